Context: an optimization exercise on an open-source flow, tuned for small area, a short achievable clock period and few clock cycles. The choices shown serve that exercise and are no tape-out recipe.
RTL that was checked went through simulation tests only; none was proved equivalent to the original.
Order is by start time. A run may have started before the one above it ended, and the first run may already hold edits.
The series may have gaps, and a smaller design here may also do less where the tests do not look.
No functional check of the RTL was part of runs 1 and 2.
The clock port is modelled as an ideal driver; clocking choices that lean on that would not hold on a real chip.

--- design/flow/design.v ---
module motor_loop (
    input  wire        clk,
    input  wire        rst,            
    input  wire        cmd_valid,
    output wire        cmd_ready,
    input  wire [3:0]  cmd_op,
    input  wire [7:0]  cmd_imm,
    input  wire [15:0] meas_current,   
    input  wire [15:0] meas_clicks,    
    input  wire [15:0] bus_voltage,    
    output reg         done,
    output reg  [6:0]  duty_a,
    output reg  [6:0]  duty_b,
    output reg  [7:0]  v_out           
);
    localparam signed [23:0] KP = 4, KD = 2;
    localparam signed [23:0] KPS = 4, KIS = 1, KDS = 2;
    localparam signed [19:0] I_LIMIT = 500;
    localparam integer       I_LIMIT_SCALE = 16;
    localparam integer       CL_FACTOR = 16;
    localparam [31:0]        P_NOMINAL = 10000;
    localparam [2:0]         DECAY_MAX = 5;
    localparam [3:0] OP_SETSP = 4'd0, OP_SETLAW = 4'd1, OP_TICK = 4'd2,
                     OP_DIRECT = 4'd3, OP_PD = 4'd4, OP_PID = 4'd5,
                     OP_CLIM = 4'd6, OP_PLIM = 4'd7, OP_ACT = 4'd8;
    reg signed [7:0]  setpoint;
    reg        [1:0]  law;
    reg signed [16:0] last_error;
    reg signed [23:0] integral_error;
    reg signed [13:0] acc;
    reg signed [11:0] correction;
    reg        [15:0] ring [0:99];
    reg        [6:0]  ring_idx;
    reg        [2:0]  decay_counter;
    reg signed [1:0]  last_direction;
    assign cmd_ready = 1'b1;
    wire accept = cmd_valid && cmd_ready;
    wire imm_zero = (cmd_imm == 8'd0);
    wire legal = (cmd_op == OP_SETSP) ||
                 (cmd_op == OP_SETLAW && cmd_imm[7:2] == 6'd0 && cmd_imm[1:0] != 2'd3) ||
                 (cmd_op >= OP_TICK && cmd_op <= OP_ACT && imm_zero);
    wire signed [15:0] clicks = meas_clicks;
    wire neutral = (setpoint == 8'sd0) || (setpoint > 8'sd100) || (setpoint < -8'sd100);
    wire signed [16:0] e  = (setpoint <<< 2) - clicks;
    wire signed [17:0] de = e - last_error;
    wire signed [23:0] pd_p = e * KP;
    wire signed [23:0] pd_d = de * KD;
    wire signed [23:0] pd_t = acc + pd_p + pd_d;
    wire signed [13:0] pd_acc = (pd_t > 24'sd8128) ? 14'sd8128 :
                                (pd_t < -24'sd8128) ? -14'sd8128 : pd_t[13:0];
    wire signed [29:0] ie63   = integral_error * 30'sd63;
    wire signed [29:0] leak   = (ie63 < 0) ? ((ie63 + 30'sd63) >>> 6) : (ie63 >>> 6);
    wire signed [23:0] pid_ig = leak + e;
    wire signed [23:0] pid_u  = e * KPS + pid_ig * KIS + de * KDS;
    wire signed [13:0] pid_acc = (pid_u > 24'sd8128) ? 14'sd8128 :
                                 (pid_u < -24'sd8128) ? -14'sd8128 : pid_u[13:0];
    wire signed [7:0] pd_out  = neutral ? 8'sd0 : (pd_acc >>> 6);
    wire signed [7:0] pid_out = neutral ? 8'sd0 : (pid_acc >>> 6);
    wire signed [7:0] direct_out = (setpoint == -8'sd128) ? -8'sd127 : setpoint;
    reg signed [7:0] law_out;
    always @(*) begin
        case (law)
            2'd1:    law_out = pd_out;
            2'd2:    law_out = pid_out;
            default: law_out = direct_out;
        endcase
    end
    function automatic signed [11:0] clim_corr(input signed [7:0] x,
                                               input signed [11:0] corr,
                                               input [15:0] cur);
        reg signed [17:0] err;
        reg signed [17:0] t;
        reg signed [17:0] lo;
        reg        [7:0]  ax;
        begin
            err = I_LIMIT - $signed({2'b00, cur});
            ax  = x[7] ? -x : x;
            lo  = -($signed({10'd0, ax}) * CL_FACTOR);
            t   = corr + err;
            if (t < lo)       clim_corr = lo[11:0];
            else if (t > 0)   clim_corr = 12'sd0;
            else              clim_corr = t[11:0];
        end
    endfunction
    function automatic signed [7:0] clim_out(input signed [7:0] x,
                                             input signed [11:0] corr);
        reg signed [11:0] q;
        reg signed [11:0] r;
        begin
            q = (corr < 0) ? -((-corr) / I_LIMIT_SCALE) : 12'sd0;
            if (x > 0)      r = x + q;
            else if (x < 0) r = x - q;
            else            r = 12'sd0;
            if (r > 12'sd127)       clim_out = 8'sd127;
            else if (r < -12'sd127) clim_out = -8'sd127;
            else                    clim_out = r[7:0];
        end
    endfunction
    reg [22:0] ring_sum;
    integer k;
    always @(*) begin
        ring_sum = 23'd0;
        for (k = 0; k < 100; k = k + 1)
            if (ring_idx == k)
                ring_sum = ring_sum + {7'd0, meas_current};
            else
                ring_sum = ring_sum + {7'd0, ring[k]};
    end
    wire [15:0] avg   = ring_sum / 23'd100;
    wire [31:0] est   = avg * bus_voltage;
    wire        trip  = est > (4 * P_NOMINAL);
    wire [6:0]  ring_idx_next = (ring_idx == 7'd99) ? 7'd0 : ring_idx + 7'd1;
    wire [2:0]  decay_next = trip ? DECAY_MAX :
                             (decay_counter != 3'd0) ? decay_counter - 3'd1 : 3'd0;
    wire        plim_block = trip || (decay_counter != 3'd0);
    wire signed [11:0] tick_corr = clim_corr(law_out, correction, meas_current);
    wire signed [7:0]  tick_clim = clim_out(law_out, tick_corr);
    wire signed [7:0]  tick_x    = plim_block ? 8'sd0 : tick_clim;
    wire signed [7:0]  v_cur     = v_out;
    wire signed [11:0] op_corr   = clim_corr(v_cur, correction, meas_current);
    wire signed [7:0]  op_clim   = clim_out(v_cur, op_corr);
    wire signed [7:0]  op_plim   = plim_block ? 8'sd0 : v_cur;
    function automatic signed [1:0] sgn8(input signed [7:0] x);
        sgn8 = (x > 0) ? 2'sd1 : (x < 0) ? -2'sd1 : 2'sd0;
    endfunction
    wire signed [7:0] act_in  = (cmd_op == OP_TICK) ? tick_x : v_cur;
    wire signed [1:0] act_dir = sgn8(act_in);
    wire              act_dead = (act_dir != last_direction);
    integer j;
    always @(posedge clk) begin
        if (rst) begin
            setpoint       <= 8'sd0;
            law            <= 2'd0;
            last_error     <= 17'sd0;
            integral_error <= 24'sd0;
            acc            <= 14'sd0;
            correction     <= 12'sd0;
            for (j = 0; j < 100; j = j + 1)
                ring[j] <= 16'd0;
            ring_idx       <= 7'd0;
            decay_counter  <= 3'd0;
            last_direction <= 2'sd0;
            duty_a         <= 7'd0;
            duty_b         <= 7'd0;
            v_out          <= 8'sd0;
            done           <= 1'b0;
        end else begin
            done <= accept;
            if (accept && legal) begin
                case (cmd_op)
                    OP_SETSP:  setpoint <= cmd_imm;
                    OP_SETLAW: law <= cmd_imm[1:0];
                    OP_DIRECT: v_out <= direct_out;
                    OP_PD: begin
                        v_out <= pd_out;
                        if (!neutral) begin
                            acc        <= pd_acc;
                            last_error <= e;
                        end
                    end
                    OP_PID: begin
                        v_out <= pid_out;
                        if (!neutral) begin
                            acc            <= pid_acc;
                            integral_error <= pid_ig;
                            last_error     <= e;
                        end
                    end
                    OP_CLIM: begin
                        correction <= op_corr;
                        v_out      <= op_clim;
                    end
                    OP_PLIM: begin
                        ring[ring_idx] <= meas_current;
                        ring_idx       <= ring_idx_next;
                        decay_counter  <= decay_next;
                        v_out          <= op_plim;
                    end
                    OP_ACT, OP_TICK: begin
                        if (cmd_op == OP_TICK) begin
                            if (law == 2'd1 && !neutral) begin
                                acc        <= pd_acc;
                                last_error <= e;
                            end
                            if (law == 2'd2 && !neutral) begin
                                acc            <= pid_acc;
                                integral_error <= pid_ig;
                                last_error     <= e;
                            end
                            correction     <= tick_corr;
                            ring[ring_idx] <= meas_current;
                            ring_idx       <= ring_idx_next;
                            decay_counter  <= decay_next;
                            v_out          <= tick_x;
                        end
                        last_direction <= act_dir;
                        if (act_dead) begin
                            duty_a <= 7'd0;
                            duty_b <= 7'd0;
                        end else begin
                            duty_a <= (act_in > 0) ? act_in[6:0] : 7'd0;
                            duty_b <= (act_in < 0) ? (-act_in) : 7'd0;
                        end
                    end
                    default: ;
                endcase
            end
        end
    end
endmodule
--- design/flow/run.sh ---
#!/bin/bash
# synth_recipe.tcl (not shown) runs the flow's synth.tcl, then flattens the netlist and writes it again
# the make line also repeats each setting of config.mk as NAME=value (left out here)
make -C /OpenROAD-flow-scripts/flow DESIGN_CONFIG=/design/flow/config.mk WORK_HOME=/design/flow/orfs CLKGATE_MAP_FILE= SYNTH_SCRIPT=/design/flow/synth_recipe.tcl finish
--- design/flow/config.mk ---
export PLATFORM = sky130hd
export DESIGN_NAME = motor_loop
export DESIGN_NICKNAME = motor_loop
export VERILOG_FILES = /design/flow/design.v
export SDC_FILE = /design/flow/constraint.sdc
export NUM_CORES = 4
export LEC_CHECK = 0
export CAP_MARGIN = 20
export CORE_MARGIN = 2
export CORE_UTILIZATION = 40
export SLEW_MARGIN = 20
--- design/flow/constraint.sdc ---
create_clock -name core_clock -period 120.0 [get_ports {clk}]
set_input_delay 24.0000 -clock core_clock [delete_from_list [all_inputs] [get_ports {clk}]]
set_output_delay 24.0000 -clock core_clock [all_outputs]
set_load 0.01 [all_outputs]
==> qor.csv, run 1 <==
metric,value,unit
status,"complete, no violations",
cp.required,120.84,ns
cts_inserted_buffers,219,
grt_max_degree,78,
max_slew.worst_pin.slew,1.15,ns
synthAdderAreaFrac,20.7,%
antenna_found_initial,43,
synth_top_area_cell,edfxtp_1,
crit_top_cell,ha_1,
io_buffers,85,
clock-sinks,1712,
viasPerCell,5.56,
avgRoutedWirePerCell,21.0,µm
relSlewSlack,22.5,%
gp_congestion,0.923,
synthesis.nets,23500,
ant_nets,0,
synthesis.area,196000,µm²
ys.warnings.count,1,
rsz0062_at_grt,false,
firstDrtPassIters,7,
drc,0,
synth_edf_count,1600,
hp-class,reg -> reg,
max_stage_delay,0.86,ns
yosysMostFrequentCell,ha_1,
nFillCells,46700,
grtUsageTotal,22.3,%
core,487000,µm²
crit_fanout,31,
fin_nets,23400,
grt_pass1_vias,147000,
met3_usage,2.96,%
ys_async_sr_fraction,0,%
netlist_top_cells_count,"2532 x ha_1, 1600 x edfxtp_1, 1565 x mux2_2, 1551 x and2_1, 1487 x a21oi_1",
synth_xor_area_share,11.3,%
period_minus_slack,111.01,ns
ys_types,139,
yosysTopAreaCellShare,24.6,%
synthSimpleGateAreaFrac,14.6,%
synth.avg_cell_area,9.55,µm²
cts_resized,0,
wirelength,566,mm
rows,256,
ios,87,
regArea,50300,µm²
cts-hold-fix-buffers,0,
clock_tree.root_cell,clkbuf_16,
areaGrowthSynthToFinish,8.17,%
syn-instance-count,20500,
slew_viol_final,0,
synth_comb_area_leader,adder cells,
setup_viol,0,
dp_hpwl,432,mm
crit_slowest_cell,a2111oi_0,
die_area,494000,µm²
synthTopCellsByArea,"edfxtp_1 25%, ha_1 16%, mux2_2 9.0%",
max_cap_viol_count,0,
clkSlewWorstSetupHoldPaths,0.06,ns
clock_latency,0.95,ns
ys_ff_latch,1712,
busiest_layer,met2,
vias,150000,
gr-total-overflow,0,
fin_skew,0.0594,ns
grt_pass1_wl,870,mm
die_w,703,µm
start_kind,input pin,
synth_mux_area_share,9.82,%
hold_viol,0,
yosys_most_used_dff,edfxtp_1,
multi_input_area,139000,µm²
drive_above_1_share,13.1,%
cts_buffer_depth,4,
gr-usage-met2,35.9,%
synth-compound-area-share,14.5,%
htreeDepth,4,
grt_use_met1,31.4,%
post_cts_buffers,0,
worst_ep_arrival_time,111.85,ns
critPathKind,in -> reg,
fp.dieH,703,µm
synth_seq_area_share,25.7,%
min_period_over_period,92.5,%
first_iter_violations,11500,
cp-end-kind,register,
initial_utilization,40.2,%
cts_tree,done,
fin_setup_tns,0,ns
fmax,9.01,MHz
==> sequential cells by signal, indices dropped and copies added, names as in the netlist <==
name	cells
ring	1600
integral_error	24
last_error	17
acc	14
correction	12
setpoint	8
v_out	8
duty_a	7
duty_b	7
ring_idx	7
decay_counter	3
last_direction	2
law	2
done	1
==> path summary, 6_finish.rpt <==
| check | from | to | slack (ns) | cells after the start |
|---|---|---|---|---|
| worst min-delay path | last_error[9] | last_error[9] | 0.45 | 2 |
| worst min register to register | last_error[9] | last_error[9] | 0.45 | 2 |
| worst max-delay path | meas_current[0] | last_direction[0] | 8.99 | 326 |
| worst max register to register | ring_idx[0] | last_direction[0] | 30.10 | 330 |
==> per-layer routing <==
metal,vias up,wire length (µm)
met5,-,21
met4,4,15000
li1,72800,-
met3,639,35400
met1,72900,263000
met2,3782,253000
==> area by class of cell <==
type                            instances  share of cell area [%]
Timing Repair Buffer                  457                    1.85
Multi-Input combinational cell      17000                    65.6
Antenna cell                           11                  0.0130
Clock buffer                          270                    2.72
Sequential cell                      1712                    23.8
Tap cell                             6450                    3.82
Inverter                              970                    1.73
Clock inverter                        126                   0.538
==> cells in the final DEF, fill, tap and decap left out, types with 680 or more instances in the layout <==
| cell type | Yosys | final |
|---|---|---|
| o21ai_0 | 715 | 713 |
| ha_1 | 2532 | 2532 |
| xor2_1 | 942 | 941 |
| edfxtp_1 | 1600 | 1600 |
| mux2_2 | 1565 | 1565 |
| nor2_1 | 1013 | 1008 |
| nand2_1 | 1298 | 1295 |
| a21o_1 | 680 | 680 |
| and2_1 | 1551 | 1551 |
| xnor2_1 | 1182 | 1180 |
| inv_1 | 967 | 967 |
| a21oi_1 | 1487 | 1487 |
==> cell families (layout without fill, tap and decap cells) <==
kind of cell,count (synthesis),in the layout
AOI/OAI and AO/OA,4427,4427
buffers and inverters,1781,1823
muxes,1721,1721
DFF,1712,1712
adders and majority gates,2983,2983
xor gates and xnor gates,2283,2283
other,1,12
and+or+nand+nor,5572,5572
==> through the flow <==
stage               hold slack (ns)  cell area (µm²)  setup slack, ns  utilization [%]  std cells
CTS                           0.455           211000             9.40             43.5      27000
floorplan                     0.436           196000            22.65                -      20500
global placement              0.444           205000            10.08             42.0      26600
finish                        0.453           212000             8.99             43.5      27000
global route                  0.468           212000             2.48             43.5      27000
detailed placement            0.447           205000             8.93             42.0      26600
==> worst max-delay path: cells and delay by family <==
family          cells  cell delay [ns]
compound gates     84            21.80
xor+xnor           95            24.64
fa+ha+maj         105            34.28
buf+inv            12             1.63
simple gates       30             5.21
Power of run 1 is not shown: default switching activity piles up to over one toggle a cycle in this logic, so the estimate is an artifact.
==> run 2, diff against run 1 <==
==> design/flow/design.v (replaced) <==
module motor_loop (
    input  wire        clk,
    input  wire        rst,            
    input  wire        cmd_valid,
    output wire        cmd_ready,
    input  wire [3:0]  cmd_op,
    input  wire [7:0]  cmd_imm,
    input  wire [15:0] meas_current,   
    input  wire [15:0] meas_clicks,    
    input  wire [15:0] bus_voltage,    
    output reg         done,
    output reg  [6:0]  duty_a,
    output reg  [6:0]  duty_b,
    output reg  [7:0]  v_out           
);
    assign cmd_ready = 1'b1;
    reg        a_v;
    reg [3:0]  a_op;
    reg [7:0]  a_imm;
    reg [15:0] a_cur, a_clk, a_vb;
    always @(posedge clk) begin
        a_v   <= cmd_valid && !rst;
        a_op  <= cmd_op;
        a_imm <= cmd_imm;
        a_cur <= meas_current;
        a_clk <= meas_clicks;
        a_vb  <= bus_voltage;
    end
    reg signed [7:0]  setpoint;
    reg        [1:0]  law;
    reg signed [16:0] last_error;
    reg signed [22:0] integral_error;
    reg signed [13:0] acc;
    reg        [10:0] corr_m;         
    reg        [1599:0] ring;         
    reg        [6:0]  fill;           
    reg        [22:0] ring_sum;
    reg        [2:0]  decay_counter;
    reg               ld_nz, ld_neg;  
    wire imm_zero  = (a_imm == 8'd0);
    wire do_setsp  = a_v && a_op == 4'd0;
    wire do_setlaw = a_v && a_op == 4'd1 && a_imm[7:2] == 6'd0 && a_imm[1:0] != 2'd3;
    wire ex        = a_v && imm_zero && a_op >= 4'd2 && a_op <= 4'd8;
    wire is_tick   = a_op == 4'd2;
    wire use_law   = a_op >= 4'd2 && a_op <= 4'd5;
    wire clim_en   = ex && (is_tick || a_op == 4'd6);
    wire plim_en   = ex && (is_tick || a_op == 4'd7);
    wire act_en    = ex && (is_tick || a_op == 4'd8);
    wire [1:0] lk  = is_tick ? law : (a_op[1:0] == 2'd3 ? 2'd0 : a_op[1:0] == 2'd0 ? 2'd1 : 2'd2);
    wire lk_pd     = lk == 2'd1;
    wire lk_pid    = lk == 2'd2;
    wire neutral = (setpoint == 8'sd0) || (setpoint > 8'sd100) || (setpoint < -8'sd100);
    wire signed [16:0] e = {{7{setpoint[7]}}, setpoint, 2'b00} - {a_clk[15], a_clk};
    wire signed [19:0] kd = ({{3{e[16]}}, e} <<< 2) + ({{3{e[16]}}, e} <<< 1)
                          - ({{3{last_error[16]}}, last_error} <<< 1);
    wire        ie_rnd = !integral_error[22] && (integral_error[5:0] != 6'd0);
    wire        [22:0] ie_asr = {{6{integral_error[22]}}, integral_error[22:6]};
    wire signed [22:0] ig = integral_error - ie_asr + {{6{e[16]}}, e} - {22'd0, ie_rnd};
    wire signed [22:0] base = lk_pid ? ig : {{9{acc[13]}}, acc};
    wire signed [22:0] u    = base + {{3{kd[19]}}, kd};
    wire signed [13:0] acc_n = (u > 23'sd8128)  ? 14'sd8128 :
                               (u < -23'sd8128) ? -14'sd8128 : u[13:0];
    wire signed [7:0]  step_out = neutral ? 8'sd0 : acc_n[13:6];
    wire signed [7:0]  direct_out = (setpoint == -8'sd128) ? -8'sd127 : setpoint;
    wire signed [7:0]  law_out = (lk_pd || lk_pid) ? step_out : direct_out;
    wire               law_upd = ex && use_law && (lk_pd || lk_pid) && !neutral;
    wire signed [7:0] x0 = use_law ? law_out : v_out;
    wire        sx = x0[7];
    wire [6:0]  ax = sx ? -x0[6:0] : x0[6:0];
    wire signed [17:0] w   = $signed({7'd0, corr_m}) + $signed({2'd0, a_cur}) - 18'sd500;
    wire        [10:0] lim = {ax, 4'd0};
    wire        [10:0] corr_n = w[17] ? 11'd0 :
                                (w > $signed({7'd0, lim})) ? lim : w[10:0];
    wire        [6:0]  m1 = clim_en ? ax - corr_n[10:4] : ax;
    wire        full   = (fill == 7'd100);
    wire [15:0] oldest = full ? ring[1599:1584] : 16'd0;
    wire [22:0] sum_n  = ring_sum - {7'd0, oldest} + {7'd0, a_cur};
    wire [15:0] avg    = sum_n / 23'd100;
    wire [31:0] est    = avg * a_vb;
    wire        trip   = est > 32'd40000;
    wire        block  = trip || (decay_counter != 3'd0);
    wire [6:0]  m2 = (plim_en && block) ? 7'd0 : m1;
    wire        d_nz   = (m2 != 7'd0);
    wire        d_neg  = d_nz && sx;
    wire        dead   = (d_nz != ld_nz) || (d_neg != ld_neg);
    always @(posedge clk) begin
        if (plim_en)
            ring <= {ring[1583:0], a_cur};
    end
    always @(posedge clk) begin
        if (rst) begin
            setpoint       <= 8'sd0;
            law            <= 2'd0;
            last_error     <= 17'sd0;
            integral_error <= 23'sd0;
            acc            <= 14'sd0;
            corr_m         <= 11'd0;
            fill           <= 7'd0;
            ring_sum       <= 23'd0;
            decay_counter  <= 3'd0;
            ld_nz          <= 1'b0;
            ld_neg         <= 1'b0;
            duty_a         <= 7'd0;
            duty_b         <= 7'd0;
            v_out          <= 8'sd0;
            done           <= 1'b0;
        end else begin
            done <= a_v;
            if (do_setsp)  setpoint <= a_imm;
            if (do_setlaw) law <= a_imm[1:0];
            if (law_upd) begin
                acc        <= acc_n;
                last_error <= e;
                if (lk_pid) integral_error <= ig;
            end
            if (clim_en) corr_m <= corr_n;
            if (plim_en) begin
                ring_sum      <= sum_n;
                if (!full) fill <= fill + 7'd1;
                decay_counter <= trip ? 3'd5 :
                                 (decay_counter != 3'd0) ? decay_counter - 3'd1 : 3'd0;
            end
            if (act_en) begin
                ld_nz  <= d_nz;
                ld_neg <= d_neg;
                duty_a <= (!dead && d_nz && !sx) ? m2 : 7'd0;
                duty_b <= (!dead && d_neg) ? m2 : 7'd0;
            end
            if (ex) v_out <= sx ? -{1'b0, m2} : {1'b0, m2};
        end
    end
endmodule
==> run 2 against run 1 <==
  * Wire length decreased by 77%
  * Count of clock-buffer cells in the layout fell by 56
  * Flip-flop and latch count grew 82
  * First-iteration DRC count is 74% lower
  * Critical path depth fell by 227
  * Fmax rose to 4.3 times the previous value
  * Synthesized area decreased by 62%
  * Worst setup slack improved by 85 ns
  * Global-route usage is 8.4 points lower
==> qor.csv, run 2 <==
metric,value,unit
wirelength,133,mm
endpoint,v_out[6],
cts-hold-fix-buffers,0,
max_stage_delay,0.83,ns
cp.required,120.68,ns
top_regs,"ring x1600, integral_error x23, ring_sum x23",
post_cts_buffers,0,
core,186000,µm²
synth_top_area_cell,edfxtp_1,
firstDrtPassIters,5,
clock-sinks,1794,
clock_tree.root_cell,clkbuf_16,
period_minus_slack,26.02,ns
crit_top_cell,a21oi_1,
first_iter_violations,3032,
reg2reg_depth,99,
vias,38800,
synthTopCellsByArea,"edfxtp_1 64%, fa_1 6.7%, dfxtp_1 5.2%",
ys.warnings.count,1,
rows,158,
ios,87,
yosys_most_used_dff,edfxtp_1,
r2r_slack,93.98,ns
fin_area,85000,µm²
htreeDepth,4,
hp-class,reg -> reg,
initial_utilization,40.4,%
yosysTopAreaCellShare,64.1,%
fin_nets,5787,
gr-total-overflow,0,
clock_latency,0.81,ns
cts_tree,done,
max_cap_viol_count,0,
synthesis.area,75000,µm²
grt_pass1_wl,212,mm
io_buffers,85,
netlist_top_cells_count,"1600 x edfxtp_1, 542 x inv_1, 475 x nand2_1, 276 x ha_1, 261 x a21oi_1",
rsz0062_at_grt,false,
yosysMostFrequentCell,edfxtp_1,
start_kind,register,
avgRoutedWirePerCell,16.9,µm
cts_buffer_depth,3,
critPathKind,reg -> reg,
final_cell_count_no_fill,7830,
largest_register_ffs,1600,
synth_seq_area_share,69.3,%
viasPerCell,4.95,
die_area,191000,µm²
drc,0,
antenna_found_initial,3,
ys_async_sr_fraction,0,%
synth.avg_cell_area,15.0,µm²
grt_max_degree,217,
crit_start,fill[0],
worst_ep_arrival_time,26.69,ns
cp-end-kind,register,
setup_viol,0,
fp.dieH,437,µm
fin_setup_tns,0,ns
crit_slowest_cell,xnor2_1,
grt_pass1_vias,38500,
clkSlewWorstSetupHoldPaths,0.06,ns
grtUsageTotal,13.9,%
fmax,38.4,MHz
regToRegStartpoint,fill[0],
ys_ff_latch,1794,
syn-instance-count,5010,
relSlewSlack,29.3,%
status,"complete, no violations",
ys_types,115,
dp_cells,7497,
cts_resized,0,
reg2reg_to,v_out[6],
cts_inserted_buffers,176,
gp_congestion,0.849,
placed_area,78900,µm²
layout_commonest_cell,edfxtp_1,
hold_viol,0,
largest_register,ring,
areaGrowthSynthToFinish,13.3,%
ant_nets,0,
synth_edf_count,1600,
synthesis.nets,5601,
dp_hpwl,83.9,mm
max_slew.worst_pin.slew,1.05,ns
min_period_over_period,21.7,%
drive_above_1_share,7.91,%
final_core_util,45.7,%
die_w,437,µm
crit_fanout,26,
final_cell_mix,"1600 x edfxtp_1, 541 x inv_1, 475 x nand2_1",
fin_skew,0.0494,ns
slew_viol_final,0,
[run 2: cell types whose count changed in the layout (fill, tap and decap cells not counted), sizes merged, moves of 311 or more]
cell | previous run | this run
inv | 975 | 549
nand2 | 1298 | 476
xnor2 | 1224 | 128
o21ai | 760 | 127
mux2 | 1568 | 18
and2 | 1554 | 106
nor3 | 386 | 57
ha | 2532 | 276
nor2 | 1014 | 158
xor2 | 956 | 39
a21o | 680 | 26
nand3 | 372 | 61
a21oi | 1494 | 268
buf | 389 | 59
[run 2: cells by family (layout without fill, tap and decap cells)]
group                    after synthesis  count (layout)  synth area share, %
flip-flops                          1794            1794                 69.3
other                                  1               2              0.00500
buffers and inverters                677            1016                 3.48
multiplexers                          36              36                0.511
AO/OA/AOI/OAI                        775             775                 6.91
XOR/XNOR                             167             167                 1.95
adder cells (fa/ha/maj)              529             529                 11.3
AND/OR/NAND/NOR                     1031            1031                 6.54
[run 2: final cells by class]
cell class	instances	area, µm²
Fill cell	16300	101000
Timing Repair Buffer	143	1360
Inverter	542	2040
Antenna cell	1	2.50
Clock buffer	214	4590
Clock inverter	117	1430
Tap cell	2480	3100
Sequential cell	1794	51900
Multi-Input combinational cell	2539	20500
[run 2: critical path, delay by kind of cell (launching register included)]
family	cells	cell delay, ns
AOI/OAI and AO/OA	43	10.87
buffers and inverters	11	1.21
adders and majority gates	12	4.46
muxes	2	0.53
DFF	1	0.34
and+or+nand+nor	30	7.59
xor gates and xnor gates	1	0.83
[run 2: layer usage]
layer / global-route usage, % / wire (µm) / vias to the layer above
met5: 0 / 0 / -
met4: 4.83 / 3810 / 0
met3: 2.20 / 4820 / 221
met2: 21.3 / 59600 / 731
met1: 20.1 / 64300 / 19500
li1: - / - / 18400
[run 2: worst min-delay path by stage]
stage	startpoint	to	slack, ns	cells after the start
2_1_floorplan	ring[984]	ring[1000]	0.40	0
3_3_place_gp	ring[1568]	ring[1584]	0.40	0
3_5_place_dp	ring[84]	ring[100]	0.40	0
4_1_cts	ring[917]	ring[933]	0.39	0
5_1_grt	ring[409]	ring[425]	0.40	0
6_report	ring[917]	ring[933]	0.39	0
[run 2: metrics by stage]
stage          hold WS (ns)  worst slack, ns
2_1_floorplan         0.400            71.98
3_3_place_gp          0.401            94.29
3_5_place_dp          0.405            94.24
4_1_cts               0.390            93.97
5_1_grt               0.399            91.47
6_report              0.385            93.98
Power of run 2 is left out for the same reason.
==> run 3, diff against run 2 <==
--- a/design/flow/design.v
+++ b/design/flow/design.v
@@ -76,8 +76,18 @@
     wire [15:0] oldest = full ? ring[1599:1584] : 16'd0;
     wire [22:0] sum_n  = ring_sum - {7'd0, oldest} + {7'd0, a_cur};
     wire [15:0] avg    = sum_n / 23'd100;
-    wire [31:0] est    = avg * a_vb;
-    wire        trip   = est > 32'd40000;
+    reg  [19:0] est_lo;
+    reg         est_hi;
+    integer pi;
+    always @(*) begin
+        est_lo = 20'd0;
+        est_hi = 1'b0;
+        for (pi = 0; pi < 16; pi = pi + 1) begin
+            est_lo = est_lo + ({4'd0, avg[pi] ? (a_vb & (16'hffff >> pi)) : 16'd0} << pi);
+            est_hi = est_hi | (avg[pi] & |(a_vb >> (16 - pi)));
+        end
+    end
+    wire        trip   = est_hi || (est_lo > 20'd40000);
     wire        block  = trip || (decay_counter != 3'd0);
     wire [6:0]  m2 = (plim_en && block) ? 7'd0 : m1;
     wire        d_nz   = (m2 != 7'd0);
==> run 3 against run 2 <==
  * Clock skew decreased by 0.012 ns
  * Utilization decreased by 0.14 points
  * Worst setup slack improved by 0.24 ns
  * Flip-flop and latch count unchanged
  * Global-route usage decreased by 0.58 points
  * Synthesized cell count decreased by 8.7%
  * Die area decreased by 4.5%
  * Sequential share of layout area increased by 2.9 points
  * Synthesized area decreased by 4.5%
==> qor.csv, run 3 <==
metric,value,unit
wirelength,122,mm
gp_congestion,0.836,
die_w,427,µm
post_cts_buffers,0,
viasPerCell,4.98,
critPathKind,reg -> out,
hp-class,reg -> reg,
rows,155,
grt_max_degree,196,
synth.avg_cell_area,15.6,µm²
vias,36300,
max_stage_delay,0.57,ns
synth_edf_count,1600,
nFillCells,15500,
crit_chain,clkdlybuf4s50_1,
final_cell_mix,"1600 x edfxtp_1, 394 x inv_1, 362 x nand2_1",
slew_viol_final,0,
yosysTopAreaCellShare,67.1,%
synthTopCellsByArea,"edfxtp_1 67%, dfxtp_1 5.4%, fa_1 4.6%",
initial_utilization,40.2,%
ys_ff_latch,1794,
ys.warnings.count,1,
top_regs,"ring x1600, integral_error x23, ring_sum x23",
worst_ep_arrival_time,1.78,ns
htreeDepth,4,
netlist_top_cells_count,"1600 x edfxtp_1, 394 x inv_1, 362 x nand2_1, 254 x a21oi_1, 220 x ha_1",
period_minus_slack,25.78,ns
status,"complete, no violations",
first_iter_violations,2743,
cts_inserted_buffers,180,
hold_viol,0,
largest_register,ring,
final_core_util,45.6,%
fin_ws,94.22,ns
fin_nets,5218,
fp.dieH,427,µm
final_cell_count_no_fill,7279,
yosysMostFrequentCell,edfxtp_1,
fmax,38.8,MHz
synthesis.nets,5021,
cts_tree,done,
rsz0062_at_grt,false,
avgRoutedWirePerCell,16.8,µm
clock-sinks,1794,
ant_nets,0,
min_period_over_period,21.5,%
crit_fanout,3,
dp_cells,6945,
die_area,182000,µm²
grt_pass1_vias,35200,
largest_register_ffs,1600,
cp_top_family,buffers and inverters,
relSlewSlack,27.8,%
syn-instance-count,4575,
cts_resized,0,
fin_skew,0.0378,ns
synth_seq_area_share,72.6,%
crit_slowest_cell,clkdlybuf4s50_1,
drc,0,
clock_latency,0.81,ns
n_antenna_cell,0,
yosys_most_used_dff,edfxtp_1,
firstDrtPassIters,6,
io_buffers,85,
drive_above_1_share,8.37,%
cp.required,96.00,ns
core,178000,µm²
dp_hpwl,75.5,mm
worst-path-buf-inv,1,
layout_commonest_cell,edfxtp_1,
antenna_found_initial,3,
cts-hold-fix-buffers,0,
ys_types,118,
clock_tree.root_cell,clkbuf_16,
max_slew.worst_pin.slew,1.08,ns
fin_setup_tns,0,ns
pre_cts_slack,93.63,ns
areaGrowthSynthToFinish,13.4,%
ios,87,
start_kind,register,
cp-end-kind,output port,
max_cap_viol_count,0,
synthesis.area,71600,µm²
clkSlewWorstSetupHoldPaths,0.06,ns
cts_buffer_depth,3,
gr-total-overflow,0,
grtUsageTotal,13.3,%
ys_async_sr_fraction,0,%
setup_viol,0,
grt_pass1_wl,194,mm
synth_top_area_cell,edfxtp_1,
## run 3: cell count changes after synthesis, moves of 11 or more
cell,before,now
inv_1,542,394
nand2_1,475,362
fa_1,252,163
ha_1,276,220
o21ai_0,102,71
nor2_1,154,180
and2_1,104,79
o21a_1,37,24
xnor2_1,128,115
a211o_1,5,17
buf_2,29,18
## run 3: cells by family after synthesis
| logic type | count (synthesis) | share of synthesized area, % |
|---|---|---|
| multiplexers | 38 | 0.584 |
| adder cells (fa/ha/maj) | 387 | 8.46 |
| other | 1 | 0.00524 |
| AO/OA/AOI/OAI | 782 | 7.72 |
| AND/OR/NAND/NOR | 898 | 5.93 |
| flip-flops | 1794 | 72.6 |
| buffers and inverters | 519 | 2.83 |
| XOR/XNOR | 156 | 1.92 |
## run 3: path summary, 6_finish.rpt
path	slack, ns	startpoint	end	depth (start not counted)
max	94.22	v_out[0]	v_out[0]	1
min	0.40	ring[1578]	ring[1594]	0
max reg2reg	94.68	fill[0]	v_out[4]	82
min reg2reg	0.40	ring[1578]	ring[1594]	0
## run 3: cell type report
class                           count  area [µm²]  share of cell area (%)
Clock inverter                    114        1190                    1.46
Inverter                          396        1490                    1.83
Tap cell                         2355        2950                    3.63
Sequential cell                  1794       51900                    64.0
Timing Repair Buffer              138        1270                    1.57
Clock buffer                      220        4670                    5.76
Multi-Input combinational cell   2262       17600                    21.7
## run 3: layer usage
metal	global-route usage, %	wire (µm)
met5	0	0
met3	2.51	5270
met1	19.8	60500
met4	4.75	3300
met2	19.4	53300
## run 3: through the flow
step	hold WS [ns]	instance area [µm²]
6_report	0.397	81100
3_3_place_gp	0.401	75300
2_1_floorplan	0.400	71600
4_1_cts	0.400	81100
5_1_grt	0.410	81100
3_5_place_dp	0.405	75300
Testbench counts for the RTL of run 3, summed over its fixed seeds: cycles 32,008.
Power of run 3 is left out for the same reason.
==> run 4, diff against run 3 <==
==> design/flow/design.v (replaced) <==
module motor_loop (
    input  wire        clk,
    input  wire        rst,            
    input  wire        cmd_valid,
    output wire        cmd_ready,
    input  wire [3:0]  cmd_op,
    input  wire [7:0]  cmd_imm,
    input  wire [15:0] meas_current,   
    input  wire [15:0] meas_clicks,    
    input  wire [15:0] bus_voltage,    
    output reg         done,
    output reg  [6:0]  duty_a,
    output reg  [6:0]  duty_b,
    output reg  [7:0]  v_out           
);
    assign cmd_ready = 1'b1;
    function [23:0] add24(input [23:0] a, input [23:0] b, input ci);
        integer i;
        reg c;
        begin
            c = ci;
            for (i = 0; i < 24; i = i + 1) begin
                add24[i] = a[i] ^ b[i] ^ c;
                c = (a[i] & b[i]) | (c & (a[i] ^ b[i]));
            end
        end
    endfunction
    reg        a_v, rst_q;
    reg [3:0]  a_op;
    reg [7:0]  a_imm;
    reg [15:0] a_cur, a_clk, a_vb;
    always @(posedge clk) begin
        a_v   <= cmd_valid && !rst;
        rst_q <= rst;
        a_op  <= cmd_op;
        a_imm <= cmd_imm;
        a_cur <= meas_current;
        a_clk <= meas_clicks;
        a_vb  <= bus_voltage;
    end
    reg signed [7:0]  setpoint;
    reg        [1:0]  law;
    reg signed [16:0] last_error;
    reg signed [22:0] integral_error;
    reg signed [13:0] acc;
    reg        [1599:0] ring;         
    reg        [6:0]  fill;           
    reg               full;           
    reg        [22:0] ring_part;      
    reg op_setsp, op_setlaw, op_tick, op_direct, op_pd, op_pid, op_clim, op_plim, op_act;
    always @(*) begin
        {op_setsp, op_setlaw, op_tick, op_direct, op_pd, op_pid, op_clim, op_plim, op_act} = 9'd0;
        case (a_op)
            4'd0: op_setsp  = 1'b1;
            4'd1: op_setlaw = 1'b1;
            4'd2: op_tick   = 1'b1;
            4'd3: op_direct = 1'b1;
            4'd4: op_pd     = 1'b1;
            4'd5: op_pid    = 1'b1;
            4'd6: op_clim   = 1'b1;
            4'd7: op_plim   = 1'b1;
            4'd8: op_act    = 1'b1;
            default: ;
        endcase
    end
    wire imm_zero  = (a_imm == 8'd0);
    wire do_setsp  = a_v && op_setsp;
    wire do_setlaw = a_v && op_setlaw && a_imm[7:2] == 6'd0 && a_imm[1:0] != 2'd3;
    wire b_ex      = a_v && imm_zero;
    wire b_law     = op_tick || op_direct || op_pd || op_pid;
    wire use_pd    = op_pd  || (op_tick && law == 2'd1);
    wire use_pid   = op_pid || (op_tick && law == 2'd2);
    wire ring_we   = b_ex && (op_tick || op_plim);
    wire sp_big  = setpoint[7] ? (setpoint[6:0] < 7'd28)    
                               : (setpoint[6:0] > 7'd100);  
    wire neutral = (setpoint == 8'sd0) || sp_big;
    wire [16:0] e  = add24({{14{setpoint[7]}}, setpoint, 2'b00}, ~{{8{a_clk[15]}}, a_clk}, 1'b1);
    wire [18:0] e3 = add24({{7{e[16]}}, e}, {{6{e[16]}}, e, 1'b0}, 1'b0);
    wire [18:0] k2 = add24({{5{e3[18]}}, e3}, ~{{7{last_error[16]}}, last_error}, 1'b1);
    wire        ie_rnd = !integral_error[22] && (integral_error[5:0] != 6'd0);
    wire [22:0] ie_e = add24({integral_error[22], integral_error}, {{7{e[16]}}, e}, 1'b0);
    wire [22:0] ig   = add24({ie_e[22], ie_e}, ~{{7{integral_error[22]}}, integral_error[22:6]}, !ie_rnd);
    wire [22:0] base = use_pid ? ig : {{9{acc[13]}}, acc};
    wire [22:0] u    = add24({base[22], base}, {{4{k2[18]}}, k2, 1'b0}, 1'b0);
    wire        u_hi = !u[22] && (u[21:13] != 9'd0 || (u[12:6] == 7'h7f && u[5:0] != 6'd0));
    wire        u_lo =  u[22] && (u[21:13] != 9'h1ff || u[12:6] == 7'd0);
    wire [13:0] acc_n = u_hi ? 14'd8128 : u_lo ? -14'sd8128 : u[13:0];
    wire [7:0]  step_out   = neutral ? 8'd0 : acc_n[13:6];
    wire [7:0]  direct_out = (setpoint == -8'sd128) ? -8'sd127 : setpoint;
    wire [7:0]  law_out    = (use_pd || use_pid) ? step_out : direct_out;
    wire        law_upd    = b_ex && (use_pd || use_pid) && !neutral;
    wire [22:0] sum_n = add24({1'b0, ring_part}, {8'd0, a_cur}, 1'b0);
    reg  [20:0] dr;
    reg  [5:0]  dw, dd;
    reg  [15:0] avg;
    reg         dge;
    integer di;
    always @(*) begin
        dr = sum_n[22:2];
        for (di = 15; di >= 0; di = di - 1) begin
            dw  = dr[di+5 -: 6];
            dge = dw[5] | (dw[4] & dw[3] & (dw[2] | dw[1] | dw[0]));
            dd  = add24({18'd0, dw}, 24'd39, 1'b0);     
            avg[di] = dge;
            if (dge) dr[di+5 -: 6] = dd;
        end
    end
    wire [15:0] next_old = (full || fill == 7'd99) ? ring[1583:1568] : 16'd0;
    wire [22:0] part_n = add24({1'b0, sum_n}, ~{8'd0, next_old}, 1'b1);
    wire [6:0]  fill_n = add24({17'd0, fill}, 24'd1, 1'b0);
    always @(posedge clk) begin
        if (ring_we)
            ring <= {ring[1583:0], a_cur};
    end
    always @(posedge clk) begin
        if (rst_q) begin
            setpoint       <= 8'sd0;
            law            <= 2'd0;
            last_error     <= 17'sd0;
            integral_error <= 23'sd0;
            acc            <= 14'sd0;
            fill           <= 7'd0;
            full           <= 1'b0;
            ring_part      <= 23'd0;
        end else begin
            if (do_setsp)  setpoint <= a_imm;
            if (do_setlaw) law <= a_imm[1:0];
            if (law_upd) begin
                acc        <= acc_n;
                last_error <= e;
                if (use_pid) integral_error <= ig;
            end
            if (ring_we) begin
                ring_part <= part_n;
                if (!full) begin
                    fill <= fill_n;
                    if (fill == 7'd99) full <= 1'b1;
                end
            end
        end
    end
    reg        c_v, c_ex, c_law, c_clim, c_plim, c_act;
    reg [7:0]  c_x;
    reg [11:0] c_cur;
    reg        c_big;
    reg [15:0] c_vb, c_avg;
    always @(posedge clk) begin
        c_v    <= a_v && !rst;
        c_ex   <= b_ex && (b_law || op_clim || op_plim || op_act);
        c_law  <= b_law;
        c_clim <= op_tick || op_clim;
        c_plim <= op_tick || op_plim;
        c_act  <= op_tick || op_act;
        c_x    <= law_out;
        c_cur  <= a_cur[11:0];
        c_big  <= a_cur[15:12] != 4'd0;
        c_vb   <= a_vb;
        c_avg  <= avg;
    end
    reg        [10:0] corr_m;         
    reg        [2:0]  decay_counter;
    reg               ld_nz, ld_neg;  
    reg        [7:0]  v;              
    wire       ex      = c_v && c_ex;
    wire       clim_en = ex && c_clim;
    wire       plim_en = ex && c_plim;
    wire       act_en  = ex && c_act;
    wire [7:0] x0 = c_law ? c_x : v;
    wire       sx = x0[7];
    wire [6:0] ax = add24({17'd0, x0[6:0] ^ {7{sx}}}, 24'd0, sx);
    wire [12:0] wsum  = add24({13'd0, corr_m}, {12'd0, c_cur}, 1'b0);
    wire [13:0] w     = add24({11'd0, wsum}, 24'hfffe0c, 1'b0);     
    wire        w_neg = w[13] && !c_big;
    wire [10:0] dq    = add24({17'd0, ax}, ~{14'd0, w[13:4]}, 1'b1);  
    wire        sat   = c_big || dq[10] || dq == 11'd0;               
    wire [10:0] corr_n = w_neg ? 11'd0 : sat ? {ax, 4'd0} : w[10:0];
    wire [6:0]  m1 = (!clim_en || w_neg) ? ax : sat ? 7'd0 : dq[6:0];
    reg  [19:0] est_lo;
    reg         est_hi;
    integer pi;
    always @(*) begin
        est_lo = 20'd0;
        est_hi = 1'b0;
        for (pi = 0; pi < 16; pi = pi + 1) begin
            est_lo = add24({4'd0, est_lo}, {8'd0, c_avg[pi] ? (c_vb & (16'hffff >> pi)) : 16'd0} << pi, 1'b0);
            est_hi = est_hi | (c_avg[pi] & |(c_vb >> (16 - pi)));
        end
    end
    wire        est_gt = (est_lo[19:16] != 4'd0) ||
                         (est_lo[15] && (est_lo[14:13] != 2'd0 || (est_lo[12:10] == 3'b111 &&
                          (est_lo[9:7] != 3'd0 || (est_lo[6] && est_lo[5:0] != 6'd0)))));
    wire        trip  = est_hi || est_gt;
    wire        block = trip || (decay_counter != 3'd0);
    wire [6:0]  m2 = (plim_en && block) ? 7'd0 : m1;
    wire [2:0]  decay_dec = add24({21'd0, decay_counter}, 24'hffffff, 1'b0);
    wire        d_nz   = (m2 != 7'd0);
    wire        d_neg  = d_nz && sx;
    wire        dead   = (d_nz != ld_nz) || (d_neg != ld_neg);
    wire [7:0]  x_fin  = add24({16'd0, {1'b0, m2} ^ {8{d_neg}}}, 24'd0, d_neg);
    always @(posedge clk) begin
        if (rst_q) begin
            corr_m        <= 11'd0;
            decay_counter <= 3'd0;
            ld_nz         <= 1'b0;
            ld_neg        <= 1'b0;
            v             <= 8'd0;
        end else begin
            if (clim_en) corr_m <= corr_n;
            if (plim_en)
                decay_counter <= trip ? 3'd5 : (decay_counter != 3'd0) ? decay_dec : 3'd0;
            if (act_en) begin
                ld_nz  <= d_nz;
                ld_neg <= d_neg;
            end
            if (ex) v <= x_fin;
        end
    end
    always @(posedge clk) begin
        if (rst) begin
            duty_a <= 7'd0;
            duty_b <= 7'd0;
            v_out  <= 8'd0;
            done   <= 1'b0;
        end else begin
            done <= c_v;
            if (act_en) begin
                duty_a <= (!dead && d_nz && !sx) ? m2 : 7'd0;
                duty_b <= (!dead && d_neg) ? m2 : 7'd0;
            end
            if (ex) v_out <= x_fin;
        end
    end
endmodule
--- a/design/flow/config.mk
+++ b/design/flow/config.mk
@@ -5,7 +5,11 @@
 export SDC_FILE = /design/flow/constraint.sdc
 export NUM_CORES = 4
 export LEC_CHECK = 0
+export ABC_AREA = 1
 export CAP_MARGIN = 20
 export CORE_MARGIN = 2
 export CORE_UTILIZATION = 40
+export CTS_BUF_LIST = sky130_fd_sc_hd__clkbuf_16
+export CTS_CLUSTER_DIAMETER = 60
+export CTS_CLUSTER_SIZE = 30
 export SLEW_MARGIN = 20
==> run 4 against run 3 <==
  * Sequential share of layout area rose by 6.3 points
  * Cell area fell by 7.1%
  * Synthesized cell count fell by 16%
  * Hold slack got worse by 0.066 ns
  * Non-clock buffer count fell by 33
  * Count of clock-buffer cells in the layout fell by 104
  * Synthesized area fell by 6.0%
  * Worst setup slack improved by 0.12 ns
  * Fmax rose by 0.45%
  * Highest routed layer unchanged
  * Global-route usage fell by 2.4 points
  * Clock skew rose by 0.018 ns
  * Flip-flop and latch count rose by 58
==> qor.csv, run 4 <==
metric,value,unit
wl_met1,47.1,mm
holdPathStages,0,
hp-class,reg -> reg,
wl_met2,40.9,mm
vias,28500,
fin_setup_tns,0,ns
clock-sinks,1852,
clock_latency,0.77,ns
dp_cells,6090,
die_area,171000,µm²
regToRegStartpoint,c_avg[1],
cts_tree,done,
cp_top_family,buffers and inverters,
areaGrowthSynthToFinish,12.0,%
ios,87,
period_minus_slack,25.66,ns
fin_skew,0.0556,ns
htreeDepth,3,
cp-end-kind,output port,
post_cts_buffers,0,
die_w,414,µm
regArea,52900,µm²
hold_viol,0,
io_buffers,85,
viasPerCell,4.52,
synthesis.nets,4324,
grtUsageTotal,10.9,%
gp_congestion,0.795,
final_cell_count_no_fill,6311,
max_cap_viol_count,0,
avgRoutedWirePerCell,14.9,µm
max_slew.worst_pin.slew,1.09,ns
status,"complete, no violations",
max_stage_delay,0.54,ns
largest_register,ring,
crit_chain,clkdlybuf4s50_1,
min_period_over_period,21.4,%
rsz0062_at_grt,false,
ant_nets,0,
ys.warnings.count,1,
highest_layer,met4,
multi_input_area,12300,µm²
largest_register_ffs,1584,
min_to,c_vb[4],
drive_above_1_share,8.36,%
ys_types,49,
placed_area,70800,µm²
synthTopCellsByArea,"edfxtp_1 71%, dfxtp_1 8.0%, fa_1 7.9%",
synth_seq_area_share,78.7,%
reg2reg_to,v_out[6],
initial_utilization,40.3,%
fp.dieH,414,µm
crit_slowest_cell,clkdlybuf4s50_1,
first_iter_violations,2478,
clkSlewWorstSetupHoldPaths,0.09,ns
syn-instance-count,3848,
setup_viol,0,
nFillCells,14400,
fmax,39.0,MHz
r2r_slack,100.99,ns
cts-hold-fix-buffers,0,
ys_async_sr_fraction,0,%
layout_commonest_cell,edfxtp_1,
cts_inserted_buffers,115,
fin_area,75300,µm²
worstHoldStart,a_vb[4],
gr-total-overflow,0,
grt_pass1_wl,151,mm
worst_ep_arrival_time,1.66,ns
final_cell_mix,"1584 x edfxtp_1, 460 x inv_1, 422 x nand2_1",
synth_edf_count,1584,
relSlewSlack,27.1,%
crit_fanout,2,
core,167000,µm²
top_regs,"ring x1584, integral_error x23, ring_part x23",
synth_top_area_cell,edfxtp_1,
cts_buffer_depth,3,
antenna_found_initial,4,
clock_tree.root_cell,clkbuf_16,
reg2reg_depth,61,
ys_ff_latch,1852,
cts_resized,0,
firstDrtPassIters,5,
dp_hpwl,56.4,mm
wl_met3,4.16,mm
rows,150,
wirelength,94.3,mm
netlist_top_cells_count,"1584 x edfxtp_1, 455 x inv_1, 422 x nand2_1, 268 x dfxtp_1, 264 x fa_1",
yosysMostFrequentCell,edfxtp_1,
yosysTopAreaCellShare,70.7,%
start_kind,register,
yosys_most_used_dff,edfxtp_1,
slew_viol_final,0,
grt_max_degree,212,
synthesis.area,67300,µm²
worst-path-buf-inv,1,
drc,0,
critPathKind,reg -> out,
fin_nets,4479,
synth.avg_cell_area,17.5,µm²
grt_pass1_vias,27800,
cp.required,96.00,ns
[run 4: area by class of cell]
cell class	count	share of cell area [%]
flip-flops and latches	1852	70.2
multi-input cells	1457	16.4
clock buffers	116	3.85
well taps	2204	3.66
inverters	472	2.35
clock inverters	101	2.09
repair buffers	105	1.40
diodes	4	0.0133
[run 4: metal layers]
metal,up-vias,global-route usage [%]
met4,0,3.43
li1,13700,-
met1,14300,16.5
met5,-,0
met3,121,2.31
met2,349,15.9
[run 4: kinds of logic after synthesis]
group	after synthesis	share of synthesized area [%]
flip-flops	1852	78.7
AO/OA/AOI/OAI	289	2.32
other	1	0.00557
multiplexers	7	0.104
AND/OR/NAND/NOR	703	4.67
adder cells (fa/ha/maj)	413	10.6
buffers and inverters	539	3.01
XOR/XNOR	44	0.584
[run 4: how the worst max path moves through the flow]
stage / from / to / slack (ns) / depth (start not counted)
after floorplan: a_imm[2] / fill[6] / 36.80 / 8
after global placement: rst / a_v / 94.71 / 2
after detailed placement: rst / done / 94.69 / 2
after CTS: duty_b[2] / duty_b[2] / 94.23 / 1
after global routing: v_out[7] / v_out[7] / 94.23 / 1
final: duty_a[2] / duty_a[2] / 94.34 / 1
[run 4: through the flow]
step                util (%)  worst slack [ns]  hold WS, ns
floorplan                  -             36.80        0.310
global placement        42.4             94.71        0.314
detailed placement      42.4             94.69        0.313
CTS                     45.1             94.23        0.333
global route            45.1             94.23        0.340
finish                  45.1             94.34        0.331
Testbench counts for the RTL of run 4, summed over its fixed seeds: cycles 32,016.
Power of run 4 is left out for the same reason.
==> run 5, diff against run 4 <==
==> design/flow/flow/run.sh (new file) <==
#!/bin/bash
# Standard layout, except that the port buffers buffer_ports inserts
# (clkdlybuf4s50_1, a delay cell) are swapped for plain buffers after CTS.
set -euo pipefail
here=$(pwd)
res=$here/orfs/results/$FLOW_PLATFORM/motor_loop/base
bash standard.sh cts > $here/standard_cts.log 2>&1
openroad -no_init -exit $here/flow/port_buffers.tcl > $here/port_buffers.log 2>&1
bash standard.sh > $here/standard_finish.log 2>&1
test -f $here/out/final.def
==> design/flow/flow/port_buffers.tcl (new file) <==
# Swap the port buffers for plain buffers and re-legalise the placement.
set plat $::env(FLOW_HOME)/platforms/$::env(FLOW_PLATFORM)
set res [pwd]/orfs/results/$::env(FLOW_PLATFORM)/motor_loop/base
read_liberty $plat/lib/sky130_fd_sc_hd__tt_025C_1v80.lib
read_db $res/4_cts.odb
set n 0
foreach inst [[ord::get_db_block] getInsts] {
  set name [$inst getName]
  set m [[$inst getMaster] getName]
  if {$m ne "sky130_fd_sc_hd__clkdlybuf4s50_1"} { continue }
  if {![regexp {^(input|output)[0-9]+$} $name]} { continue }
  set fo 0
  foreach it [$inst getITerms] {
    if {[$it isOutputSignal]} {
      set net [$it getNet]
      if {$net ne "NULL"} { set fo [expr {[llength [$net getITerms]] + [llength [$net getBTerms]] - 1}] }
    }
  }
  set new [expr {$fo > 2 ? "sky130_fd_sc_hd__buf_2" : "sky130_fd_sc_hd__buf_1"}]
  if {[string match output* $name]} { set new sky130_fd_sc_hd__buf_2 }
  replace_cell [get_cells $name] $new
  incr n
}
puts "replaced $n port buffers"
detailed_placement
check_placement -verbose
write_db $res/4_cts.odb
==> design/flow/standard.sh (new file) <==
#!/bin/bash
# synth_recipe.tcl (not shown) runs the flow's synth.tcl, then flattens the netlist and writes it again
# the make line also repeats each setting of config.mk as NAME=value (left out here)
make -C /OpenROAD-flow-scripts/flow DESIGN_CONFIG=/design/flow/config.mk WORK_HOME=/design/flow/orfs CLKGATE_MAP_FILE= SYNTH_SCRIPT=/design/flow/synth_recipe.tcl "${@:-finish}"
removed: design/flow/run.sh
==> run 5 against run 4 <==
  * Die area stayed put
  * Critical endpoint unchanged
  * Cell area fell by 0.66%
  * Utilization down 0.30 points
  * Flip-flop and latch count unchanged
  * Global-route usage about the same
  * Synthesized cell count unchanged
  * Count of clock-buffer cells in the layout is the same
  * Worst setup slack improved by 0.41 ns
  * Via count hardly changed
  * Hold slack hardly changed
==> qor.csv, run 5 <==
metric,value,unit
status,"complete, no violations",
hold_viol,0,
post_cts_buffers,0,
nFillCells,14500,
largest_register,ring,
die_area,171000,µm²
ys.warnings.count,1,
cp.required,96.00,ns
min_period_over_period,21.0,%
ys_types,49,
cts-hold-fix-buffers,0,
top_regs,"ring x1584, integral_error x23, ring_part x23",
firstDrtPassIters,5,
relSlewSlack,28.3,%
grt_pass1_wl,152,mm
yosysTopAreaCellShare,70.7,%
crit_fanout,2,
holdPathStages,0,
largest_register_ffs,1584,
fmax,39.6,MHz
synthesis.area,67300,µm²
multi_input_area,12300,µm²
first_iter_violations,2519,
synthesis.nets,4324,
netlist_top_cells_count,"1584 x edfxtp_1, 455 x inv_1, 422 x nand2_1, 268 x dfxtp_1, 264 x fa_1",
gr-total-overflow,0,
synth_top_area_cell,edfxtp_1,
areaGrowthSynthToFinish,11.3,%
max_stage_delay,0.35,ns
critPathKind,reg -> out,
cp_top_family,flip-flops,
avgRoutedWirePerCell,15.0,µm
worst-path-buf-inv,1,
grtUsageTotal,11.0,%
antenna_found_initial,4,
regToRegStartpoint,c_avg[1],
gp_congestion,0.795,
setup_viol,0,
viasPerCell,4.52,
slew_viol_final,0,
cts_inserted_buffers,115,
grt_pass1_vias,27900,
dp_hpwl,56.4,mm
clock_tree.root_cell,clkbuf_16,
io_buffers,85,
layout_commonest_cell,edfxtp_1,
cts_buffer_depth,3,
cp-end-kind,output port,
die_w,414,µm
fin_skew,0.0533,ns
max_cap_viol_count,0,
synth_seq_area_share,78.7,%
fp.dieH,414,µm
min_to,c_vb[4],
clock_latency,0.78,ns
period_minus_slack,25.25,ns
yosysMostFrequentCell,edfxtp_1,
clkSlewWorstSetupHoldPaths,0.09,ns
cts_resized,0,
fin_setup_tns,0,ns
rsz0062_at_grt,false,
synth.avg_cell_area,17.5,µm²
ys_ff_latch,1852,
max_slew.worst_pin.slew,1.08,ns
cts_tree,done,
core,167000,µm²
reg2reg_to,v[6],
hp-class,reg -> reg,
ant_nets,0,
vias,28500,
htreeDepth,3,
final_core_util,44.8,%
crit_slowest_cell,dfxtp_1,
ios,87,
final_cell_mix,"1584 x edfxtp_1, 460 x inv_1, 422 x nand2_1",
synthTopCellsByArea,"edfxtp_1 71%, dfxtp_1 8.0%, fa_1 7.9%",
ys_async_sr_fraction,0,%
syn-instance-count,3848,
synth_edf_count,1584,
fin_nets,4479,
initial_utilization,40.3,%
worst_ep_arrival_time,1.25,ns
yosys_most_used_dff,edfxtp_1,
wirelength,94.5,mm
start_kind,register,
worstHoldStart,a_vb[4],
clock-sinks,1852,
reg2reg_depth,61,
regArea,52900,µm²
rows,150,
grt_max_degree,212,
drc,0,
drive_above_1_share,9.02,%
r2r_slack,101.03,ns
crit_chain,buf_2,
[run 5: worst max-delay path by stage]
| stage | to | from | slack [ns] | depth (start not counted) |
|---|---|---|---|---|
| final | duty_a[2] | duty_a[2] | 94.75 | 1 |
| after global placement | a_v | rst | 94.71 | 2 |
| after CTS | duty_b[2] | duty_b[2] | 94.23 | 1 |
| after floorplan | fill[6] | a_imm[2] | 36.80 | 8 |
| after detailed placement | done | rst | 94.69 | 2 |
| after global routing | v_out[7] | v_out[7] | 94.64 | 1 |
[run 5: routing by layer]
metal | track usage (%) | share of wire (%) | wire length, µm
met5 | 0 | 0 | 0
met3 | 2.31 | 4.4 | 4200
met1 | 16.6 | 50 | 47200
met2 | 15.9 | 43 | 41000
met4 | 3.45 | 2.2 | 2110
[run 5: cell type report]
class                   count  area share [%]
clock inverters           101            2.11
clock buffers             116            3.88
inverters                 472            2.37
flip-flops and latches   1852            70.7
well taps                2204            3.68
multi-input cells        1457            16.5
repair buffers            105           0.749
diodes                      5          0.0167
[run 5: per-stage QoR]
step,hold slack [ns],instances,instance area [µm²],worst slack [ns]
2_1_floorplan,0.310,3848,67300,36.80
3_3_place_gp,0.314,6090,70800,94.71
3_5_place_dp,0.313,6090,70800,94.69
4_1_cts,0.333,6307,75300,94.23
5_1_grt,0.340,6307,74800,94.64
6_report,0.331,6312,74900,94.75
[run 5: kinds of logic (layout without fill, tap and decap cells)]
| logic type | Yosys count | count (layout) | synth area share [%] |
|---|---|---|---|
| flops | 1852 | 1852 | 78.7 |
| buf+inv | 539 | 794 | 3.01 |
| simple gates | 703 | 703 | 4.67 |
| xor+xnor | 44 | 44 | 0.584 |
| compound gates | 289 | 289 | 2.32 |
| fa+ha+maj | 413 | 413 | 10.6 |
| other cells | 1 | 6 | 0.00557 |
| mux | 7 | 7 | 0.104 |
Power of run 5 is left out for the same reason.
==> run 6, diff against run 5 <==
==> design/flow/flow/run.sh (replaced) <==
#!/bin/bash
# Standard layout with two changes:
#  - CTS without dummy load cells (clock_tree_synthesis -dont_use_dummy_load);
#  - the port buffers buffer_ports inserts (clkdlybuf4s50_1, a delay cell) are
#    swapped for plain buffers after CTS (flow/port_buffers.tcl).
set -euo pipefail
here=$(pwd)
cts_args="-sink_clustering_enable -repair_clock_nets -sink_clustering_size 35"
cts_args="$cts_args -sink_clustering_max_diameter 70 -buf_list sky130_fd_sc_hd__clkbuf_16"
cts_args="$cts_args -dont_use_dummy_load"
bash standard.sh cts "CTS_ARGS=$cts_args" > $here/standard_cts.log 2>&1
openroad -no_init -exit $here/flow/port_buffers.tcl > $here/port_buffers.log 2>&1
bash standard.sh > $here/standard_finish.log 2>&1
test -f $here/out/final.def
--- a/design/flow/config.mk
+++ b/design/flow/config.mk
@@ -10,6 +10,6 @@
 export CORE_MARGIN = 2
 export CORE_UTILIZATION = 40
 export CTS_BUF_LIST = sky130_fd_sc_hd__clkbuf_16
-export CTS_CLUSTER_DIAMETER = 60
-export CTS_CLUSTER_SIZE = 30
+export CTS_CLUSTER_DIAMETER = 70
+export CTS_CLUSTER_SIZE = 35
 export SLEW_MARGIN = 20
==> run 6 against run 5 <==
  * Utilization decreased by 1.2 points
  * Fmax increased by 0.20%
  * Non-clock buffer count increased by 1
  * Cell area decreased by 2.6%
  * Still clean on timing, DRC and antenna
  * First-iteration DRC count increased by 4.8%
  * Highest routed layer unchanged
  * Clock skew increased by 0.093 ns
==> qor.csv, run 6 <==
metric,value,unit
gr-total-overflow,0,
status,"complete, no violations",
clkSlewWorstSetupHoldPaths,0.08,ns
crit_slowest_cell,dfxtp_1,
fin_setup_tns,0,ns
synthAdderAreaFrac,10.6,%
largest_register_ffs,1584,
clock_latency,0.78,ns
cts_resized,0,
die_w,414,µm
synth_top_area_cell,edfxtp_1,
worst_ep_arrival_time,1.20,ns
first_iter_violations,2639,
cts_inserted_buffers,101,
crit_chain,buf_2,
grt_pass1_wl,151,mm
synth.avg_cell_area,17.5,µm²
synthSimpleGateAreaFrac,4.67,%
yosysMostFrequentCell,edfxtp_1,
initial_utilization,40.3,%
synthesis.nets,4324,
syn-instance-count,3848,
wl_met1,47.3,mm
highest_layer,met4,
max_cap_viol_count,0,
synthesis.area,67300,µm²
drive_above_1_share,6.59,%
setup_viol,0,
rows,150,
crit_fanout,2,
grt_pass1_vias,27700,
areaGrowthSynthToFinish,8.39,%
dp_hpwl,56.4,mm
ant_nets,0,
wirelength,94.0,mm
fin_nets,4466,
max_stage_delay,0.34,ns
avgRoutedWirePerCell,15.2,µm
min_period_over_period,21.0,%
synth_seq_area_share,78.7,%
fp.dieH,414,µm
antenna_found_initial,4,
nFillCells,14600,
post_cts_buffers,0,
synth-compound-area-share,2.32,%
top_regs,"ring x1584, integral_error x23, ring_part x23",
cp_top_family,flip-flops,
synth_edf_count,1584,
ios,87,
gp_congestion,0.795,
rsz0062_at_grt,false,
regArea,52900,µm²
synth_comb_area_leader,adder cells,
cp-end-kind,output port,
yosys_most_used_dff,edfxtp_1,
io_buffers,85,
netlist_top_cells_count,"1584 x edfxtp_1, 455 x inv_1, 422 x nand2_1, 268 x dfxtp_1, 264 x fa_1",
cts-hold-fix-buffers,0,
viasPerCell,4.57,
grt_max_degree,212,
die_area,171000,µm²
fin_skew,0.146,ns
synth_xor_area_share,0.584,%
fmax,39.7,MHz
drc,0,
final_cell_mix,"1584 x edfxtp_1, 454 x inv_1, 422 x nand2_1",
ys_async_sr_fraction,0,%
largest_register,ring,
max_slew.worst_pin.slew,1.12,ns
final_core_util,43.7,%
start_kind,register,
layout_commonest_cell,edfxtp_1,
cts_tree,done,
grtUsageTotal,10.9,%
hp-class,reg -> reg,
core,167000,µm²
cp.required,96.00,ns
firstDrtPassIters,5,
multi_input_area,12300,µm²
synthTopCellsByArea,"edfxtp_1 71%, dfxtp_1 8.0%, fa_1 7.9%",
critPathKind,reg -> out,
wl_met3,3.83,mm
ys_ff_latch,1852,
ys_types,49,
synth_mux_area_share,0.104,%
worst-path-buf-inv,1,
slew_viol_final,0,
hold_viol,0,
ys.warnings.count,1,
wl_met2,40.8,mm
period_minus_slack,25.20,ns
yosysTopAreaCellShare,70.7,%
clock-sinks,1852,
vias,28300,
relSlewSlack,25.1,%
-- run 6: metrics by stage --
step                      setup slack (ns)  instances  cell area, µm²  hold WS [ns]
after floorplan                      36.80       3848           67300         0.310
after global placement               94.71       6090           70800         0.314
after detailed placement             94.69       6090           70800         0.313
after CTS                            94.30       6191           73400         0.314
after global routing                 94.71       6192           72900         0.325
final                                94.80       6195           72900         0.321
-- run 6: cells by family after synthesis --
family                     after synthesis
muxes                                    7
adders and majority gates              413
buffers and inverters                  539
DFF                                   1852
AOI/OAI and AO/OA                      289
other                                    1
and+or+nand+nor                        703
xor gates and xnor gates                44
-- run 6: final cells by class --
| type | count | share of cell area [%] |
|---|---|---|
| antenna | 3 | 0.0103 |
| multi-input combinational | 1457 | 16.9 |
| clock buffer | 101 | 3.47 |
| sequential | 1852 | 72.6 |
| tap | 2204 | 3.78 |
| timing repair buffer | 106 | 0.806 |
| inverter | 472 | 2.43 |
-- run 6: metal layers --
metal | track usage (%) | vias to the layer above
met3 | 2.08 | 124
li1 | - | 13600
met5 | 0 | -
met1 | 16.6 | 14300
met2 | 15.9 | 317
met4 | 3.41 | 0
-- run 6: worst paths after layout --
| check | end | slack [ns] | from | depth (start not counted) |
|---|---|---|---|---|
| max | v_out[7] | 94.80 | v_out[7] | 1 |
| min | c_vb[2] | 0.32 | a_vb[2] | 0 |
| max reg2reg | v_out[6] | 101.03 | c_avg[1] | 61 |
| min reg2reg | c_vb[2] | 0.32 | a_vb[2] | 0 |
Power of run 6 is left out for the same reason.
==> run 7, diff against run 6 <==
--- a/design/flow/config.mk
+++ b/design/flow/config.mk
@@ -8,7 +8,7 @@
 export ABC_AREA = 1
 export CAP_MARGIN = 20
 export CORE_MARGIN = 2
-export CORE_UTILIZATION = 40
+export CORE_UTILIZATION = 80
 export CTS_BUF_LIST = sky130_fd_sc_hd__clkbuf_16
 export CTS_CLUSTER_DIAMETER = 70
 export CTS_CLUSTER_SIZE = 35
==> run 7 against run 6 <==
  * The run now fails in global routing (5_1_grt)
  * Synthesized cell count did not move
  * Synthesized area unchanged
==> qor.csv, run 7 <==
metric,value,unit
clock-sinks,1852,
dp_cells,4973,
cts-hold-fix-buffers,0,
synth_seq_area_share,78.7,%
post_cts_buffers,0,
error,[ERROR GRT-0116] Global routing finished with congestion. Check the congestion regions in the DRC Viewer.,
synth_comb_area_leader,adder cells,
synth-compound-area-share,2.32,%
gr-total-overflow,18,
pre_cts_slack,94.64,ns
yosysMostFrequentCell,edfxtp_1,
netlist_top_cells_count,"1584 x edfxtp_1, 455 x inv_1, 422 x nand2_1, 268 x dfxtp_1, 264 x fa_1",
ys.warnings.count,1,
grt_pass1_wl,273,mm
status,did not finish,
gp_congestion,0.889,
synth_edf_count,1584,
ios,87,
syn-instance-count,3848,
grtUsageTotal,45.9,%
synth_xor_area_share,0.584,%
synthSimpleGateAreaFrac,4.67,%
synthAdderAreaFrac,10.6,%
cts_inserted_buffers,68,
yosysTopAreaCellShare,70.7,%
synth_mux_area_share,0.104,%
fp.dieH,294,µm
io_buffers,85,
yosys_most_used_dff,edfxtp_1,
initial_utilization,80.6,%
cts_resized,0,
synthesis.area,67300,µm²
ys_types,49,
lastStage,global routing (5_1_grt),
die_w,294,µm
synth_top_area_cell,edfxtp_1,
synthTopCellsByArea,"edfxtp_1 71%, dfxtp_1 8.0%, fa_1 7.9%",
ys_async_sr_fraction,0,%
dp_hpwl,97.6,mm
synth.avg_cell_area,17.5,µm²
grt_max_degree,98,
grt_pass1_vias,39300,
rows,106,
ys_ff_latch,1852,
synthesis.nets,4324,
[run 7: cell counts after synthesis]
Identical to the previous run, type by type.
[run 7: routing by layer]
layer	GRT usage (%)	overflow
met1	48.4	0
met2	65.6	6
met3	26.2	2
met4	37.8	8
met5	13.8	2
[run 7: how the worst max path moves through the flow]
stage,to,slack (ns),depth (start not counted)
2_1_floorplan,fill[6],36.80,8
3_3_place_gp,done,94.69,2
3_5_place_dp,duty_a[6],94.64,2
4_1_cts,v_out[7],94.44,1
[run 7: logic make-up after synthesis]
group / Yosys count
XOR/XNOR: 44
buffers and inverters: 539
adder cells (fa/ha/maj): 413
AO/OA/AOI/OAI: 289
flip-flops: 1852
AND/OR/NAND/NOR: 703
other: 1
multiplexers: 7
[run 7: metrics by stage]
step | cell area (µm²) | util (%)
after floorplan | 67300 | -
after global placement | 69400 | 83.2
after detailed placement | 69400 | 83.2
after CTS | 71100 | 85.3
==> run 8, diff against run 7 <==
--- a/design/flow/config.mk
+++ b/design/flow/config.mk
@@ -8,7 +8,7 @@
 export ABC_AREA = 1
 export CAP_MARGIN = 20
 export CORE_MARGIN = 2
-export CORE_UTILIZATION = 80
+export CORE_UTILIZATION = 65
 export CTS_BUF_LIST = sky130_fd_sc_hd__clkbuf_16
 export CTS_CLUSTER_DIAMETER = 70
 export CTS_CLUSTER_SIZE = 35
==> run 8 against run 7 <==
  * Now clean on timing, DRC and antenna
  * Synthesized area unchanged
  * Synthesized cell count unchanged
==> qor.csv, run 8 <==
metric,value,unit
min_to,c_vb[0],
ys_types,49,
cts-hold-fix-buffers,0,
slew_viol_final,0,
min_period_over_period,21.0,%
drive_above_1_share,6.17,%
largest_register,ring,
worstHoldStart,a_vb[0],
clock-sinks,1852,
gr-total-overflow,0,
setup_viol,0,
ant_nets,0,
synth-compound-area-share,2.32,%
cp-end-kind,output port,
synth_edf_count,1584,
crit_slowest_cell,dfxtp_1,
initial_utilization,65.3,%
clkSlewWorstSetupHoldPaths,0.11,ns
yosysMostFrequentCell,edfxtp_1,
fin_skew,0.0890,ns
fin_setup_tns,0,ns
synth_mux_area_share,0.104,%
synthesis.nets,4324,
antenna_found_initial,1,
holdPathStages,0,
grt_pass1_vias,29200,
synthSimpleGateAreaFrac,4.67,%
synth_seq_area_share,78.7,%
hold_viol,0,
regToRegStartpoint,c_avg[1],
max_stage_delay,0.36,ns
core,103000,µm²
fmax,39.7,MHz
start_kind,register,
rows,118,
synth_comb_area_leader,adder cells,
ios,87,
ys.warnings.count,1,
crit_chain,buf_2,
viasPerCell,5.33,
firstDrtPassIters,6,
grt_use_met1,29.6,%
rsz0062_at_grt,false,
cts_inserted_buffers,81,
relSlewSlack,27.5,%
top_regs,"ring x1584, integral_error x23, ring_part x23",
drc,0,
yosysTopAreaCellShare,70.7,%
grtUsageTotal,19.5,%
io_buffers,85,
layout_commonest_cell,edfxtp_1,
worst_ep_arrival_time,1.18,ns
vias,28500,
reg2reg_depth,61,
hold_ws,0.322,ns
first_iter_violations,2291,
cp_top_family,flip-flops,
gr-usage-met2,30.6,%
grt_pass1_wl,161,mm
reg2reg_to,v[6],
status,"complete, no violations",
met3_usage,2.90,%
synthesis.area,67300,µm²
ys_ff_latch,1852,
synth_top_area_cell,edfxtp_1,
die_w,326,µm
period_minus_slack,25.18,ns
cp.required,96.00,ns
die_area,106000,µm²
clock_latency,0.70,ns
yosys_most_used_dff,edfxtp_1,
avgRoutedWirePerCell,18.9,µm
synth.avg_cell_area,17.5,µm²
synthTopCellsByArea,"edfxtp_1 71%, dfxtp_1 8.0%, fa_1 7.9%",
critPathKind,reg -> out,
fin_nets,4449,
crit_fanout,2,
areaGrowthSynthToFinish,6.07,%
cts_resized,0,
synthAdderAreaFrac,10.6,%
wirelength,101,mm
syn-instance-count,3848,
cts_tree,done,
dp_hpwl,61.6,mm
ys_async_sr_fraction,0,%
r2r_slack,100.84,ns
worst-path-buf-inv,1,
largest_register_ffs,1584,
nFillCells,6723,
max_slew.worst_pin.slew,1.09,ns
gp_congestion,0.819,
netlist_top_cells_count,"1584 x edfxtp_1, 455 x inv_1, 422 x nand2_1, 268 x dfxtp_1, 264 x fa_1",
grt_max_degree,213,
hp-class,reg -> reg,
post_cts_buffers,0,
synth_xor_area_share,0.584,%
fp.dieH,326,µm
max_cap_viol_count,0,
final_cell_mix,"1584 x edfxtp_1, 454 x inv_1, 422 x nand2_1",
busiest_layer,met2,
[run 8: cell counts after synthesis]
Identical to the previous run, type by type.
[run 8: how the worst max path moves through the flow]
stage	start	end	slack, ns	cells past startpoint
detailed placement	rst	v_out[7]	94.52	2
floorplan	a_imm[2]	fill[6]	36.80	8
finish	v_out[0]	v_out[0]	94.82	1
CTS	v_out[0]	v_out[0]	94.34	1
global placement	rst	done	94.61	2
global route	v_out[0]	v_out[0]	94.77	1
[run 8: cell type report]
class / instances / area [µm²] / area share [%]
Clock buffer: 81 / 2030 / 2.84
Sequential cell: 1852 / 52900 / 74.2
Inverter: 472 / 1770 / 2.48
Timing Repair Buffer: 109 / 566 / 0.793
Antenna cell: 1 / 2.50 / 0.00351
Tap cell: 1380 / 1730 / 2.42
Multi-Input combinational cell: 1457 / 12300 / 17.3
[run 8: cell families after synthesis]
| group | count (synthesis) |
|---|---|
| AND/OR/NAND/NOR | 703 |
| flip-flops | 1852 |
| XOR/XNOR | 44 |
| adder cells (fa/ha/maj) | 413 |
| buffers and inverters | 539 |
| other | 1 |
| multiplexers | 7 |
| AO/OA/AOI/OAI | 289 |
[run 8: metrics by stage]
stage / setup slack, ns / util (%) / instance area, µm² / std cells
4_1_cts: 94.34 / 69.7 / 71800 / 5351
3_5_place_dp: 94.52 / 67.7 / 69800 / 5270
2_1_floorplan: 36.80 / - / 67300 / 3848
6_report: 94.82 / 69.2 / 71400 / 5352
3_3_place_gp: 94.61 / 67.7 / 69800 / 5270
5_1_grt: 94.77 / 69.2 / 71400 / 5351
[run 8: layer usage]
layer | part of all wire [%] | vias to the layer above
met4 | 1.8 | 0
li1 | - | 13500
met1 | 47 | 14500
met3 | 4.0 | 114
met2 | 47 | 423
met5 | 0 | -
Power of run 8 is left out for the same reason.
==> run 9, diff against run 8 <==
--- a/design/flow/flow/run.sh
+++ b/design/flow/flow/run.sh
@@ -1,10 +1,17 @@
 #!/bin/bash
-# Standard layout with two changes:
+# Standard layout with three changes:
+#  - synthesis maps with a stronger area script for ABC (flow/abc_area.script,
+#    used through a copy of ORFS's scripts folder; everything else in
+#    synthesis is the standard one, so the registers are the same);
 #  - CTS without dummy load cells (clock_tree_synthesis -dont_use_dummy_load);
 #  - the port buffers buffer_ports inserts (clkdlybuf4s50_1, a delay cell) are
 #    swapped for plain buffers after CTS (flow/port_buffers.tcl).
 set -euo pipefail
 here=$(pwd)
+rm -rf $here/scripts_abc
+cp -r $FLOW_HOME/scripts $here/scripts_abc
+cp $here/flow/abc_area.script $here/scripts_abc/abc_area.script
+bash standard.sh synth "SCRIPTS_DIR=$here/scripts_abc" > $here/standard_synth.log 2>&1
 cts_args="-sink_clustering_enable -repair_clock_nets -sink_clustering_size 35"
 cts_args="$cts_args -sink_clustering_max_diameter 70 -buf_list sky130_fd_sc_hd__clkbuf_16"
 cts_args="$cts_args -dont_use_dummy_load"
==> design/flow/flow/abc_area.script (new file) <==
strash
dc2
strash
dch -f
map -a
topo
stime -c
==> run 9 against run 8 <==
  * Still clean
  * Synthesized area decreased by 1.7%
  * Cell area is 1.1% lower
  * First-iteration DRC count up 7.0%
  * Flip-flop and latch count did not move
  * Hold slack worse by 0.015 ns
  * Synthesized cell count is 6.8% lower
==> qor.csv, run 9 <==
metric,value,unit
cts-hold-fix-buffers,0,
n_antenna_cell,0,
hp-class,reg -> reg,
clock_latency,0.69,ns
ys_types,38,
crit_chain,buf_2,
worst-path-buf-inv,1,
fin_skew,0.0713,ns
ant_nets,0,
fin_area,70600,µm²
holdPathStages,0,
synthTopCellsByArea,"edfxtp_1 72%, dfxtp_1 8.1%, fa_1 8.0%",
grt_max_degree,209,
ys.warnings.count,1,
syn-instance-count,3585,
worstHoldStart,a_vb[3],
r2r_slack,98.15,ns
wirelength,94.4,mm
post_cts_buffers,0,
synth_edf_count,1584,
status,"complete, no violations",
reg2reg_depth,103,
drc,0,
min_to,c_vb[3],
setup_viol,0,
avgRoutedWirePerCell,18.3,µm
max_stage_delay,0.35,ns
viasPerCell,5.43,
io_buffers,85,
areaGrowthSynthToFinish,6.68,%
synth_top_area_cell,edfxtp_1,
fp.dieH,323,µm
ys_async_sr_fraction,0,%
clock-sinks,1852,
relSlewSlack,30.9,%
drive_above_1_share,4.13,%
grtUsageTotal,18.4,%
critPathKind,reg -> out,
regToRegStartpoint,a_cur[0],
netlist_top_cells_count,"1584 x edfxtp_1, 386 x clkinv_1, 268 x dfxtp_1, 264 x fa_1, 242 x nor2_1",
cts_resized,0,
synthesis.area,66100,µm²
largest_register,ring,
grt_pass1_vias,27600,
cts_tree,done,
top_regs,"ring x1584, integral_error x23, ring_part x23",
cts_inserted_buffers,84,
final_cell_mix,"1584 x edfxtp_1, 386 x clkinv_1, 268 x dfxtp_1",
reg2reg_to,c_avg[0],
slew_viol_final,0,
gp_congestion,0.880,
crit_slowest_cell,dfxtp_1,
rows,117,
crit_fanout,2,
min_period_over_period,21.0,%
grt_pass1_wl,149,mm
cp-end-kind,output port,
yosysMostFrequentCell,edfxtp_1,
largest_register_ffs,1584,
max_slew.worst_pin.slew,1.03,ns
final_core_util,69.7,%
ios,87,
synth_seq_area_share,80.0,%
antenna_found_initial,2,
core,101000,µm²
firstDrtPassIters,6,
gr-total-overflow,0,
vias,28000,
placed_area,68900,µm²
max_cap_viol_count,0,
clkSlewWorstSetupHoldPaths,0.11,ns
rsz0062_at_grt,false,
ys_ff_latch,1852,
initial_utilization,65.3,%
start_kind,register,
synth.avg_cell_area,18.5,µm²
fin_nets,4259,
hold_viol,0,
fin_setup_tns,0,ns
synthesis.nets,4061,
die_w,323,µm
die_area,104000,µm²
yosysTopAreaCellShare,71.9,%
cp.required,96.00,ns
period_minus_slack,25.14,ns
yosys_most_used_dff,edfxtp_1,
worst_ep_arrival_time,1.14,ns
dp_hpwl,59.0,mm
cp_top_family,flip-flops,
first_iter_violations,2451,
layout_commonest_cell,edfxtp_1,
fmax,39.8,MHz
[run 9: metrics by stage]
step           hold WS (ns)  setup slack (ns)  cells
2_1_floorplan         0.310             15.21   3585
3_3_place_gp          0.311             94.57   5065
3_5_place_dp          0.312             94.47   5065
4_1_cts               0.306             94.39   5149
5_1_grt               0.311             94.78   5149
6_report              0.307             94.86   5149
[run 9: cell families (layout without fill, tap and decap cells)]
group                      count (synthesis)  count (layout)  synth area share (%)
DFF                                     1852            1852                  80.0
other                                      1               1               0.00567
and+or+nand+nor                          550             550                  3.36
xor gates and xnor gates                  60              60                 0.794
muxes                                      9               9                 0.136
AOI/OAI and AO/OA                        313             313                  2.67
buffers and inverters                    387             583                  2.20
adders and majority gates                413             413                  10.8
[run 9: worst max path at each step]
stage / end / cells after the start / slack [ns] / start
after floorplan: fill[5] / 13 / 15.21 / a_v
after global placement: done / 2 / 94.57 / rst
after detailed placement: done / 2 / 94.47 / rst
after CTS: v_out[1] / 1 / 94.39 / v_out[1]
after global routing: v_out[4] / 1 / 94.78 / v_out[4]
final: v_out[1] / 1 / 94.86 / v_out[1]
[run 9: metal layers]
| layer | part of all wire, % | up-vias | global-route usage [%] | wire, µm |
|---|---|---|---|---|
| met2 | 44 | 497 | 27.4 | 41800 |
| met5 | 0 | - | 0 | 0 |
| li1 | - | 13100 | - | - |
| met1 | 50 | 14200 | 29.0 | 46800 |
| met4 | 2.5 | 0 | 5.43 | 2330 |
| met3 | 3.7 | 164 | 2.45 | 3500 |
[run 9: cell type report]
cell class                 count  area, µm²
multi-input combinational   1346      11800
sequential                  1852      52900
tap                         1368       1710
clock buffer                  84       2100
timing repair buffer         113        597
fill                        6529      30700
inverter                     386       1450
Power of run 9 is left out for the same reason.
==> run 10, diff against run 9 <==
==> design/flow/flow/abc_area.script (replaced) <==
strash
dc2
strash
dch -f
amap
topo
stime -c
==> run 10 against run 9 <==
  * Utilization is 0.33 points higher
  * Synthesized cell count is 3.4% lower
  * Synthesized area is 0.48% lower
  * Non-clock buffer count is 6 lower
==> qor.csv, run 10 <==
metric,value,unit
firstDrtPassIters,7,
ant_nets,0,
synthTopCellsByArea,"edfxtp_1 72%, dfxtp_1 8.2%, fa_1 8.0%",
netlist_top_cells_count,"1584 x edfxtp_1, 356 x clkinv_1, 269 x nor2_1, 268 x dfxtp_1, 264 x fa_1",
max_slew.worst_pin.slew,1.06,ns
worst-path-buf-inv,1,
slew_viol_final,0,
ys_ff_latch,1852,
status,"complete, no violations",
yosys_most_used_dff,edfxtp_1,
rows,116,
die_area,104000,µm²
cts_inserted_buffers,83,
endpoint,duty_a[5],
drive_above_1_share,3.72,%
synth_top_area_cell,edfxtp_1,
setup_viol,0,
clock_latency,0.68,ns
largest_register_ffs,1584,
fin_setup_tns,0,ns
synth_edf_count,1584,
ys.warnings.count,1,
clock-sinks,1852,
period_minus_slack,25.16,ns
ys_types,44,
ys_async_sr_fraction,0,%
synth.avg_cell_area,19.0,µm²
fin_ws,94.84,ns
synth_seq_area_share,80.4,%
layout_commonest_cell,edfxtp_1,
yosysMostFrequentCell,edfxtp_1,
avgRoutedWirePerCell,18.0,µm
wirelength,90.3,mm
fin_nets,4130,
relSlewSlack,29.1,%
placed_area,68600,µm²
final_cell_mix,"1584 x edfxtp_1, 356 x clkinv_1, 267 x nor2_1, 267 x dfxtp_1, 264 x fa_1",
drc,0,
grt_pass1_wl,144,mm
rsz0062_at_grt,false,
fmax,39.8,MHz
dp_cells,4926,
cts_resized,0,
max_stage_delay,0.36,ns
viasPerCell,5.54,
crit_slowest_cell,dfxtp_1,
yosysTopAreaCellShare,72.3,%
start_kind,register,
min_period_over_period,21.0,%
fin_skew,0.0701,ns
post_cts_buffers,0,
syn-instance-count,3463,
worst_ep_arrival_time,1.16,ns
synthesis.area,65800,µm²
reg2reg_to,c_avg[0],
dp_hpwl,55.3,mm
antenna_found_initial,0,
top_regs,"ring x1584, integral_error x23, ring_part x23",
r2r_slack,95.99,ns
gp_congestion,0.856,
cts-hold-fix-buffers,0,
fin_area,70200,µm²
die_w,322,µm
crit_start,duty_a[5],
regToRegStartpoint,a_cur[1],
hold_viol,0,
cp-end-kind,output port,
ios,87,
reg2reg_depth,88,
initial_utilization,65.6,%
cts_tree,done,
clkSlewWorstSetupHoldPaths,0.09,ns
core,100000,µm²
cp_num_cells,1,
cp.required,96.00,ns
crit_chain,buf_2,
holdPathStages,0,
largest_register,ring,
synthesis.nets,3939,
grt_max_degree,206,
max_cap_viol_count,0,
critPathKind,reg -> out,
fp.dieH,322,µm
grt_pass1_vias,27400,
vias,27800,
io_buffers,85,
crit_fanout,2,
cp_top_family,flip-flops,
gr-total-overflow,0,
first_iter_violations,2412,
hp-class,reg -> reg,
pre_cts_slack,94.48,ns
final_cell_count_no_fill,5011,
areaGrowthSynthToFinish,6.62,%
grtUsageTotal,17.6,%
## run 10: cell count changes in the layout (fill, tap and decap cells not counted), sizes merged, moves of 13 or more
cell and change:
nand2 -130, o22ai +48, nand2b +15, o21ai -50, a31oi +14, nor2 +27
xnor2 -21, a22o +13, xor2 -37, a21oi -21, clkinv -30, o221a +15
## run 10: logic make-up (layout without fill, tap and decap cells)
| logic type | count (synthesis) | in the layout | synth area share (%) |
|---|---|---|---|
| AOI/OAI and AO/OA | 376 | 376 | 3.73 |
| xor gates and xnor gates | 2 | 2 | 0.0266 |
| DFF | 1852 | 1852 | 80.4 |
| buffers and inverters | 357 | 546 | 2.04 |
| other | 1 | 3 | 0.00570 |
| and+or+nand+nor | 462 | 462 | 2.92 |
| adders and majority gates | 413 | 413 | 10.9 |
## run 10: area by class of cell
cell class / instances / area (µm²)
flip-flops and latches: 1852 / 52900
fillers: 6383 / 30100
multi-input cells: 1254 / 11600
clock buffers: 83 / 2080
well taps: 1357 / 1700
inverters: 356 / 1340
repair buffers: 107 / 569
diodes: 2 / 5.00
## run 10: worst min path at each step
stage	startpoint	endpoint	slack (ns)
5_1_grt	a_vb[8]	c_vb[8]	0.33
6_report	a_vb[9]	c_vb[9]	0.33
4_1_cts	a_vb[9]	c_vb[9]	0.33
3_5_place_dp	a_vb[9]	c_vb[9]	0.31
2_1_floorplan	a_vb[0]	c_vb[0]	0.31
3_3_place_gp	a_vb[3]	c_vb[3]	0.31
## run 10: layer usage
| layer | track usage (%) | vias up | share of wire, % |
|---|---|---|---|
| li1 | - | 13000 | - |
| met1 | 27.6 | 14100 | 49 |
| met2 | 26.7 | 507 | 45 |
| met3 | 2.60 | 138 | 3.8 |
| met4 | 4.51 | 0 | 2.3 |
| met5 | 0 | - | 0 |
## run 10: metrics by stage
| stage | utilization (%) | hold WS [ns] |
|---|---|---|
| global route | 70.0 | 0.331 |
| finish | 70.0 | 0.327 |
| detailed placement | 68.4 | 0.312 |
| floorplan | - | 0.310 |
| global placement | 68.4 | 0.310 |
| CTS | 70.5 | 0.327 |
Power of run 10 is left out for the same reason.
==> run 11, diff against run 10 <==
==> design/flow/flow/run.sh (replaced) <==
#!/bin/bash
# Standard layout with three changes:
#  - synthesis leaves adders to ABC (no full/half-adder cell extraction) and
#    maps with an area-oriented ABC script (flow/abc_area.script, used through
#    a copy of ORFS's scripts folder); flip-flop mapping is the standard one,
#    so the registers are the same;
#  - CTS without dummy load cells (clock_tree_synthesis -dont_use_dummy_load);
#  - the port buffers buffer_ports inserts (clkdlybuf4s50_1, a delay cell) are
#    swapped for plain buffers after CTS (flow/port_buffers.tcl).
set -euo pipefail
here=$(pwd)
rm -rf $here/scripts_abc
cp -r $FLOW_HOME/scripts $here/scripts_abc
cp $here/flow/abc_area.script $here/scripts_abc/abc_area.script
bash standard.sh synth "SCRIPTS_DIR=$here/scripts_abc" "ADDER_MAP_FILE=" > $here/standard_synth.log 2>&1
cts_args="-sink_clustering_enable -repair_clock_nets -sink_clustering_size 35"
cts_args="$cts_args -sink_clustering_max_diameter 70 -buf_list sky130_fd_sc_hd__clkbuf_16"
cts_args="$cts_args -dont_use_dummy_load"
bash standard.sh cts "CTS_ARGS=$cts_args" > $here/standard_cts.log 2>&1
openroad -no_init -exit $here/flow/port_buffers.tcl > $here/port_buffers.log 2>&1
bash standard.sh > $here/standard_finish.log 2>&1
test -f $here/out/final.def
==> design/flow/flow/abc_area.script (replaced) <==
strash
dc2
strash
dch -f
map -a
topo
stime -c
==> run 11 against run 10 <==
  * Critical endpoint is now duty_b[2]
  * Register-to-register slack better by 5.2 ns
  * Die area up 1.7%
  * Via count up 18%
  * Cell area up 1.6%
  * First-iteration DRC count up 11%
  * Still clean
  * Critical path type unchanged
==> qor.csv, run 11 <==
metric,value,unit
largest_register,ring,
yosysTopAreaCellShare,71.0,%
hold_viol,0,
ys_types,43,
crit_fanout,2,
rows,117,
relSlewSlack,26.3,%
status,"complete, no violations",
ios,87,
grtUsageTotal,18.5,%
synth_seq_area_share,79.1,%
clkSlewWorstSetupHoldPaths,0.11,ns
dp_cells,6045,
wl_met2,42.5,mm
grt_pass1_wl,157,mm
cp-end-kind,output port,
clock_latency,0.67,ns
crit_slowest_cell,dfxtp_1,
antenna_found_initial,1,
slew_viol_final,0,
setup_viol,0,
post_cts_buffers,0,
synthTopCellsByArea,"edfxtp_1 71%, dfxtp_1 8.0%, nand2_1 3.4%",
synthesis.area,67000,µm²
grt_pass1_vias,30200,
cts_tree,done,
rsz0062_at_grt,false,
synth_edf_count,1584,
synth.avg_cell_area,14.6,µm²
fp.dieH,325,µm
netlist_top_cells_count,"1584 x edfxtp_1, 609 x nand2_1, 503 x nor2_1, 351 x clkinv_1, 268 x dfxtp_1",
cts_resized,0,
placed_area,69700,µm²
fin_skew,0.112,ns
grt_max_degree,211,
synth_top_area_cell,edfxtp_1,
core,102000,µm²
ys_async_sr_fraction,0,%
yosys_most_used_dff,edfxtp_1,
final_cell_mix,"1584 x edfxtp_1, 609 x nand2_1, 500 x nor2_1",
fin_area,71300,µm²
cts-hold-fix-buffers,0,
top_regs,"ring x1584, integral_error x23, ring_part x23",
start_kind,register,
period_minus_slack,25.17,ns
io_buffers,85,
die_area,106000,µm²
max_cap_viol_count,0,
layout_commonest_cell,edfxtp_1,
firstDrtPassIters,8,
dp_hpwl,60.4,mm
worst-path-buf-inv,1,
crit_chain,buf_2,
drive_above_1_share,5.13,%
fin_setup_tns,0,ns
max_slew.worst_pin.slew,1.11,ns
critPathKind,reg -> out,
drc,0,
first_iter_violations,2668,
wl_met3,3.43,mm
ys.warnings.count,1,
fin_nets,4824,
initial_utilization,65.6,%
wirelength,99.1,mm
gp_congestion,0.845,
wl_met1,50.8,mm
syn-instance-count,4571,
ant_nets,0,
hold_ws,0.326,ns
cp.required,96.00,ns
max_stage_delay,0.35,ns
synthesis.nets,4634,
cp_top_family,flip-flops,
highest_layer,met4,
clock-sinks,1852,
die_w,325,µm
viasPerCell,5.36,
min_period_over_period,21.0,%
avgRoutedWirePerCell,16.2,µm
worst_ep_arrival_time,1.17,ns
gr-total-overflow,0,
cts_inserted_buffers,81,
largest_register_ffs,1584,
fmax,39.7,MHz
final_cell_count_no_fill,6129,
ys_ff_latch,1852,
areaGrowthSynthToFinish,6.48,%
nFillCells,6917,
yosysMostFrequentCell,edfxtp_1,
hp-class,reg -> reg,
vias,32800,
[run 11: cells by family (layout without fill, tap and decap cells)]
family,count (synthesis),count (layout),synth area share (%)
DFF,1852,1852,79.1
and+or+nand+nor,1423,1423,8.98
AOI/OAI and AO/OA,508,508,4.17
xor gates and xnor gates,369,369,4.83
buffers and inverters,352,540,1.98
adders and majority gates,65,65,0.972
other,1,3,0.00560
muxes,1,1,0.0149
[run 11: layout make-up]
cell class              count  area (µm²)  area share (%)
diodes                      2        5.00         0.00702
clock buffers              81        2030            2.84
inverters                 351        1320            1.85
multi-input cells        2367       12700            17.8
flip-flops and latches   1852       52900            74.2
well taps                1368        1710            2.40
repair buffers            108         588           0.825
[run 11: layer usage]
metal,GRT usage (%),up-vias
met2,27.4,460
li1,-,16400
met3,2.18,140
met1,29.6,15800
met4,5.29,0
met5,0,-
[run 11: worst paths after layout]
kind / startpoint / end / slack, ns / cells past startpoint
min reg2reg: a_vb[8] / c_vb[8] / 0.33 / 0
max: duty_b[2] / duty_b[2] / 94.83 / 1
max reg2reg: a_cur[0] / c_avg[0] / 101.20 / 137
min: a_vb[8] / c_vb[8] / 0.33 / 0
[run 11: per-stage QoR]
step	worst slack (ns)	util [%]
3_5_place_dp	94.65	68.3
6_report	94.83	69.9
3_3_place_gp	94.70	68.3
5_1_grt	94.76	69.9
4_1_cts	94.35	70.3
2_1_floorplan	35.73	-
Power of run 11 is left out for the same reason.
==> run 12, diff against run 11 <==
==> design/flow/flow/abc_area.script (replaced) <==
strash
dc2
strash
dch -f
amap
topo
stime -c
==> run 12 against run 11 <==
  * First-iteration DRC count rose by 4.7%
  * Utilization fell by 0.23 points
  * Flip-flop and latch count did not move
  * Sequential share of layout area rose by 1.9 points
==> qor.csv, run 12 <==
metric,value,unit
status,"complete, no violations",
firstDrtPassIters,7,
areaGrowthSynthToFinish,6.53,%
n_antenna_cell,0,
ys_ff_latch,1852,
crit_fanout,2,
layout_commonest_cell,edfxtp_1,
netlist_top_cells_count,"1584 x edfxtp_1, 545 x nand2_1, 465 x nor2_1, 446 x o21ai_0, 268 x dfxtp_1",
hold_viol,0,
worst-path-buf-inv,1,
synth_seq_area_share,81.1,%
grt_pass1_vias,29100,
yosysMostFrequentCell,edfxtp_1,
fmax,39.7,MHz
synthesis.nets,4439,
hp-class,reg -> reg,
grtUsageTotal,18.2,%
cts_tree,done,
clock-sinks,1852,
ios,87,
largest_register_ffs,1584,
avgRoutedWirePerCell,16.2,µm
crit_slowest_cell,dfxtp_1,
rsz0062_at_grt,false,
holdPathStages,0,
cts_resized,0,
dp_hpwl,57.3,mm
initial_utilization,65.4,%
ys_async_sr_fraction,0,%
synthesis.area,65300,µm²
yosysTopAreaCellShare,72.9,%
busiest_layer,met1,
reg2reg_depth,139,
final_cell_mix,"1584 x edfxtp_1, 545 x nand2_1, 463 x nor2_1",
start_kind,register,
antenna_found_initial,2,
period_minus_slack,25.18,ns
clkSlewWorstSetupHoldPaths,0.10,ns
drive_above_1_share,3.07,%
cp-end-kind,output port,
ant_nets,0,
die_area,103000,µm²
largest_register,ring,
yosys_most_used_dff,edfxtp_1,
synth.avg_cell_area,14.9,µm²
clock_latency,0.70,ns
gr-total-overflow,0,
fp.dieH,321,µm
regToRegStartpoint,a_cur[1],
reg2reg_to,c_avg[0],
cp.required,96.00,ns
max_slew.worst_pin.slew,1.04,ns
worst_ep_arrival_time,1.18,ns
viasPerCell,5.56,
relSlewSlack,30.2,%
grt_max_degree,216,
grt_pass1_wl,150,mm
fin_skew,0.110,ns
worstHoldStart,a_vb[7],
vias,32600,
gp_congestion,0.834,
min_to,c_vb[7],
synthTopCellsByArea,"edfxtp_1 73%, dfxtp_1 8.2%, o21ai_0 3.4%",
r2r_slack,98.56,ns
slew_viol_final,0,
gr-usage-met2,26.1,%
post_cts_buffers,0,
first_iter_violations,2794,
drc,0,
die_w,321,µm
io_buffers,85,
wirelength,94.9,mm
crit_chain,buf_2,
cts-hold-fix-buffers,0,
max_cap_viol_count,0,
synth_top_area_cell,edfxtp_1,
fin_nets,4632,
cp_top_family,flip-flops,
syn-instance-count,4376,
ys.warnings.count,1,
fin_setup_tns,0,ns
min_period_over_period,21.0,%
grt_use_met1,30.0,%
cts_inserted_buffers,82,
top_regs,"ring x1584, integral_error x23, ring_part x23",
ys_types,49,
rows,116,
met3_usage,2.50,%
critPathKind,reg -> out,
setup_viol,0,
max_stage_delay,0.36,ns
synth_edf_count,1584,
core,99900,µm²
## run 12: changes by cell type in the layout (fill, tap and decap cells not counted), sizes merged, moves of 108 or more
cell and change:
clkinv -111, xnor2 -108, nand3 -111, xor2 -260
o21a +221, o21ai +243
## run 12: through the flow
| stage | hold slack [ns] | cells | cell area (µm²) | util (%) | setup slack (ns) |
|---|---|---|---|---|---|
| 6_report | 0.324 | 5865 | 69500 | 69.6 | 94.82 |
| 2_1_floorplan | 0.310 | 4376 | 65300 | - | 17.31 |
| 4_1_cts | 0.328 | 5865 | 70000 | 70.1 | 94.35 |
| 3_3_place_gp | 0.311 | 5783 | 68000 | 68.1 | 94.70 |
| 3_5_place_dp | 0.313 | 5783 | 68000 | 68.1 | 94.67 |
| 5_1_grt | 0.326 | 5865 | 69500 | 69.6 | 94.75 |
## run 12: layer usage
| metal | part of all wire, % | vias up |
|---|---|---|
| li1 | - | 16600 |
| met1 | 53 | 15400 |
| met2 | 42 | 432 |
| met3 | 3.5 | 122 |
| met4 | 2.2 | 0 |
| met5 | 0 | - |
## run 12: worst max path at each step
stage                        start   endpoint  slack, ns  cells past startpoint
after floorplan           a_imm[2]    fill[6]      17.31                      9
after global placement         rst  duty_b[4]      94.70                      2
after detailed placement       rst  duty_b[4]      94.67                      2
after CTS                 v_out[5]   v_out[5]      94.35                      1
after global routing      v_out[5]   v_out[5]      94.75                      1
final                     v_out[5]   v_out[5]      94.82                      1
## run 12: cells by family after synthesis
logic type | after synthesis | synth area share, %
AND/OR/NAND/NOR | 1140 | 7.03
other | 1 | 0.00574
XOR/XNOR | 1 | 0.0134
flip-flops | 1852 | 81.1
AO/OA/AOI/OAI | 1140 | 10.5
buffers and inverters | 242 | 1.40
## run 12: layout make-up
class                      count  area [µm²]
sequential                  1852       52900
timing repair buffer         110         571
fill                        6752       30300
multi-input combinational   2282       11500
tap                         1298        1620
clock buffer                  82        2050
inverter                     241         905
Power of run 12 is not shown: the default activity estimate is doubtful for this run.

-- afterwards: timing with drivers on the ports --
Ports are ideal in the flow. The routed layouts listed here were re-timed in OpenROAD. Step 1 sets driving cells, clkbuf_16 on the clock port and buf_2 on the other inputs (assumed; they add their load-dependent delay and slew). Step 2 also shifts input and output timing later by t, the mid clock arrival at the registers, as if the neighbouring blocks saw the same clock. a / b / c = ideal / step 1 / step 2; a / b = the first two.
run	shift t [ns]	setup WS [ns]	worst slew at a driven data input, ns
run 1	1.030	8.991 / 9.053 / 8.022	0.13
run 2	0.859	93.981 / 93.981 / 93.981	0.06
run 3	0.860	94.221 / 94.148 / 93.618	0.04
run 4	0.828	94.337 / 94.260 / 94.666	0.04
run 5	0.827	94.749 / 94.671 / 95.378	0.04
run 6	0.777	94.799 / 94.725 / 95.348	0.04
run 8	0.724	94.822 / 94.754 / 95.276	0.04
run 9	0.719	94.859 / 94.788 / 95.260	0.03
run 10	0.720	94.844 / 94.773 / 95.212	0.05
run 11	0.704	94.832 / 94.762 / 95.372	0.05
run 12	0.717	94.818 / 94.749 / 95.295	0.04
After both steps setup and hold are still met in every run listed. The setup slack of run 1, which loses most, moves by +0.062 ns with the drivers and by -0.969 ns with both steps.
